Context: an optimization exercise on an open-source flow, tuned for small area, a short achievable clock period and few clock cycles. The choices shown serve that exercise and are no tape-out recipe.
RTL that was checked went through simulation tests only; none was proved equivalent to the original.
Runs are listed by start time; runs that overlapped did not see each other's results, and the first one shown may already differ from the original design.
The series may have gaps, and a smaller design here may also do less where the tests do not look.
Only the layout flow was run in runs 3 and 4; the RTL was not checked for function there.
Power figures rest on the tool's default switching activity, not on a simulated workload.

--- flow/run.sh ---
#!/bin/bash
# synth_recipe.tcl (not shown) runs the flow's synth.tcl, then flattens the netlist and writes it again
# the make line also repeats each setting of config.mk as NAME=value (left out here)
make -C /OpenROAD-flow-scripts/flow DESIGN_CONFIG=/design/flow/config.mk WORK_HOME=/design/flow/orfs CLKGATE_MAP_FILE= SYNTH_SCRIPT=/design/flow/synth_recipe.tcl finish
--- flow/config.mk ---
export PLATFORM = sky130hd
export DESIGN_NAME = mafc_codec
export DESIGN_NICKNAME = mafc_codec
export VERILOG_FILES = /design/flow/design.v
export SDC_FILE = /design/flow/constraint.sdc
export NUM_CORES = 4
export LEC_CHECK = 0
export CAP_MARGIN = 20
export CORE_MARGIN = 2
export CORE_UTILIZATION = 40
export SLEW_MARGIN = 20
--- flow/constraint.sdc ---
create_clock -name core_clock -period 10.0 [get_ports {clk}]
set_input_delay 2.0000 -clock core_clock [delete_from_list [all_inputs] [get_ports {clk}]]
set_output_delay 2.0000 -clock core_clock [all_outputs]
set_load 0.01 [all_outputs]
--- flow/design.v ---
module mafc_codec (
    input  wire        clk,
    input  wire        rst,
    input  wire [4:0]  csr_addr,
    input  wire        csr_wr,
    input  wire [15:0] csr_wdata,
    output reg  [15:0] csr_rdata,
    input  wire        rx_line_avail,
    output reg         rx_ready,
    input  wire        rx_valid,
    input  wire [7:0]  rx_data,
    input  wire        rx_last
);
    localparam LINE_CAP  = 64;
    localparam FRAME_CAP = 29;
    localparam DEST_CAP  = 13;
    localparam A_CMD = 5'h00, A_STATUS = 5'h01, A_NODE = 5'h02, A_TMO = 5'h03,
               A_AHOLD = 5'h04, A_RHOLD = 5'h05, A_ARG0 = 5'h06, A_ARG1 = 5'h07,
               A_ARG2 = 5'h08, A_RESULT = 5'h09, A_PTR = 5'h0A, A_FBD = 5'h0B,
               A_TXD = 5'h0C, A_RXD = 5'h0D, A_DSTD = 5'h0E, A_FBLEN = 5'h0F,
               A_TXLEN = 5'h10, A_RXLEN = 5'h11, A_DSTLEN = 5'h12, A_VAF = 5'h13,
               A_VREG = 5'h14, A_VVAL = 5'h15, A_PHASE = 5'h16, A_CAPL = 5'h17,
               A_CAPD = 5'h18, A_CAPR = 5'h19, A_ID = 5'h1A, A_VER = 5'h1B;
    localparam C_NONE = 3'd0, C_CKSUM = 3'd3, C_UNSUP = 3'd4, C_OVF = 3'd5;
    localparam D_NONE = 8'h00, D_BAD_START = 8'h06, D_BAD_TERM = 8'h07,
               D_NON_HEX = 8'h08, D_ODD_HEX = 8'h09, D_NO_LRC = 8'h0A, D_LRC = 8'h0B,
               D_RX_OVERFLOW = 8'h0C, D_ENC_OVERFLOW = 8'h0D,
               D_UNSUPPORTED_FUNC = 8'h0E, D_NO_LINE = 8'h0F, D_BAD_OP = 8'h13;
    localparam S_IDLE = 4'd0, S_EXEC = 4'd1, S_LRC = 4'd2, S_ENC = 4'd3,
               S_P_CR = 4'd4, S_P_LF = 4'd5, S_P_HEX = 4'd6, S_P_COPY = 4'd7,
               S_RX = 4'd8;
    reg [15:0] op;
    reg        busy, done, ok;
    reg [2:0]  cause;
    reg [7:0]  diag;
    reg [7:0]  node_addr;
    reg [15:0] timeout_ms, assert_hold, release_hold;
    reg [15:0] arg0, arg1, arg2, result, ptr;
    reg [7:0]  fb   [0:FRAME_CAP-1];
    reg [7:0]  txl  [0:LINE_CAP-1];
    reg [7:0]  rxl  [0:LINE_CAP-1];
    reg [15:0] dest [0:DEST_CAP-1];
    reg [7:0]  fblen;
    reg [9:0]  txlen;
    reg [9:0]  rxlen;
    reg        rxovf;
    reg [3:0]  state;
    reg [6:0]  idx;       
    reg [7:0]  acc;       
    reg [3:0]  hi_nib;    
    reg [7:0]  rx_lrc;    
    wire host_wr = csr_wr && !busy;
    wire [6:0] enc_pos  = idx - 7'd1;
    wire [4:0] enc_byte = enc_pos[5:1];                 
    wire [4:0] fb_ridx  = (state == S_LRC) ? idx[4:0] : enc_byte;
    wire [7:0] fb_rd    = (fb_ridx < FRAME_CAP) ? fb[fb_ridx] : 8'h00;
    wire [7:0] rxl_rd   = rxl[idx[5:0]];
    reg [3:0] nib;
    reg       nib_ok;
    always @(*) begin
        nib_ok = 1'b1;
        if (rxl_rd >= 8'h30 && rxl_rd <= 8'h39)      nib = rxl_rd[3:0];
        else if (rxl_rd >= 8'h41 && rxl_rd <= 8'h46) nib = rxl_rd[3:0] + 4'd9;
        else if (rxl_rd >= 8'h61 && rxl_rd <= 8'h66) nib = rxl_rd[3:0] + 4'd9;
        else begin nib = 4'd0; nib_ok = 1'b0; end
    end
    reg [3:0] hp_hi, hp_lo;
    reg       hp_hi_ok, hp_lo_ok;
    always @(*) begin
        hp_hi_ok = 1'b1;
        if (arg0[15:8] >= 8'h30 && arg0[15:8] <= 8'h39)      hp_hi = arg0[11:8];
        else if (arg0[15:8] >= 8'h41 && arg0[15:8] <= 8'h46) hp_hi = arg0[11:8] + 4'd9;
        else if (arg0[15:8] >= 8'h61 && arg0[15:8] <= 8'h66) hp_hi = arg0[11:8] + 4'd9;
        else begin hp_hi = 4'd0; hp_hi_ok = 1'b0; end
        hp_lo_ok = 1'b1;
        if (arg0[7:0] >= 8'h30 && arg0[7:0] <= 8'h39)      hp_lo = arg0[3:0];
        else if (arg0[7:0] >= 8'h41 && arg0[7:0] <= 8'h46) hp_lo = arg0[3:0] + 4'd9;
        else if (arg0[7:0] >= 8'h61 && arg0[7:0] <= 8'h66) hp_lo = arg0[3:0] + 4'd9;
        else begin hp_lo = 4'd0; hp_lo_ok = 1'b0; end
    end
    reg [3:0] hx_in_a, hx_in_b;
    reg [7:0] hx_a, hx_b;
    always @(*) begin
        hx_a = (hx_in_a < 4'd10) ? (8'h30 + {4'd0, hx_in_a}) : (8'h37 + {4'd0, hx_in_a});
        hx_b = (hx_in_b < 4'd10) ? (8'h30 + {4'd0, hx_in_b}) : (8'h37 + {4'd0, hx_in_b});
    end
    wire [7:0] lrc_out  = 8'h00 - acc;                  
    wire [6:0] enc_last = {fblen[5:0], 1'b0} + 7'd4;    
    wire [6:0] rx_m     = rxlen[6:0];                   
    wire [7:0] pair     = {hi_nib, nib};
    wire [6:0] copy_pos = idx - 7'd2;
    wire [4:0] copy_byte = copy_pos[5:1];              
    wire [7:0] enc_ch;                                  
    assign enc_ch = (idx == 7'd0)            ? 8'h3A :
                    (idx == enc_last)        ? 8'h0A :
                    (idx == enc_last - 7'd1) ? 8'h0D :
                    (idx == enc_last - 7'd3) ? hx_a  :   
                    (idx == enc_last - 7'd2) ? hx_b  :   
                    (idx[0])                 ? hx_a  :   
                                               hx_b;     
    always @(*) begin
        if (state == S_ENC && (idx == enc_last - 7'd3 || idx == enc_last - 7'd2)) begin
            hx_in_a = lrc_out[7:4];
            hx_in_b = lrc_out[3:0];
        end else if (state == S_ENC) begin
            hx_in_a = fb_rd[7:4];
            hx_in_b = fb_rd[3:0];
        end else begin
            hx_in_a = arg0[7:4];                        
            hx_in_b = arg0[3:0];
        end
    end
    always @(posedge clk) begin
        if (rst) begin
            op <= 16'h0000; busy <= 1'b0; done <= 1'b0; ok <= 1'b0;
            cause <= C_NONE; diag <= D_NONE;
            node_addr <= 8'h00; timeout_ms <= 16'h0000;
            assert_hold <= 16'd1000; release_hold <= 16'd1500;
            arg0 <= 16'h0000; arg1 <= 16'h0000; arg2 <= 16'h0000;
            result <= 16'h0000; ptr <= 16'h0000;
            fblen <= 8'h00; txlen <= 10'd0; rxlen <= 10'd0; rxovf <= 1'b0;
            state <= S_IDLE; idx <= 7'd0; acc <= 8'h00; hi_nib <= 4'd0; rx_lrc <= 8'h00;
            rx_ready <= 1'b0;
        end else begin
            if (host_wr) begin
                case (csr_addr)
                    A_CMD: begin
                        op <= csr_wdata; busy <= 1'b1; done <= 1'b0; ok <= 1'b0;
                        cause <= C_NONE; diag <= D_NONE; result <= 16'h0000;
                        state <= S_EXEC;
                    end
                    A_NODE:  node_addr <= csr_wdata[7:0];
                    A_TMO:   timeout_ms <= csr_wdata;
                    A_AHOLD: assert_hold <= csr_wdata;
                    A_RHOLD: release_hold <= csr_wdata;
                    A_ARG0:  arg0 <= csr_wdata;
                    A_ARG1:  arg1 <= csr_wdata;
                    A_ARG2:  arg2 <= csr_wdata;
                    A_PTR:   ptr <= csr_wdata;
                    A_FBD:   if (ptr < FRAME_CAP) fb[ptr[4:0]] <= csr_wdata[7:0];
                    A_RXD:   if (ptr < LINE_CAP) rxl[ptr[5:0]] <= csr_wdata[7:0];
                    A_DSTD:  if (ptr < DEST_CAP) dest[ptr[3:0]] <= csr_wdata;
                    A_FBLEN: fblen <= csr_wdata[7:0];
                    A_RXLEN: if (csr_wdata[9:0] <= LINE_CAP) begin
                                 rxlen <= csr_wdata[9:0]; rxovf <= 1'b0;
                             end
                    default: ;
                endcase
            end
            case (state)
                S_EXEC: begin
                    idx <= 7'd0;
                    acc <= 8'h00;
                    case (op)
                        16'h0000: begin                                
                            finish(1'b1, C_NONE, D_NONE, 16'h0000);
                        end
                        16'h0001: begin                                
                            if (fblen > FRAME_CAP)
                                finish(1'b0, C_OVF, D_ENC_OVERFLOW, 16'h0000);
                            else if (fblen == 8'd0)
                                finish(1'b1, C_NONE, D_NONE, 16'h0000);
                            else
                                state <= S_LRC;
                        end
                        16'h0002: begin                                
                            if (hp_hi_ok && hp_lo_ok)
                                finish(1'b1, C_NONE, D_NONE, {8'h00, hp_hi, hp_lo});
                            else
                                finish(1'b0, C_CKSUM, D_NON_HEX, 16'hFFFF);
                        end
                        16'h0003: begin                                
                            if (fblen > FRAME_CAP)
                                finish(1'b0, C_OVF, D_ENC_OVERFLOW, 16'h0000);
                            else
                                state <= S_ENC;
                        end
                        16'h0004, 16'h0005: begin                      
                            if (rxovf)
                                finish(1'b0, C_OVF, D_RX_OVERFLOW, 16'h0000);
                            else if (rx_m == 7'd0 || rxl[0] != 8'h3A)
                                finish(1'b0, C_CKSUM, D_BAD_START, 16'h0000);
                            else if (rx_m < 7'd3)
                                finish(1'b0, C_CKSUM, D_BAD_TERM, 16'h0000);
                            else begin
                                idx <= rx_m - 7'd2;
                                state <= S_P_CR;
                            end
                        end
                        16'h0006: begin                                
                            if (!rx_line_avail)
                                finish(1'b1, C_NONE, D_NO_LINE, 16'h0000);
                            else begin
                                rxlen <= 10'd0;
                                rxovf <= 1'b0;
                                rx_ready <= 1'b1;
                                state <= S_RX;
                            end
                        end
                        16'h0007: begin                                
                            finish(1'b1, C_NONE, D_NONE, {hx_a, hx_b});
                        end
                        16'h000A: begin                                
                            finish(1'b0, C_UNSUP, D_UNSUPPORTED_FUNC, 16'h0010);
                        end
                        default: begin                                 
                            finish(1'b0, C_UNSUP, D_BAD_OP, 16'h0000);
                        end
                    endcase
                end
                S_LRC: begin
                    acc <= acc + fb_rd;
                    idx <= idx + 7'd1;
                    if (idx == fblen[6:0] - 7'd1)
                        finish(1'b1, C_NONE, D_NONE, {8'h00, 8'h00 - (acc + fb_rd)});
                end
                S_ENC: begin
                    txl[idx[5:0]] <= enc_ch;
                    idx <= idx + 7'd1;
                    if (idx != 7'd0 && idx < enc_last - 7'd3 && !idx[0])
                        acc <= acc + fb_rd;
                    if (idx == enc_last) begin
                        txlen <= {3'd0, enc_last} + 10'd1;
                        finish(1'b1, C_NONE, D_NONE, {9'd0, enc_last} + 16'd1);
                    end
                end
                S_P_CR: begin
                    if (rxl_rd != 8'h0D)
                        finish(1'b0, C_CKSUM, D_BAD_TERM, 16'h0000);
                    else begin
                        idx <= rx_m - 7'd1;
                        state <= S_P_LF;
                    end
                end
                S_P_LF: begin
                    if (rxl_rd != 8'h0A)
                        finish(1'b0, C_CKSUM, D_BAD_TERM, 16'h0000);
                    else if (rx_m == 7'd3)
                        finish(1'b0, C_CKSUM, D_NO_LRC, 16'h0000);
                    else if (!rx_m[0])
                        finish(1'b0, C_CKSUM, D_ODD_HEX, 16'h0000);
                    else begin
                        idx <= 7'd1;
                        state <= S_P_HEX;
                    end
                end
                S_P_HEX: begin
                    idx <= idx + 7'd1;
                    if (!nib_ok)
                        finish(1'b0, C_CKSUM, D_NON_HEX, 16'h0000);
                    else if (idx[0])
                        hi_nib <= nib;
                    else begin
                        acc <= acc + pair;
                        rx_lrc <= pair;
                        if (idx == rx_m - 7'd3) begin
                            if (acc + pair != 8'h00)
                                finish(1'b0, C_CKSUM, D_LRC, 16'h0000);
                            else if (op[0])                    
                                finish(1'b1, C_NONE, D_NONE, 16'h0001);
                            else if (rx_m == 7'd5) begin       
                                fblen <= 8'd0;
                                finish(1'b1, C_NONE, D_NONE, {8'h00, pair});
                            end else begin
                                idx <= 7'd1;
                                state <= S_P_COPY;
                            end
                        end
                    end
                end
                S_P_COPY: begin
                    idx <= idx + 7'd1;
                    if (idx[0])
                        hi_nib <= nib;
                    else begin
                        fb[copy_byte] <= pair;
                        if (idx == rx_m - 7'd5) begin
                            fblen <= {2'd0, (rx_m[6:1] - 6'd2)};
                            finish(1'b1, C_NONE, D_NONE, {8'h00, rx_lrc});
                        end
                    end
                end
                S_RX: begin
                    if (rx_valid) begin
                        if (rxlen < LINE_CAP) begin
                            rxl[rxlen[5:0]] <= rx_data;
                            rxlen <= rxlen + 10'd1;
                        end else
                            rxovf <= 1'b1;
                        if (rx_last) begin
                            rx_ready <= 1'b0;
                            if (rxovf || rxlen == LINE_CAP)
                                finish(1'b0, C_OVF, D_RX_OVERFLOW, 16'h0000);
                            else
                                finish(1'b1, C_NONE, D_NONE, {6'd0, rxlen} + 16'd1);
                        end
                    end
                end
                default: ;
            endcase
        end
    end
    task finish(input f_ok, input [2:0] f_cause, input [7:0] f_diag, input [15:0] f_result);
        begin
            busy   <= 1'b0;
            done   <= 1'b1;
            ok     <= f_ok;
            cause  <= f_cause;
            diag   <= f_diag;
            result <= f_result;
            state  <= S_IDLE;
        end
    endtask
    wire [7:0] b0 = (fblen > 8'd0) ? fb[0] : 8'h00;
    wire [7:0] b1 = (fblen > 8'd1) ? fb[1] : 8'h00;
    wire [7:0] b2 = (fblen > 8'd2) ? fb[2] : 8'h00;
    wire [7:0] b3 = (fblen > 8'd3) ? fb[3] : 8'h00;
    wire [7:0] b4 = (fblen > 8'd4) ? fb[4] : 8'h00;
    wire [7:0] b5 = (fblen > 8'd5) ? fb[5] : 8'h00;
    always @(*) begin
        case (csr_addr)
            A_CMD:    csr_rdata = op;
            A_STATUS: csr_rdata = {diag, rx_line_avail, 1'b0, cause, ok, done, busy};
            A_NODE:   csr_rdata = {8'h00, node_addr};
            A_TMO:    csr_rdata = timeout_ms;
            A_AHOLD:  csr_rdata = assert_hold;
            A_RHOLD:  csr_rdata = release_hold;
            A_ARG0:   csr_rdata = arg0;
            A_ARG1:   csr_rdata = arg1;
            A_ARG2:   csr_rdata = arg2;
            A_RESULT: csr_rdata = result;
            A_PTR:    csr_rdata = ptr;
            A_FBD:    csr_rdata = (ptr < FRAME_CAP) ? {8'h00, fb[ptr[4:0]]} : 16'h0000;
            A_TXD:    csr_rdata = (ptr < LINE_CAP) ? {8'h00, txl[ptr[5:0]]} : 16'h0000;
            A_RXD:    csr_rdata = (ptr < LINE_CAP) ? {8'h00, rxl[ptr[5:0]]} : 16'h0000;
            A_DSTD:   csr_rdata = (ptr < DEST_CAP) ? dest[ptr[3:0]] : 16'h0000;
            A_FBLEN:  csr_rdata = {8'h00, fblen};
            A_TXLEN:  csr_rdata = {6'd0, txlen};
            A_RXLEN:  csr_rdata = {rxovf, 5'd0, rxlen};
            A_DSTLEN: csr_rdata = 16'h0000;
            A_VAF:    csr_rdata = {b0, b1};
            A_VREG:   csr_rdata = {b2, b3};
            A_VVAL:   csr_rdata = {b4, b5};
            A_PHASE:  csr_rdata = {15'd0, busy};
            A_CAPL:   csr_rdata = LINE_CAP;
            A_CAPD:   csr_rdata = {8'd29, 8'd13};
            A_CAPR:   csr_rdata = 16'd15;
            A_ID:     csr_rdata = 16'h4D41;
            A_VER:    csr_rdata = 16'h0007;
            default:  csr_rdata = 16'h0000;
        endcase
    end
endmodule
==> results of run 1 <==
## final timing paths
| kind | slack (ns) | depth (start not counted) | end | from |
|---|---|---|---|---|
| setup / recovery | 1.09 | 9 | csr_rdata[1] | csr_addr[4] |
| setup reg to reg | 1.34 | 28 | result[12] | flop |
| hold reg to reg | 0.46 | 2 | timeout_ms[7] | timeout_ms[7] |
| hold / removal | 0.46 | 2 | timeout_ms[7] | timeout_ms[7] |
## metal layers
metal  GRT usage  vias to the layer above  wire [um]
met5           0                        -         71
met3      0.0568                      712      32400
met2       0.428                     3875     143000
li1            -                    25400          -
met1       0.393                    32100     129000
met4       0.134                       10      17400
## sequential cells by signal, indices dropped and copies added (netlist names), 8 cells and up, named ones only
name and count:
result 16, txl 448, acc 8, timeout_ms 16
rxlen 10, arg2 16, arg1 16, dest 208
release_hold 16, rxl 512, ptr 16, diag 8
fblen 8, fb 256, rx_lrc 8, node_addr 8
assert_hold 16, arg0 16, op 16
## worst min-delay path, delay by kind of cell (launching register included)
kind / cells / cell delay [ns]
and+or+nand+nor: 1 / 0.05
AOI/OAI and AO/OA: 1 / 0.05
DFF: 1 / 0.31
## placed cells by master (no fill, tap or decap), types with 49 or more instances in the layout
cell	count
a21oi_1	285
clkbuf_1	49
buf_4	216
nand2_1	922
xnor2_1	61
clkbuf_16	180
a22oi_1	95
mux2_2	596
nor2_1	299
mux2i_1	139
o21ai_0	274
inv_1	81
mux4_2	569
dfxtp_1	226
ha_1	57
edfxtp_1	1424
nor3_1	57
nand3_1	199
o22ai_1	72
## cell type report
type	count	area, um2
Clock buffer	233	4740
Sequential cell	1660	47500
Multi-Input combinational cell	4290	37400
Antenna cell	11	27.5
Timing Repair Buffer	277	2290
Inverter	83	312
Fill cell	19400	120000
Tap cell	2854	3570
Clock inverter	94	968
## logic make-up after synthesis
kind of cell	after synthesis	share of synthesized area
mux	1309	0.241
flops	1660	0.544
fa+ha+maj	59	0.00864
xor+xnor	92	0.00924
buf+inv	657	0.0310
compound gates	1064	0.0769
simple gates	1766	0.0890
## power by group through the flow
| stage | registers [W] | clock network (W) | logic [W] |
|---|---|---|---|
| final | 0.00750 | 0.00661 | 0.000660 |
| after global routing | 0.00749 | 0.00694 | 0.000688 |
| after CTS | 0.00750 | 0.00667 | 0.000643 |
| after detailed placement | 0.00764 | 0 | 0.000641 |
| after global placement | 0.00764 | 0 | 0.000628 |
| after floorplan | 0.00764 | 0 | 0.000398 |
## stage by stage
stage | hold WS [ns] | instances | power (W) | utilization
4_1_cts | 0.460 | 9489 | 0.0148 | 0.446
3_5_place_dp | 0.449 | 9162 | 0.00828 | 0.420
2_1_floorplan | 0.427 | 6607 | 0.00803 | -
3_3_place_gp | 0.443 | 9154 | 0.00827 | 0.419
5_1_grt | 0.473 | 9495 | 0.0151 | 0.446
6_report | 0.462 | 9502 | 0.0148 | 0.446
==> impl_metrics.json, run 1 <==
{
  "status": "complete, no violations",
  "drive_gt1_frac": 0.266,
  "yosysWarnings": 1,
  "yosys-top-cells-area": "edfxtp_1 49%, mux4_2 15%, mux2_2 7.7%",
  "clock-sinks": 1660,
  "clk_pin_slew_ns": 0.06,
  "synthTopCellsByCount": "1424 x edfxtp_1, 924 x nand2_1, 596 x mux2_2",
  "avgViaCountPerCell": 6.53,
  "crit_buf_inv": 4,
  "rsz0062_at_grt": "false",
  "hold_buffers": 0,
  "synthArstFlopShare": 0,
  "core_um2": 217000,
  "grt_pass1_vias": 58800,
  "skew_ns": 0.0532,
  "grt_pass1_wl_mm": 455,
  "cp.required_ns": 8.00,
  "ys_ff_latch": 1660,
  "slowest_stage": "a2111oi_1",
  "postRouteAntennaNets": 0,
  "cts_setup_buffers": 0,
  "synth_top_area_frac": 0.490,
  "dp_hpwl_mm": 220,
  "finalHoldViolations": 0,
  "drc": 0,
  "synth.largest_area_cell": "edfxtp_1",
  "die_x_um": 471,
  "num-nets-final": 6585,
  "start_util": 0.402,
  "first_pass_iters": 8,
  "antenna_found_initial": 19,
  "min_period_ns": 8.91,
  "leakage_nw": 30.1,
  "drtIter0Drc": 9202,
  "finalWorstSetupSlack_ns": 1.09,
  "powerDensity_nw_per_um2": 152,
  "path_cells": "clkdlybuf4s50_1, inv_1, nand2_1, nor2_1, o2111ai_1, inv_1, a2111oi_1, o21ai_0, clkdlybuf4s50_1",
  "fin_crit_sh": 0.891,
  "combPwrFrac": 0.045,
  "pre_cts_ws_ns": 1.52,
  "clk_latency_ns": 0.87,
  "irDropWorstVdd_mv": 0.147,
  "die_y_um": 471,
  "cts_tree": "built",
  "vias": 62100,
  "seqPwrFrac": 0.508,
  "synth.most_common_cell": "edfxtp_1",
  "io_buffers": 51,
  "switchingPower_w": 0.00336,
  "path_delay_family": "compound AO/OA/AOI/OAI gates",
  "p_clk_frac": 0.448,
  "p_sw_frac": 0.227,
  "hp-class": "flop to flop",
  "synth-edff-count": 1424,
  "setup_violations": 0,
  "die_area_um2": 222000,
  "slew_viol_final": 0,
  "rows": 171,
  "relSlewSlack": 0.0839,
  "critPathArrivalTime_ns": 6.91,
  "synth_seq_area_share": 0.544,
  "cts_made_buffers": 179,
  "setup.worst_path.class": "input port to output port",
  "syn_area_per_cell_um2": 13.2,
  "placed_cell_area_um2": 91000,
  "syn-num-nets": 6701,
  "intPower_w": 0.0114,
  "grt_start_max_net_pins": 99,
  "tightest_slew_ns": 1.37,
  "cp-start-kind": "input port",
  "synthCells": 6607,
  "stdcell_area_um2": 96800,
  "wire_per_inst_um": 33.9,
  "syn-cell-area_um2": 87200,
  "cp_slowest_stage_delay_ns": 1.26,
  "track_usage": 0.284,
  "cts_resized": 0,
  "crit_path_end_kind": "output port",
  "tns_ns": 0,
  "area_growth_pct": 11.0,
  "wl_mm": 322,
  "htreeDepth": 4,
  "path_max_fanout": 14,
  "ys_types": 99,
  "gp_congestion": 1.02,
  "fmax_mhz": 112,
  "gr-total-overflow": 0,
  "synth_ff_type": "edfxtp_1",
  "io_pins": 52,
  "drv_cap": 0,
  "ctsRootBufferMaster": "clkbuf_16",
  "cts_buffer_depth": 3
}
Testbench counts, summed over its fixed seeds: cycles 91,413.
==> inputs of run 2 (changes only) <==
==> flow/design.v (replaced) <==
module mafc_codec (
    input  wire        clk,
    input  wire        rst,
    input  wire [4:0]  csr_addr,
    input  wire        csr_wr,
    input  wire [15:0] csr_wdata,
    output reg  [15:0] csr_rdata,
    input  wire        rx_line_avail,
    output reg         rx_ready,
    input  wire        rx_valid,
    input  wire [7:0]  rx_data,
    input  wire        rx_last
);
    localparam LINE_CAP  = 64;
    localparam FRAME_CAP = 29;
    localparam DEST_CAP  = 13;
    localparam A_CMD = 5'h00, A_STATUS = 5'h01, A_NODE = 5'h02, A_TMO = 5'h03,
               A_AHOLD = 5'h04, A_RHOLD = 5'h05, A_ARG0 = 5'h06, A_ARG1 = 5'h07,
               A_ARG2 = 5'h08, A_RESULT = 5'h09, A_PTR = 5'h0A, A_FBD = 5'h0B,
               A_TXD = 5'h0C, A_RXD = 5'h0D, A_DSTD = 5'h0E, A_FBLEN = 5'h0F,
               A_TXLEN = 5'h10, A_RXLEN = 5'h11, A_DSTLEN = 5'h12, A_VAF = 5'h13,
               A_VREG = 5'h14, A_VVAL = 5'h15, A_PHASE = 5'h16, A_CAPL = 5'h17,
               A_CAPD = 5'h18, A_CAPR = 5'h19, A_ID = 5'h1A, A_VER = 5'h1B;
    localparam C_NONE = 3'd0, C_CKSUM = 3'd3, C_UNSUP = 3'd4, C_OVF = 3'd5;
    localparam D_NONE = 8'h00, D_BAD_START = 8'h06, D_BAD_TERM = 8'h07,
               D_NON_HEX = 8'h08, D_ODD_HEX = 8'h09, D_NO_LRC = 8'h0A, D_LRC = 8'h0B,
               D_RX_OVERFLOW = 8'h0C, D_ENC_OVERFLOW = 8'h0D,
               D_UNSUPPORTED_FUNC = 8'h0E, D_NO_LINE = 8'h0F, D_BAD_OP = 8'h13;
    reg [15:0] op;
    reg        busy, done, ok;
    reg [2:0]  cause;
    reg [7:0]  diag;
    reg [7:0]  node_addr;
    reg [15:0] timeout_ms, assert_hold, release_hold;
    reg [15:0] arg0, arg1, arg2, result, ptr;
    reg [7:0]  fb   [0:FRAME_CAP-1];
    reg [7:0]  rxl  [0:LINE_CAP-1];
    reg [15:0] dest [0:DEST_CAP-1];
    reg [3:0]  tn   [1:60];           
    reg [29:1] crlf;                  
    reg [7:0]  fblen;
    reg [5:0]  txlen;
    reg [6:0]  rxlen;
    reg        rxovf;
    reg        exec;                  
    reg        parse;                 
    reg        lrcpass;               
    reg [5:0]  idx;
    reg [7:0]  fsum;                  
    reg        fsum_ok;
    reg        pv;                    
    reg        p_start;               
    reg        p_hex;                 
    reg [7:0]  p_d1, p_d2;            
    reg [3:0]  p_hi;
    reg [7:0]  p_sum;
    reg [7:0]  p_last;                
    wire host_wr = csr_wr && !busy;
    wire ptr_hi0 = (ptr[15:6] == 10'd0);
    wire ptr_fb  = ptr_hi0 && (ptr[5:0] < FRAME_CAP);
    wire ptr_dst = ptr_hi0 && (ptr[5:0] < DEST_CAP);
    function [3:0] nib_of(input [7:0] c);        
        nib_of = c[3:0] + (c[6] ? 4'd9 : 4'd0);
    endfunction
    function is_hex(input [7:0] c);
        is_hex = (c >= 8'h30 && c <= 8'h39) || (c >= 8'h41 && c <= 8'h46) ||
                 (c >= 8'h61 && c <= 8'h66);
    endfunction
    function [7:0] hex_of(input [3:0] d);        
        hex_of = (d < 4'd10) ? (8'h30 + {4'd0, d}) : (8'h37 + {4'd0, d});
    endfunction
    wire [5:0] rd_idx = busy ? idx : ptr[5:0];
    wire [7:0] rxl_rd = rxl[rd_idx];
    wire [7:0] fb_rd  = fb[rd_idx[4:0]];
    wire       rx_take  = rx_ready && rx_valid && (rxlen != 7'd64);
    wire       p_step   = rx_take || parse;
    wire [7:0] p_c      = parse ? rxl_rd : rx_data;
    wire [5:0] p_pos    = parse ? idx : rxlen[5:0];
    wire [3:0] p_nib    = nib_of(p_d2);
    wire [7:0] p_byte   = {p_hi, p_nib};
    wire [6:0] m = rxlen;
    reg        v_ok;
    reg [2:0]  v_cause;
    reg [7:0]  v_diag;
    always @(*) begin
        v_ok = 1'b0; v_cause = C_CKSUM; v_diag = D_NONE;
        if (rxovf) begin v_cause = C_OVF; v_diag = D_RX_OVERFLOW; end
        else if (m == 7'd0 || !p_start) v_diag = D_BAD_START;
        else if (m < 7'd3 || p_d2 != 8'h0D || p_d1 != 8'h0A) v_diag = D_BAD_TERM;
        else if (m == 7'd3) v_diag = D_NO_LRC;
        else if (!m[0]) v_diag = D_ODD_HEX;
        else if (!p_hex) v_diag = D_NON_HEX;
        else if (p_sum != 8'h00) v_diag = D_LRC;
        else begin v_ok = 1'b1; v_cause = C_NONE; end
    end
    wire need_parse = !pv && !rxovf && (m != 7'd0);
    wire       hp_ok = is_hex(arg0[15:8]) && is_hex(arg0[7:0]);
    wire [7:0] hp_b  = {nib_of(arg0[15:8]), nib_of(arg0[7:0])};
    wire op_nop  = (op == 16'h0000);
    wire op_lrc  = (op == 16'h0001);
    wire op_hexp = (op == 16'h0002);
    wire op_enc  = (op == 16'h0003);
    wire op_dec  = (op == 16'h0004);
    wire op_ver  = (op == 16'h0005);
    wire op_recv = (op == 16'h0006);
    wire op_hexe = (op == 16'h0007);
    wire op_pm   = (op == 16'h000A);
    wire fb_big  = (fblen > FRAME_CAP);
    wire [4:0] n = fblen[4:0];
    wire [7:0] lrc = 8'h00 - fsum;
    wire do_enc = exec && op_enc && !fb_big && fsum_ok;
    wire do_dec = exec && op_dec && !need_parse && v_ok;
    wire [4:0] dec_n = m[5:1] - 5'd2;            
    wire [7:0] rxl_wd = busy ? rx_data : csr_wdata[7:0];
    genvar g;
    generate
        for (g = 0; g < LINE_CAP; g = g + 1) begin : g_rxl
            always @(posedge clk)
                if (!rst && ((host_wr && csr_addr == A_RXD && ptr_hi0 && ptr[5:0] == g) ||
                             (rx_take && rxlen[5:0] == g)))
                    rxl[g] <= rxl_wd;
        end
        for (g = 0; g < FRAME_CAP; g = g + 1) begin : g_fb
            wire [7:0] dec_b = {nib_of(rxl[2*g+1]), nib_of(rxl[2*g+2])};
            always @(posedge clk)
                if (!rst) begin
                    if (do_dec && g < dec_n)
                        fb[g] <= dec_b;
                    else if (host_wr && csr_addr == A_FBD && ptr_fb && ptr[4:0] == g)
                        fb[g] <= csr_wdata[7:0];
                end
        end
        for (g = 0; g < DEST_CAP; g = g + 1) begin : g_dest
            always @(posedge clk)
                if (!rst && host_wr && csr_addr == A_DSTD && ptr_dst && ptr[3:0] == g)
                    dest[g] <= csr_wdata;
        end
        for (g = 0; g < 30; g = g + 1) begin : g_txl
            wire [7:0] src = (g < FRAME_CAP && g < n) ? fb[(g < FRAME_CAP) ? g : 0] : lrc;
            always @(posedge clk)
                if (!rst && do_enc && g <= n) begin
                    tn[2*g+1] <= src[7:4];
                    tn[2*g+2] <= src[3:0];
                end
        end
        for (g = 1; g < 30; g = g + 1) begin : g_crlf
            always @(posedge clk)
                if (!rst && do_enc && g <= n + 1)
                    crlf[g] <= (g == n + 1);
        end
    endgenerate
    wire [5:0] tp = ptr[5:0];
    wire [31:0] crlf_odd  = {1'b0, 1'b1, crlf, 1'b0};           
    wire [31:0] crlf_even = {1'b1, crlf, 1'b0, 1'b0};           
    wire        tx_flag   = tp[0] ? crlf_odd[tp[5:1]] : crlf_even[tp[5:1]];
    wire [3:0]  tx_nib    = (tp >= 6'd1 && tp <= 6'd60) ? tn[tp] : 4'd0;
    wire [7:0]  tx_ch     = (tp == 6'd0) ? 8'h3A :
                            tx_flag ? (tp[0] ? 8'h0D : 8'h0A) : hex_of(tx_nib);
    always @(posedge clk) begin
        if (rst) begin
            op <= 16'h0000; busy <= 1'b0; done <= 1'b0; ok <= 1'b0;
            cause <= C_NONE; diag <= D_NONE;
            node_addr <= 8'h00; timeout_ms <= 16'h0000;
            assert_hold <= 16'd1000; release_hold <= 16'd1500;
            arg0 <= 16'h0000; arg1 <= 16'h0000; arg2 <= 16'h0000;
            result <= 16'h0000; ptr <= 16'h0000;
            fblen <= 8'h00; txlen <= 6'd0; rxlen <= 7'd0; rxovf <= 1'b0;
            exec <= 1'b0; parse <= 1'b0; lrcpass <= 1'b0; idx <= 6'd0;
            fsum <= 8'h00; fsum_ok <= 1'b1;
            pv <= 1'b0; p_start <= 1'b0; p_hex <= 1'b0; p_d1 <= 8'h00; p_d2 <= 8'h00;
            p_hi <= 4'd0; p_sum <= 8'h00; p_last <= 8'h00;
            rx_ready <= 1'b0;
        end else begin
            if (host_wr) begin
                case (csr_addr)
                    A_CMD: begin
                        op <= csr_wdata; busy <= 1'b1; done <= 1'b0; ok <= 1'b0;
                        cause <= C_NONE; diag <= D_NONE; result <= 16'h0000;
                        if (csr_wdata == 16'h0006 && rx_line_avail) begin
                            rx_ready <= 1'b1;
                            rxlen <= 7'd0; rxovf <= 1'b0;
                            pv <= 1'b0; p_hex <= 1'b1; p_sum <= 8'h00;
                        end else
                            exec <= 1'b1;
                    end
                    A_NODE:  node_addr <= csr_wdata[7:0];
                    A_TMO:   timeout_ms <= csr_wdata;
                    A_AHOLD: assert_hold <= csr_wdata;
                    A_RHOLD: release_hold <= csr_wdata;
                    A_ARG0:  arg0 <= csr_wdata;
                    A_ARG1:  arg1 <= csr_wdata;
                    A_ARG2:  arg2 <= csr_wdata;
                    A_PTR:   ptr <= csr_wdata;
                    A_FBD:   if (ptr_fb && ptr[4:0] < fblen)
                                 fsum <= fsum + csr_wdata[7:0] - fb_rd;
                    A_RXD:   pv <= 1'b0;
                    A_FBLEN: begin
                                 fblen <= csr_wdata[7:0];
                                 fsum <= 8'h00;
                                 fsum_ok <= (csr_wdata[7:0] == 8'h00);
                             end
                    A_RXLEN: if (csr_wdata[9:0] <= LINE_CAP) begin
                                 rxlen <= csr_wdata[6:0]; rxovf <= 1'b0; pv <= 1'b0;
                             end
                    default: ;
                endcase
            end
            if (p_step) begin
                if (p_pos == 6'd0) p_start <= (p_c == 8'h3A);
                if (p_pos >= 6'd3) begin
                    p_hex <= p_hex && is_hex(p_d2);
                    if (p_pos[0])
                        p_hi <= p_nib;
                    else begin
                        p_sum <= p_sum + p_byte;
                        p_last <= p_byte;
                    end
                end
                p_d2 <= p_d1;
                p_d1 <= p_c;
            end
            if (rx_ready && rx_valid) begin
                if (rxlen != 7'd64)
                    rxlen <= rxlen + 7'd1;
                else
                    rxovf <= 1'b1;
                if (rx_last) begin
                    rx_ready <= 1'b0;
                    pv <= 1'b1;
                    if (rxovf || rxlen == 7'd64)
                        finish(1'b0, C_OVF, D_RX_OVERFLOW, 16'h0000);
                    else
                        finish(1'b1, C_NONE, D_NONE, {9'd0, rxlen} + 16'd1);
                end
            end
            if (parse) begin
                idx <= idx + 6'd1;
                if ({1'b0, idx} == m - 7'd1) begin
                    parse <= 1'b0; pv <= 1'b1; exec <= 1'b1;
                end
            end
            if (lrcpass) begin
                idx <= idx + 6'd1;
                fsum <= fsum + fb_rd;
                if (idx[4:0] == n - 5'd1) begin
                    lrcpass <= 1'b0; fsum_ok <= 1'b1; exec <= 1'b1;
                end
            end
            if (exec) begin
                exec <= 1'b0;
                idx <= 6'd0;
                if (op_nop)
                    finish(1'b1, C_NONE, D_NONE, 16'h0000);
                else if (op_lrc || op_enc) begin
                    if (fb_big)
                        finish(1'b0, C_OVF, D_ENC_OVERFLOW, 16'h0000);
                    else if (!fsum_ok) begin
                        lrcpass <= 1'b1; fsum <= 8'h00;
                    end else if (op_lrc)
                        finish(1'b1, C_NONE, D_NONE, {8'h00, lrc});
                    else begin
                        txlen <= {n, 1'b0} + 6'd5;
                        finish(1'b1, C_NONE, D_NONE, {10'd0, n, 1'b0} + 16'd5);
                    end
                end else if (op_hexp) begin
                    if (hp_ok)
                        finish(1'b1, C_NONE, D_NONE, {8'h00, hp_b});
                    else
                        finish(1'b0, C_CKSUM, D_NON_HEX, 16'hFFFF);
                end else if (op_dec || op_ver) begin
                    if (need_parse) begin
                        parse <= 1'b1; p_hex <= 1'b1; p_sum <= 8'h00;
                    end else if (!v_ok)
                        finish(1'b0, v_cause, v_diag, 16'h0000);
                    else if (op_ver)
                        finish(1'b1, C_NONE, D_NONE, 16'h0001);
                    else begin
                        fblen <= {3'd0, dec_n};
                        fsum <= 8'h00 - p_last;
                        fsum_ok <= 1'b1;
                        finish(1'b1, C_NONE, D_NONE, {8'h00, p_last});
                    end
                end else if (op_recv)                            
                    finish(1'b1, C_NONE, D_NO_LINE, 16'h0000);
                else if (op_hexe)
                    finish(1'b1, C_NONE, D_NONE, {hex_of(arg0[7:4]), hex_of(arg0[3:0])});
                else if (op_pm)
                    finish(1'b0, C_UNSUP, D_UNSUPPORTED_FUNC, 16'h0010);
                else
                    finish(1'b0, C_UNSUP, D_BAD_OP, 16'h0000);
            end
        end
    end
    task finish(input f_ok, input [2:0] f_cause, input [7:0] f_diag, input [15:0] f_result);
        begin
            busy   <= 1'b0;
            done   <= 1'b1;
            ok     <= f_ok;
            cause  <= f_cause;
            diag   <= f_diag;
            result <= f_result;
        end
    endtask
    wire [7:0] b0 = (fblen > 8'd0) ? fb[0] : 8'h00;
    wire [7:0] b1 = (fblen > 8'd1) ? fb[1] : 8'h00;
    wire [7:0] b2 = (fblen > 8'd2) ? fb[2] : 8'h00;
    wire [7:0] b3 = (fblen > 8'd3) ? fb[3] : 8'h00;
    wire [7:0] b4 = (fblen > 8'd4) ? fb[4] : 8'h00;
    wire [7:0] b5 = (fblen > 8'd5) ? fb[5] : 8'h00;
    always @(*) begin
        case (csr_addr)
            A_CMD:    csr_rdata = op;
            A_STATUS: csr_rdata = {diag, rx_line_avail, 1'b0, cause, ok, done, busy};
            A_NODE:   csr_rdata = {8'h00, node_addr};
            A_TMO:    csr_rdata = timeout_ms;
            A_AHOLD:  csr_rdata = assert_hold;
            A_RHOLD:  csr_rdata = release_hold;
            A_ARG0:   csr_rdata = arg0;
            A_ARG1:   csr_rdata = arg1;
            A_ARG2:   csr_rdata = arg2;
            A_RESULT: csr_rdata = result;
            A_PTR:    csr_rdata = ptr;
            A_FBD:    csr_rdata = ptr_fb ? {8'h00, fb_rd} : 16'h0000;
            A_TXD:    csr_rdata = ptr_hi0 ? {8'h00, tx_ch} : 16'h0000;
            A_RXD:    csr_rdata = ptr_hi0 ? {8'h00, rxl_rd} : 16'h0000;
            A_DSTD:   csr_rdata = ptr_dst ? dest[ptr[3:0]] : 16'h0000;
            A_FBLEN:  csr_rdata = {8'h00, fblen};
            A_TXLEN:  csr_rdata = {10'd0, txlen};
            A_RXLEN:  csr_rdata = {rxovf, 8'd0, rxlen};
            A_DSTLEN: csr_rdata = 16'h0000;
            A_VAF:    csr_rdata = {b0, b1};
            A_VREG:   csr_rdata = {b2, b3};
            A_VVAL:   csr_rdata = {b4, b5};
            A_PHASE:  csr_rdata = {15'd0, busy};
            A_CAPL:   csr_rdata = LINE_CAP;
            A_CAPD:   csr_rdata = {8'd29, 8'd13};
            A_CAPR:   csr_rdata = 16'd15;
            A_ID:     csr_rdata = 16'h4D41;
            A_VER:    csr_rdata = 16'h0007;
            default:  csr_rdata = 16'h0000;
        endcase
    end
endmodule
==> run 2 against run 1 <==
Net effect: first-iteration DRC count increased by 43%; critical path type is now flop to output port; sequential share of layout area grew 0.29 points; via count increased by 7.7%; worst setup slack worse by 0.12 ns; area after synthesis shrank 15%; clock skew is 0.0042 ns higher; highest routed layer unchanged; core utilization rose by 0.93 points; non-clock buffer count up 89; sequential power decreased by 12%; die area down 15%; count of clock-buffer cells in the layout shrank 33; largest power group unchanged.
==> impl_metrics.json, run 2 <==
{
  "hold_buffers": 0,
  "path_max_fanout": 55,
  "ys_ff_latch": 1467,
  "grt_pass1_vias": 59700,
  "crit_path_end_kind": "output port",
  "p_clk_frac": 0.466,
  "register_area_um2": 41600,
  "synth-edff-count": 1221,
  "syn-num-nets": 7047,
  "area_growth_pct": 13.4,
  "clk_latency_ns": 0.86,
  "synthTopCellsByCount": "1221 x edfxtp_1, 996 x nand2_1, 417 x o21ai_0",
  "dp_cells": 9154,
  "rows": 158,
  "num-nets-final": 7062,
  "vias": 66900,
  "synth_seq_area_share": 0.559,
  "tightest_slew_ns": 1.33,
  "syn-cell-area_um2": 74400,
  "start_util": 0.402,
  "irDropWorstVdd_mv": 0.157,
  "muxShareOfSynthArea": 0.0355,
  "synth_comb_area_leader": "compound AO/OA/AOI/OAI gates",
  "core_um2": 185000,
  "fillers": 17300,
  "clk_pin_slew_ns": 0.06,
  "placed_cell_area_um2": 78800,
  "die_y_um": 435,
  "leakage_nw": 28.1,
  "synth_xor_area_frac": 0.0297,
  "synth_top_area_frac": 0.493,
  "finalHoldViolations": 0,
  "finalWorstSetupSlack_ns": 0.966,
  "synthCells": 6825,
  "synth_compound_area_frac": 0.170,
  "synthArstFlopShare": 0,
  "gr-total-overflow": 0,
  "path_cells": "or3_1, nand2_1, buf_12, a22oi_1, o32ai_1, or4_1, or4_1, o22a_1, a221oi_1, o211ai_1, clkdlybuf4s50_1",
  "cp_slowest_stage_delay_ns": 0.79,
  "rsz0062_at_grt": "false",
  "postRouteAntennaNets": 0,
  "combPwrFrac": 0.037,
  "final_common_cell": "edfxtp_1",
  "fmax_mhz": 111,
  "yosysWarnings": 9,
  "grt_pass1_wl_mm": 585,
  "die_x_um": 435,
  "clock-sinks": 1467,
  "stdcell_area_um2": 84300,
  "layout_common_cells": "1221 x edfxtp_1, 993 x nand2_1, 412 x o21ai_0, 393 x a21oi_1, 349 x nor2_1",
  "cts_resized": 0,
  "intPower_w": 0.0101,
  "grt_start_max_net_pins": 145,
  "slew_viol_final": 0,
  "cp-start-kind": "flop",
  "skew_ns": 0.0574,
  "io_pins": 52,
  "relSlewSlack": 0.114,
  "cts_made_buffers": 164,
  "switchingPower_w": 0.00319,
  "avgViaCountPerCell": 7.06,
  "final_cell_count_no_fill": 9466,
  "seqPwrFrac": 0.496,
  "slowest_stage": "dfxtp_4",
  "min_period_ns": 9.03,
  "largest_reg_flops": 512,
  "fin_crit_sh": 0.903,
  "cts_buffer_depth": 3,
  "path_common_cell": "or4_1",
  "die_area_um2": 189000,
  "powerDensity_nw_per_um2": 158,
  "critPathArrivalTime_ns": 7.03,
  "wire_per_inst_um": 47.7,
  "drtIter0Drc": 13100,
  "tns_ns": 0,
  "status": "complete, no violations",
  "drv_cap": 0,
  "cts_tree": "built",
  "synth.most_common_cell": "edfxtp_1",
  "cp.required_ns": 8.00,
  "first_pass_iters": 7,
  "yosys-top-cells-area": "edfxtp_1 49%, dfxtp_1 6.6%, nand2_1 5.0%",
  "cts_setup_buffers": 0,
  "ys_types": 108,
  "hp-class": "flop to flop",
  "setup.worst_path.class": "flop to output port",
  "pre_cts_ws_ns": 1.91,
  "synth-simple-area-share": 0.141,
  "wl_mm": 452,
  "htreeDepth": 4,
  "track_usage": 0.462,
  "io_buffers": 51,
  "synthAdderAreaFrac": 0.0324,
  "antenna_found_initial": 60,
  "dp_hpwl_mm": 336,
  "drc": 0,
  "drive_gt1_frac": 0.136,
  "multi_input_area_um2": 31000,
  "p_sw_frac": 0.239,
  "synth.largest_area_cell": "edfxtp_1",
  "gp_congestion": 1.10,
  "ctsRootBufferMaster": "clkbuf_16",
  "synth_ff_type": "edfxtp_1",
  "syn_area_per_cell_um2": 10.9,
  "setup_violations": 0
}
==> run 2: cell count changes after synthesis, sizes merged, moves of 114 or more <==
| cell | before | now |
|---|---|---|
| mux4 | 570 | 2 |
| o21ai | 295 | 425 |
| xnor2 | 62 | 217 |
| a21oi | 286 | 400 |
| mux2 | 596 | 190 |
| edfxtp | 1424 | 1221 |
| ha | 57 | 178 |
| a22oi | 97 | 292 |
==> run 2: final cells by class <==
| cell class | instances | area share |
|---|---|---|
| multi-input combinational | 4767 | 0.367 |
| clock inverter | 91 | 0.0135 |
| antenna | 21 | 0.000623 |
| inverter | 74 | 0.00329 |
| sequential | 1467 | 0.494 |
| clock buffer | 200 | 0.0505 |
| tap | 2480 | 0.0368 |
| timing repair buffer | 366 | 0.0343 |
==> run 2: through the flow <==
step	total power [W]	hold WS [ns]	utilization
floorplan	0.00696	0.420	-
global placement	0.00721	0.443	0.426
detailed placement	0.00722	0.446	0.426
CTS	0.0133	0.455	0.455
global route	0.0135	0.472	0.455
finish	0.0133	0.457	0.456
==> run 2: worst paths after layout <==
kind | start | end | slack [ns] | cells past startpoint
max | busy | csr_rdata[2] | 0.97 | 11
min | arg1[15] | arg1[15] | 0.46 | 2
max reg2reg | busy | fsum[7] | 2.76 | 19
min reg2reg | arg1[15] | arg1[15] | 0.46 | 2
==> run 2: worst max-delay path: cells and delay by family (launching register included) <==
kind                   cells  cell delay, ns
buffers and inverters      2            0.92
flip-flops                 1            0.79
AND/OR/NAND/NOR            4            2.69
AO/OA/AOI/OAI              5            1.66
==> run 2: cell families (layout without fill, tap and decap cells) <==
group	after synthesis	count (layout)
simple gates	2227	2227
compound gates	1864	1864
flops	1467	1467
buf+inv	591	731
xor+xnor	252	252
mux	237	237
fa+ha+maj	187	187
other cells	0	21
==> run 2: power groups by stage <==
| stage | clock (W) | combinational [W] | sequential, W |
|---|---|---|---|
| after floorplan | 0 | 0.000226 | 0.00673 |
| after global placement | 0 | 0.000473 | 0.00674 |
| after detailed placement | 0 | 0.000475 | 0.00674 |
| after CTS | 0.00620 | 0.000477 | 0.00661 |
| after global routing | 0.00641 | 0.000509 | 0.00661 |
| final | 0.00621 | 0.000499 | 0.00661 |
==> run 2: per-layer routing <==
metal	vias to the layer above	track usage	part of all wire
met4	34	0.322	0.089
met3	1483	0.158	0.14
li1	26000	-	-
met1	33200	0.605	0.37
met5	-	0	0.00056
met2	6102	0.637	0.40
Testbench counts for the RTL of run 2, summed over its fixed seeds: cycles 30,067.
==> inputs of run 3 (changes only) <==
--- a/flow/design.v
+++ b/flow/design.v
@@ -59,18 +59,24 @@
     wire ptr_hi0 = (ptr[15:6] == 10'd0);
     wire ptr_fb  = ptr_hi0 && (ptr[5:0] < FRAME_CAP);
     wire ptr_dst = ptr_hi0 && (ptr[5:0] < DEST_CAP);
-    function [3:0] nib_of(input [7:0] c);        
-        nib_of = c[3:0] + (c[6] ? 4'd9 : 4'd0);
+    function [3:0] nib_of(input [7:0] c);
+        nib_of = c[6] ? {1'b1, c[2:0] + 3'd1} : c[3:0];
     endfunction
     function is_hex(input [7:0] c);
         is_hex = (c >= 8'h30 && c <= 8'h39) || (c >= 8'h41 && c <= 8'h46) ||
                  (c >= 8'h61 && c <= 8'h66);
     endfunction
+    function [7:0] rx_enc(input [7:0] c);
+        rx_enc = {c[7:4], c[3:0] + (c[6] ? 4'd9 : 4'd0)};
+    endfunction
+    function [7:0] rx_dec(input [7:0] s);
+        rx_dec = {s[7:4], s[3:0] + (s[6] ? 4'd7 : 4'd0)};
+    endfunction
     function [7:0] hex_of(input [3:0] d);        
         hex_of = (d < 4'd10) ? (8'h30 + {4'd0, d}) : (8'h37 + {4'd0, d});
     endfunction
     wire [5:0] rd_idx = busy ? idx : ptr[5:0];
-    wire [7:0] rxl_rd = rxl[rd_idx];
+    wire [7:0] rxl_rd = rx_dec(rxl[rd_idx]);
     wire [7:0] fb_rd  = fb[rd_idx[4:0]];
     wire       rx_take  = rx_ready && rx_valid && (rxlen != 7'd64);
     wire       p_step   = rx_take || parse;
@@ -111,7 +117,7 @@
     wire do_enc = exec && op_enc && !fb_big && fsum_ok;
     wire do_dec = exec && op_dec && !need_parse && v_ok;
     wire [4:0] dec_n = m[5:1] - 5'd2;            
-    wire [7:0] rxl_wd = busy ? rx_data : csr_wdata[7:0];
+    wire [7:0] rxl_wd = rx_enc(busy ? rx_data : csr_wdata[7:0]);
     genvar g;
     generate
         for (g = 0; g < LINE_CAP; g = g + 1) begin : g_rxl
@@ -121,7 +127,7 @@
                     rxl[g] <= rxl_wd;
         end
         for (g = 0; g < FRAME_CAP; g = g + 1) begin : g_fb
-            wire [7:0] dec_b = {nib_of(rxl[2*g+1]), nib_of(rxl[2*g+2])};
+            wire [7:0] dec_b = {rxl[2*g+1][3:0], rxl[2*g+2][3:0]};
             always @(posedge clk)
                 if (!rst) begin
                     if (do_dec && g < dec_n)
--- a/flow/config.mk
+++ b/flow/config.mk
@@ -8,4 +8,5 @@
 export CAP_MARGIN = 20
 export CORE_MARGIN = 2
 export CORE_UTILIZATION = 40
+export SETUP_SLACK_MARGIN = 5
 export SLEW_MARGIN = 20
==> run 3 against run 2 <==
Net effect: still clean; cell count is 5.0% lower; sequential share of layout area down 0.43 points; first-iteration DRC count decreased by 13%; global-route usage shrank 1.5 points; clock power barely moved; worst setup slack gained 1.3 ns; combinational power increased by about 20%; largest power group unchanged.
==> impl_metrics.json, run 3 <==
{
  "status": "complete, no violations",
  "wire_per_inst_um": 46.0,
  "synth.most_common_cell": "edfxtp_1",
  "met2_usage": 0.630,
  "syn-num-nets": 6315,
  "ctsRootBufferMaster": "clkbuf_16",
  "start_util": 0.402,
  "drtIter0Drc": 11400,
  "setup.worst_path.class": "flop to output port",
  "reg2regPathDepth": 25,
  "worstHoldStart": "txlen[0]",
  "avgViaCountPerCell": 7.07,
  "synth_seq_area_share": 0.589,
  "clock-sinks": 1467,
  "ys_types": 116,
  "final_common_cell": "edfxtp_1",
  "drc": 0,
  "reg2reg_slack_ns": 4.10,
  "finalPower_w": 0.0134,
  "postRouteAntennaNets": 0,
  "gp_congestion": 1.08,
  "hold_buffers": 0,
  "core_um2": 176000,
  "register_area_um2": 41600,
  "syn_area_per_cell_um2": 11.4,
  "clk_pin_slew_ns": 0.07,
  "worstSetupStartpoint": "ptr[2]",
  "synth-edff-count": 1221,
  "track_usage": 0.447,
  "synth_top_area_frac": 0.519,
  "antenna_found_initial": 58,
  "path_common_cell": "nand4_1",
  "clk_latency_ns": 0.88,
  "cp-start-kind": "flop",
  "rr_endpoint": "fsum[6]",
  "holdPathEnd": "txlen[0]",
  "slowest_stage": "dfxtp_4",
  "hp-class": "flop to flop",
  "grt_util_met3": 0.157,
  "grt_pass1_wl_mm": 539,
  "synthCells": 6202,
  "io_buffers": 51,
  "slew_viol_final": 0,
  "htreeDepth": 4,
  "die_area_um2": 180000,
  "cts_buffer_depth": 3,
  "num-nets-final": 6586,
  "rsz0062_at_grt": "true",
  "skew_ns": 0.0444,
  "tns_ns": 0,
  "largest_reg_flops": 512,
  "grt_pass1_vias": 57500,
  "path_cells": "or3b_4, nand2_2, nand2_1, nor2_4, a22oi_1, nand4_1, nor4_4, a41oi_4, ha_4, fa_2, a221oi_4, nand4_1, nor2_1, o21ai_1, a211o_1, buf_2",
  "fin_crit_sh": 0.769,
  "yosys-top-cells-area": "edfxtp_1 52%, dfxtp_1 7.0%, mux2_2 4.9%",
  "synth_ff_type": "edfxtp_1",
  "hold_ws_ns": 0.455,
  "first_pass_iters": 10,
  "die_y_um": 424,
  "syn-cell-area_um2": 70600,
  "fillers": 15800,
  "min_period_ns": 7.69,
  "grt_start_max_net_pins": 141,
  "hold_depth": 2,
  "drive_gt1_frac": 0.239,
  "critPathArrivalTime_ns": 5.69,
  "synth.largest_area_cell": "edfxtp_1",
  "cp_slowest_stage_delay_ns": 0.59,
  "vias": 63500,
  "die_x_um": 424,
  "met1_usage": 0.566,
  "cp.required_ns": 8.00,
  "r2r_start": "busy",
  "synthTopCellsByCount": "1221 x edfxtp_1, 883 x nand2_1, 411 x nor2_1",
  "setup_violations": 0,
  "cts_made_buffers": 162,
  "fmax_mhz": 130,
  "cts_tree": "built",
  "crit_path_end_kind": "output port",
  "drv_cap": 0,
  "wl_mm": 413,
  "synthArstFlopShare": 0,
  "relSlewSlack": 0.203,
  "powerDensity_nw_per_um2": 158,
  "path_max_fanout": 16,
  "layout_common_cells": "1221 x edfxtp_1, 862 x nand2_1, 412 x buf_4, 366 x a21oi_1, 322 x a22oi_1",
  "gr-total-overflow": 0,
  "leakage_nw": 28.2,
  "rows": 154,
  "io_pins": 52,
  "ys_ff_latch": 1467,
  "top_usage_layer": "met2",
  "yosysWarnings": 9,
  "finalHoldViolations": 0,
  "dp_hpwl_mm": 300,
  "tightest_slew_ns": 1.18,
  "multi_input_area_um2": 29400,
  "area_growth_pct": 20.4,
  "irDropWorstVdd_mv": 0.183
}
==> run 3: cell count changes after synthesis, sizes merged, moves of 96 or more <==
| cell | change |
|---|---|
| nand2 | -111 |
| o21ai | -130 |
| xnor2 | -166 |
| nand3 | -96 |
| ha | -110 |
| mux2 | +118 |
==> run 3: what timing repair did <==
| action | in CTS | in global routing |
|---|---|---|
| setup endpoints to repair | 705 | 208 |
| gates cloned | 8 | 2 |
| gates resized for setup | 383 | 207 |
| pin swaps | 79 | 82 |
| setup buffers | 140 | 89 |
==> run 3: final cells by class <==
type	count	area share
inverter	77	0.00360
multi-input combinational	4202	0.346
clock inverter	107	0.0140
timing repair buffer	563	0.0618
tap	2340	0.0344
clock buffer	191	0.0498
antenna	41	0.00121
sequential	1467	0.489
==> run 3: metal layers <==
metal,vias to the layer above,wire length [um]
met1,31600,149000
met3,1442,56700
met2,5940,169000
li1,24400,-
met4,42,38100
met5,-,282
==> run 3: cells by family after synthesis <==
logic type                 count (synthesis)  synth area share
and+or+nand+nor                         2004             0.134
AOI/OAI and AO/OA                       1683             0.165
DFF                                     1467             0.589
buffers and inverters                    535            0.0314
muxes                                    354            0.0560
xor gates and xnor gates                  81            0.0101
adders and majority gates                 78            0.0149
==> run 3: worst max-delay path by stage <==
stage,to,cells past startpoint
final,csr_rdata[1],16
after global routing,csr_rdata[1],22
after CTS,csr_rdata[1],18
after detailed placement,csr_rdata[4],9
after global placement,csr_rdata[1],16
after floorplan,csr_rdata[1],16
==> run 3: worst max-delay path: cells and delay by family (launching register included) <==
| kind | cells | cell delay [ns] |
|---|---|---|
| adder cells (fa/ha/maj) | 2 | 0.75 |
| buffers and inverters | 1 | 0.17 |
| flip-flops | 1 | 0.59 |
| AND/OR/NAND/NOR | 8 | 1.92 |
| AO/OA/AOI/OAI | 5 | 1.38 |
==> run 3: power by group <==
part | switching (W) | internal (W) | total [W]
Sequential | 0.00000785 | 0.00662 | 0.00663
Combinational | 0.000420 | 0.000177 | 0.000597
Clock | 0.00276 | 0.00345 | 0.00621
==> run 3: per-stage QoR <==
stage	setup slack (ns)	instance area [um2]	cells	utilization
floorplan	4.25	71300	6202	-
global placement	1.79	75100	8408	0.427
detailed placement	1.73	75200	8408	0.428
CTS	2.38	83300	8854	0.474
global route	2.35	85000	8949	0.484
finish	2.31	85100	8988	0.484
==> inputs of run 4 (changes only) <==
--- a/flow/design.v
+++ b/flow/design.v
@@ -46,6 +46,9 @@
     reg        parse;                 
     reg        lrcpass;               
     reg [5:0]  idx;
+    reg        txref;                 
+    reg [7:0]  rx_win, tx_win;
+    reg [4:0]  fidx;                  
     reg [7:0]  fsum;                  
     reg        fsum_ok;
     reg        pv;                    
@@ -75,9 +78,10 @@
     function [7:0] hex_of(input [3:0] d);        
         hex_of = (d < 4'd10) ? (8'h30 + {4'd0, d}) : (8'h37 + {4'd0, d});
     endfunction
-    wire [5:0] rd_idx = busy ? idx : ptr[5:0];
+    wire [5:0] rd_idx = rst ? 6'd0 : busy ? idx : csr_wdata[5:0];
     wire [7:0] rxl_rd = rx_dec(rxl[rd_idx]);
-    wire [7:0] fb_rd  = fb[rd_idx[4:0]];
+    wire [7:0] fb_rd  = fb[fidx];
+    wire       wptr_hi0 = (csr_wdata[15:6] == 10'd0);
     wire       rx_take  = rx_ready && rx_valid && (rxlen != 7'd64);
     wire       p_step   = rx_take || parse;
     wire [7:0] p_c      = parse ? rxl_rd : rx_data;
@@ -155,7 +159,7 @@
                     crlf[g] <= (g == n + 1);
         end
     endgenerate
-    wire [5:0] tp = ptr[5:0];
+    wire [5:0] tp = busy ? ptr[5:0] : csr_wdata[5:0];
     wire [31:0] crlf_odd  = {1'b0, 1'b1, crlf, 1'b0};           
     wire [31:0] crlf_even = {1'b1, crlf, 1'b0, 1'b0};           
     wire        tx_flag   = tp[0] ? crlf_odd[tp[5:1]] : crlf_even[tp[5:1]];
@@ -176,6 +180,8 @@
             pv <= 1'b0; p_start <= 1'b0; p_hex <= 1'b0; p_d1 <= 8'h00; p_d2 <= 8'h00;
             p_hi <= 4'd0; p_sum <= 8'h00; p_last <= 8'h00;
             rx_ready <= 1'b0;
+            txref <= 1'b0; fidx <= 5'd0;
+            rx_win <= rxl_rd; tx_win <= 8'h3A;
         end else begin
             if (host_wr) begin
                 case (csr_addr)
@@ -196,10 +202,18 @@
                     A_ARG0:  arg0 <= csr_wdata;
                     A_ARG1:  arg1 <= csr_wdata;
                     A_ARG2:  arg2 <= csr_wdata;
-                    A_PTR:   ptr <= csr_wdata;
+                    A_PTR:   begin
+                                 ptr <= csr_wdata;
+                                 fidx <= csr_wdata[4:0];
+                                 rx_win <= wptr_hi0 ? rxl_rd : 8'h00;
+                                 tx_win <= wptr_hi0 ? tx_ch : 8'h00;
+                             end
                     A_FBD:   if (ptr_fb && ptr[4:0] < fblen)
                                  fsum <= fsum + csr_wdata[7:0] - fb_rd;
-                    A_RXD:   pv <= 1'b0;
+                    A_RXD:   begin
+                                 pv <= 1'b0;
+                                 if (ptr_hi0) rx_win <= csr_wdata[7:0];
+                             end
                     A_FBLEN: begin
                                  fblen <= csr_wdata[7:0];
                                  fsum <= 8'h00;
@@ -226,6 +240,8 @@
                 p_d1 <= p_c;
             end
             if (rx_ready && rx_valid) begin
+                if (rx_take && ptr_hi0 && rxlen[5:0] == ptr[5:0])
+                    rx_win <= rx_data;
                 if (rxlen != 7'd64)
                     rxlen <= rxlen + 7'd1;
                 else
@@ -246,12 +262,18 @@
                 end
             end
             if (lrcpass) begin
-                idx <= idx + 6'd1;
+                fidx <= fidx + 5'd1;
                 fsum <= fsum + fb_rd;
-                if (idx[4:0] == n - 5'd1) begin
+                if (fidx == n - 5'd1) begin
                     lrcpass <= 1'b0; fsum_ok <= 1'b1; exec <= 1'b1;
+                    fidx <= ptr[4:0];
                 end
             end
+            if (txref) begin
+                txref <= 1'b0;
+                tx_win <= ptr_hi0 ? tx_ch : 8'h00;
+                finish(1'b1, C_NONE, D_NONE, {10'd0, txlen});
+            end
             if (exec) begin
                 exec <= 1'b0;
                 idx <= 6'd0;
@@ -261,12 +283,12 @@
                     if (fb_big)
                         finish(1'b0, C_OVF, D_ENC_OVERFLOW, 16'h0000);
                     else if (!fsum_ok) begin
-                        lrcpass <= 1'b1; fsum <= 8'h00;
+                        lrcpass <= 1'b1; fsum <= 8'h00; fidx <= 5'd0;
                     end else if (op_lrc)
                         finish(1'b1, C_NONE, D_NONE, {8'h00, lrc});
                     else begin
                         txlen <= {n, 1'b0} + 6'd5;
-                        finish(1'b1, C_NONE, D_NONE, {10'd0, n, 1'b0} + 16'd5);
+                        txref <= 1'b1;
                     end
                 end else if (op_hexp) begin
                     if (hp_ok)
@@ -327,8 +349,8 @@
             A_RESULT: csr_rdata = result;
             A_PTR:    csr_rdata = ptr;
             A_FBD:    csr_rdata = ptr_fb ? {8'h00, fb_rd} : 16'h0000;
-            A_TXD:    csr_rdata = ptr_hi0 ? {8'h00, tx_ch} : 16'h0000;
-            A_RXD:    csr_rdata = ptr_hi0 ? {8'h00, rxl_rd} : 16'h0000;
+            A_TXD:    csr_rdata = {8'h00, tx_win};
+            A_RXD:    csr_rdata = {8'h00, rx_win};
             A_DSTD:   csr_rdata = ptr_dst ? dest[ptr[3:0]] : 16'h0000;
             A_FBLEN:  csr_rdata = {8'h00, fblen};
             A_TXLEN:  csr_rdata = {10'd0, txlen};
==> run 4 against run 3 <==
Net effect: largest cell class unchanged; still clean on timing, DRC and antenna; total power increased by 6.1%; combinational power increased by 68%; synthesized cell count increased by 2.7%.
==> impl_metrics.json, run 4 <==
{
  "status": "complete, no violations",
  "yosysWarnings": 9,
  "dp_hpwl_mm": 320,
  "setup_violations": 0,
  "core_um2": 178000,
  "finalPower_w": 0.0143,
  "final_common_cell": "edfxtp_1",
  "synthCells": 6369,
  "antenna_found_initial": 41,
  "num-nets-final": 6782,
  "cts_made_buffers": 164,
  "cts_buffer_depth": 3,
  "multi_input_area_um2": 30100,
  "synth_top_area_frac": 0.513,
  "intPower_w": 0.0107,
  "track_usage": 0.469,
  "synthArstFlopShare": 0,
  "rr_endpoint": "p_start",
  "register_area_um2": 42000,
  "htreeDepth": 4,
  "ys_ff_latch": 1488,
  "rows": 155,
  "reg2regPathDepth": 18,
  "die_y_um": 427,
  "grt_start_max_net_pins": 108,
  "hold_depth": 2,
  "postRouteAntennaNets": 0,
  "synth-edff-count": 1221,
  "synthTopCellsByCount": "1221 x edfxtp_1, 904 x nand2_1, 426 x nor2_1",
  "clock-sinks": 1488,
  "wl_mm": 436,
  "hp-class": "flop to flop",
  "grt_pass1_wl_mm": 565,
  "drv_cap": 0,
  "finalHoldViolations": 0,
  "ys_types": 102,
  "leakage_nw": 29.0,
  "irDropWorstVdd_mv": 0.156,
  "rsz0062_at_grt": "true",
  "gr-total-overflow": 0,
  "largest_reg_flops": 512,
  "final_util": 0.488,
  "reg2reg_slack_ns": 4.19,
  "powerDensity_nw_per_um2": 164,
  "min_period_ns": 6.14,
  "syn-num-nets": 6487,
  "clk_pin_slew_ns": 0.06,
  "dp_cells": 8589,
  "io_pins": 52,
  "first_pass_iters": 10,
  "start_util": 0.401,
  "clk_latency_ns": 0.88,
  "relSlewSlack": 0.151,
  "die_area_um2": 182000,
  "synth.largest_area_cell": "edfxtp_1",
  "holdPathEnd": "arg1[4]",
  "seqPwrFrac": 0.473,
  "yosys-top-cells-area": "edfxtp_1 51%, dfxtp_1 7.5%, nand2_1 4.8%",
  "drc": 0,
  "synth_seq_area_share": 0.588,
  "drtIter0Drc": 12400,
  "final_cell_count_no_fill": 9172,
  "vias": 64500,
  "die_x_um": 427,
  "syn_area_per_cell_um2": 11.2,
  "drive_gt1_frac": 0.241,
  "area_growth_pct": 21.7,
  "syn-cell-area_um2": 71400,
  "cp_slowest_stage_delay_ns": 0.59,
  "cp-start-kind": "flop",
  "p_clk_frac": 0.456,
  "cp.required_ns": 8.00,
  "fillers": 16000,
  "critPathArrivalTime_ns": 4.14,
  "tightest_slew_ns": 1.27,
  "synth_ff_type": "edfxtp_1",
  "slowest_stage": "o32a_2",
  "fin_crit_sh": 0.614,
  "path_max_fanout": 8,
  "r2r_start": "busy",
  "ctsRootBufferMaster": "clkbuf_16",
  "tns_ns": 0,
  "setup.worst_path.class": "flop to output port",
  "switchingPower_w": 0.00351,
  "worstHoldStart": "arg1[4]",
  "avgViaCountPerCell": 7.03,
  "wire_per_inst_um": 47.6,
  "layout_common_cells": "1221 x edfxtp_1, 874 x nand2_1, 443 x buf_4, 354 x a21oi_1, 336 x a22oi_1",
  "p_sw_frac": 0.246,
  "grt_pass1_vias": 58700,
  "combPwrFrac": 0.070,
  "fmax_mhz": 163,
  "gp_congestion": 1.09,
  "synth.most_common_cell": "edfxtp_1",
  "io_buffers": 51,
  "slew_viol_final": 0,
  "crit_path_end_kind": "output port",
  "cts_tree": "built",
  "skew_ns": 0.0935,
  "path_cells": "buf_12, buf_4, and4b_1, a22o_1, a221oi_2, o2111ai_2, o32a_2, a221o_1, buf_2"
}
run 4: changes by cell type after synthesis, moves of 23 or more:
cell      previous run  this run
clkbuf_1           317       411
buf_2               77        20
a221oi_1            82       122
o22ai_1             29        53
mux2_2             308       282
a32oi_1             65       101
nor3_1              97       120
o21ai_0            280       305
run 4: power groups by stage:
stage / clock (W) / combinational [W] / sequential (W)
detailed placement: 0 / 0.000782 / 0.00687
global placement: 0 / 0.000783 / 0.00687
global route: 0.00672 / 0.00101 / 0.00674
CTS: 0.00649 / 0.000925 / 0.00674
finish: 0.00650 / 0.00100 / 0.00675
floorplan: 0 / 0.000408 / 0.00686
run 4: what timing repair did:
item / in CTS / in global routing
hold buffers: 0 / 0
cloned: 12 / 1
setup buffers: 210 / 39
endpoints found under the setup margin: 1206 / 246
resized for setup: 593 / 123
pin swaps: 123 / 91
run 4: per-stage QoR:
step	instance area, um2	setup slack (ns)	hold slack (ns)
6_report	86900	3.86	0.456
3_3_place_gp	76000	1.91	0.443
4_1_cts	86000	3.93	0.456
2_1_floorplan	72000	4.27	0.425
3_5_place_dp	76000	2.04	0.448
5_1_grt	86900	3.89	0.472
run 4: worst max path at each step:
| stage | endpoint | cells after the start | startpoint | slack, ns |
|---|---|---|---|---|
| after CTS | csr_rdata[7] | 13 | csr_addr[3] | 3.93 |
| after global routing | csr_rdata[7] | 13 | csr_addr[3] | 3.89 |
| after global placement | csr_rdata[5] | 9 | csr_addr[4] | 1.91 |
| after detailed placement | csr_rdata[7] | 9 | csr_addr[2] | 2.04 |
| after floorplan | p_start | 20 | csr_wdata[5] | 4.27 |
| final | csr_rdata[7] | 9 | fidx[4] | 3.86 |
run 4: per-layer routing:
layer	wire [um]	vias up	track usage
li1	-	25100	-
met1	168000	32400	0.625
met2	179000	5659	0.665
met3	57000	1208	0.152
met4	32700	26	0.272
met5	161	-	0
run 4: kinds of logic after synthesis:
| kind of cell | synth area share |
|---|---|
| AND/OR/NAND/NOR | 0.134 |
| buffers and inverters | 0.0304 |
| XOR/XNOR | 0.0110 |
| flip-flops | 0.588 |
| adder cells (fa/ha/maj) | 0.0156 |
| AO/OA/AOI/OAI | 0.171 |
| multiplexers | 0.0492 |
run 4: layout make-up:
| cell class | instances | share of cell area |
|---|---|---|
| tap | 2355 | 0.0339 |
| clock buffer | 201 | 0.0497 |
| inverter | 77 | 0.00351 |
| antenna | 14 | 0.000403 |
| clock inverter | 104 | 0.0162 |
| timing repair buffer | 606 | 0.0666 |
| sequential | 1488 | 0.484 |
| multi-input combinational | 4327 | 0.346 |
run 4: worst max-delay path: cells and delay by family (launching register included):
| kind | cells | cell delay (ns) |
|---|---|---|
| simple gates | 1 | 0.36 |
| buf+inv | 3 | 0.45 |
| flops | 1 | 0.44 |
| compound gates | 5 | 2.01 |
==> inputs of run 5 (changes only) <==
--- a/flow/design.v
+++ b/flow/design.v
@@ -21,18 +21,19 @@
                A_TXLEN = 5'h10, A_RXLEN = 5'h11, A_DSTLEN = 5'h12, A_VAF = 5'h13,
                A_VREG = 5'h14, A_VVAL = 5'h15, A_PHASE = 5'h16, A_CAPL = 5'h17,
                A_CAPD = 5'h18, A_CAPR = 5'h19, A_ID = 5'h1A, A_VER = 5'h1B;
-    localparam C_NONE = 3'd0, C_CKSUM = 3'd3, C_UNSUP = 3'd4, C_OVF = 3'd5;
-    localparam D_NONE = 8'h00, D_BAD_START = 8'h06, D_BAD_TERM = 8'h07,
-               D_NON_HEX = 8'h08, D_ODD_HEX = 8'h09, D_NO_LRC = 8'h0A, D_LRC = 8'h0B,
-               D_RX_OVERFLOW = 8'h0C, D_ENC_OVERFLOW = 8'h0D,
-               D_UNSUPPORTED_FUNC = 8'h0E, D_NO_LINE = 8'h0F, D_BAD_OP = 8'h13;
+    localparam [3:0] D_NONE = 4'h0, D_BAD_START = 4'h6, D_BAD_TERM = 4'h7,
+               D_NON_HEX = 4'h8, D_ODD_HEX = 4'h9, D_NO_LRC = 4'hA, D_LRC = 4'hB,
+               D_RX_OVERFLOW = 4'hC, D_ENC_OVERFLOW = 4'hD,
+               D_UNSUPPORTED_FUNC = 4'hE, D_NO_LINE = 4'hF, D_BAD_OP = 4'h3;
+    localparam [1:0] R_BYTE = 2'd0, R_FFFF = 2'd1, R_HEX = 2'd2;
     reg [15:0] op;
     reg        busy, done, ok;
-    reg [2:0]  cause;
-    reg [7:0]  diag;
+    reg [3:0]  dcode;
     reg [7:0]  node_addr;
     reg [15:0] timeout_ms, assert_hold, release_hold;
-    reg [15:0] arg0, arg1, arg2, result, ptr;
+    reg [15:0] arg0, arg1, arg2, ptr;
+    reg [7:0]  res;
+    reg [1:0]  res_form;
     reg [7:0]  fb   [0:FRAME_CAP-1];
     reg [7:0]  rxl  [0:LINE_CAP-1];
     reg [15:0] dest [0:DEST_CAP-1];
@@ -45,8 +46,9 @@
     reg        exec;                  
     reg        parse;                 
     reg        lrcpass;               
+    reg        encw;                  
     reg [5:0]  idx;
-    reg        txref;                 
+    reg [7:0]  saved;                 
     reg [7:0]  rx_win, tx_win;
     reg [4:0]  fidx;                  
     reg [7:0]  fsum;                  
@@ -90,18 +92,17 @@
     wire [7:0] p_byte   = {p_hi, p_nib};
     wire [6:0] m = rxlen;
     reg        v_ok;
-    reg [2:0]  v_cause;
-    reg [7:0]  v_diag;
+    reg [3:0]  v_diag;
     always @(*) begin
-        v_ok = 1'b0; v_cause = C_CKSUM; v_diag = D_NONE;
-        if (rxovf) begin v_cause = C_OVF; v_diag = D_RX_OVERFLOW; end
+        v_ok = 1'b0;
+        if (rxovf) v_diag = D_RX_OVERFLOW;
         else if (m == 7'd0 || !p_start) v_diag = D_BAD_START;
         else if (m < 7'd3 || p_d2 != 8'h0D || p_d1 != 8'h0A) v_diag = D_BAD_TERM;
         else if (m == 7'd3) v_diag = D_NO_LRC;
         else if (!m[0]) v_diag = D_ODD_HEX;
         else if (!p_hex) v_diag = D_NON_HEX;
         else if (p_sum != 8'h00) v_diag = D_LRC;
-        else begin v_ok = 1'b1; v_cause = C_NONE; end
+        else begin v_ok = 1'b1; v_diag = D_NONE; end
     end
     wire need_parse = !pv && !rxovf && (m != 7'd0);
     wire       hp_ok = is_hex(arg0[15:8]) && is_hex(arg0[7:0]);
@@ -118,10 +119,11 @@
     wire fb_big  = (fblen > FRAME_CAP);
     wire [4:0] n = fblen[4:0];
     wire [7:0] lrc = 8'h00 - fsum;
-    wire do_enc = exec && op_enc && !fb_big && fsum_ok;
-    wire do_dec = exec && op_dec && !need_parse && v_ok;
+    wire enc_park = exec && op_enc && !fb_big && fsum_ok;
+    wire do_dec   = exec && op_dec && !need_parse && v_ok;
     wire [4:0] dec_n = m[5:1] - 5'd2;            
     wire [7:0] rxl_wd = rx_enc(busy ? rx_data : csr_wdata[7:0]);
+    wire [7:0] fb_wd  = !busy ? csr_wdata[7:0] : encw ? saved : lrc;
     genvar g;
     generate
         for (g = 0; g < LINE_CAP; g = g + 1) begin : g_rxl
@@ -133,12 +135,11 @@
         for (g = 0; g < FRAME_CAP; g = g + 1) begin : g_fb
             wire [7:0] dec_b = {rxl[2*g+1][3:0], rxl[2*g+2][3:0]};
             always @(posedge clk)
-                if (!rst) begin
-                    if (do_dec && g < dec_n)
-                        fb[g] <= dec_b;
-                    else if (host_wr && csr_addr == A_FBD && ptr_fb && ptr[4:0] == g)
-                        fb[g] <= csr_wdata[7:0];
-                end
+                if (!rst && do_dec && g < dec_n)
+                    fb[g] <= dec_b;
+                else if ((!rst && host_wr && csr_addr == A_FBD && ptr_fb && ptr[4:0] == g) ||
+                         (!rst && enc_park && n == g) || (encw && n == g))
+                    fb[g] <= fb_wd;
         end
         for (g = 0; g < DEST_CAP; g = g + 1) begin : g_dest
             always @(posedge clk)
@@ -146,48 +147,55 @@
                     dest[g] <= csr_wdata;
         end
         for (g = 0; g < 30; g = g + 1) begin : g_txl
-            wire [7:0] src = (g < FRAME_CAP && g < n) ? fb[(g < FRAME_CAP) ? g : 0] : lrc;
+            wire [7:0] src = (g < FRAME_CAP) ? fb[(g < FRAME_CAP) ? g : 0] : lrc;
             always @(posedge clk)
-                if (!rst && do_enc && g <= n) begin
+                if (!rst && encw && g <= n) begin
                     tn[2*g+1] <= src[7:4];
                     tn[2*g+2] <= src[3:0];
                 end
         end
         for (g = 1; g < 30; g = g + 1) begin : g_crlf
             always @(posedge clk)
-                if (!rst && do_enc && g <= n + 1)
+                if (!rst && encw && g <= n + 1)
                     crlf[g] <= (g == n + 1);
         end
     endgenerate
-    wire [5:0] tp = busy ? ptr[5:0] : csr_wdata[5:0];
+    wire [5:0] tp = csr_wdata[5:0];
     wire [31:0] crlf_odd  = {1'b0, 1'b1, crlf, 1'b0};           
     wire [31:0] crlf_even = {1'b1, crlf, 1'b0, 1'b0};           
     wire        tx_flag   = tp[0] ? crlf_odd[tp[5:1]] : crlf_even[tp[5:1]];
     wire [3:0]  tx_nib    = (tp >= 6'd1 && tp <= 6'd60) ? tn[tp] : 4'd0;
     wire [7:0]  tx_ch     = (tp == 6'd0) ? 8'h3A :
                             tx_flag ? (tp[0] ? 8'h0D : 8'h0A) : hex_of(tx_nib);
+    wire [5:0]  pm1      = ptr[5:0] - 6'd1;
+    wire [4:0]  pslot    = pm1[5:1];
+    wire [7:0]  pbyte    = (pslot == 5'd29) ? lrc : fb_rd;
+    wire [3:0]  pnib     = ptr[0] ? pbyte[7:4] : pbyte[3:0];
+    wire [7:0]  enc_ch   = (ptr[5:0] == 6'd0) ? 8'h3A :
+                           (pslot == n + 5'd1) ? (ptr[0] ? 8'h0D : 8'h0A) : hex_of(pnib);
+    wire        enc_hit  = ptr_hi0 && ({1'b0, ptr[5:0]} <= {1'b0, n, 1'b0} + 7'd4);
     always @(posedge clk) begin
         if (rst) begin
-            op <= 16'h0000; busy <= 1'b0; done <= 1'b0; ok <= 1'b0;
-            cause <= C_NONE; diag <= D_NONE;
+            op <= 16'h0000; busy <= 1'b0; done <= 1'b0; ok <= 1'b0; dcode <= D_NONE;
             node_addr <= 8'h00; timeout_ms <= 16'h0000;
             assert_hold <= 16'd1000; release_hold <= 16'd1500;
             arg0 <= 16'h0000; arg1 <= 16'h0000; arg2 <= 16'h0000;
-            result <= 16'h0000; ptr <= 16'h0000;
+            res <= 8'h00; res_form <= R_BYTE; ptr <= 16'h0000;
             fblen <= 8'h00; txlen <= 6'd0; rxlen <= 7'd0; rxovf <= 1'b0;
-            exec <= 1'b0; parse <= 1'b0; lrcpass <= 1'b0; idx <= 6'd0;
+            exec <= 1'b0; parse <= 1'b0; lrcpass <= 1'b0; encw <= 1'b0; idx <= 6'd0;
             fsum <= 8'h00; fsum_ok <= 1'b1;
             pv <= 1'b0; p_start <= 1'b0; p_hex <= 1'b0; p_d1 <= 8'h00; p_d2 <= 8'h00;
             p_hi <= 4'd0; p_sum <= 8'h00; p_last <= 8'h00;
             rx_ready <= 1'b0;
-            txref <= 1'b0; fidx <= 5'd0;
+            fidx <= 5'd0;
             rx_win <= rxl_rd; tx_win <= 8'h3A;
         end else begin
             if (host_wr) begin
                 case (csr_addr)
                     A_CMD: begin
                         op <= csr_wdata; busy <= 1'b1; done <= 1'b0; ok <= 1'b0;
-                        cause <= C_NONE; diag <= D_NONE; result <= 16'h0000;
+                        dcode <= D_NONE; res <= 8'h00; res_form <= R_BYTE;
+                        fidx <= fblen[4:0];
                         if (csr_wdata == 16'h0006 && rx_line_avail) begin
                             rx_ready <= 1'b1;
                             rxlen <= 7'd0; rxovf <= 1'b0;
@@ -250,9 +258,9 @@
                     rx_ready <= 1'b0;
                     pv <= 1'b1;
                     if (rxovf || rxlen == 7'd64)
-                        finish(1'b0, C_OVF, D_RX_OVERFLOW, 16'h0000);
+                        finish(1'b0, D_RX_OVERFLOW, R_BYTE, 8'h00);
                     else
-                        finish(1'b1, C_NONE, D_NONE, {9'd0, rxlen} + 16'd1);
+                        finish(1'b1, D_NONE, R_BYTE, {1'b0, rxlen} + 8'd1);
                 end
             end
             if (parse) begin
@@ -266,67 +274,70 @@
                 fsum <= fsum + fb_rd;
                 if (fidx == n - 5'd1) begin
                     lrcpass <= 1'b0; fsum_ok <= 1'b1; exec <= 1'b1;
-                    fidx <= ptr[4:0];
+                    fidx <= n;
                 end
             end
-            if (txref) begin
-                txref <= 1'b0;
-                tx_win <= ptr_hi0 ? tx_ch : 8'h00;
-                finish(1'b1, C_NONE, D_NONE, {10'd0, txlen});
+            if (encw) begin
+                encw <= 1'b0;
+                if (enc_hit) tx_win <= enc_ch;
+                finish(1'b1, D_NONE, R_BYTE, {2'd0, txlen});
             end
             if (exec) begin
                 exec <= 1'b0;
                 idx <= 6'd0;
                 if (op_nop)
-                    finish(1'b1, C_NONE, D_NONE, 16'h0000);
+                    finish(1'b1, D_NONE, R_BYTE, 8'h00);
                 else if (op_lrc || op_enc) begin
                     if (fb_big)
-                        finish(1'b0, C_OVF, D_ENC_OVERFLOW, 16'h0000);
+                        finish(1'b0, D_ENC_OVERFLOW, R_BYTE, 8'h00);
                     else if (!fsum_ok) begin
                         lrcpass <= 1'b1; fsum <= 8'h00; fidx <= 5'd0;
                     end else if (op_lrc)
-                        finish(1'b1, C_NONE, D_NONE, {8'h00, lrc});
+                        finish(1'b1, D_NONE, R_BYTE, lrc);
                     else begin
+                        saved <= fb_rd;
+                        fidx <= pslot;
                         txlen <= {n, 1'b0} + 6'd5;
-                        txref <= 1'b1;
+                        encw <= 1'b1;
                     end
                 end else if (op_hexp) begin
                     if (hp_ok)
-                        finish(1'b1, C_NONE, D_NONE, {8'h00, hp_b});
+                        finish(1'b1, D_NONE, R_BYTE, hp_b);
                     else
-                        finish(1'b0, C_CKSUM, D_NON_HEX, 16'hFFFF);
+                        finish(1'b0, D_NON_HEX, R_FFFF, 8'h00);
                 end else if (op_dec || op_ver) begin
                     if (need_parse) begin
                         parse <= 1'b1; p_hex <= 1'b1; p_sum <= 8'h00;
                     end else if (!v_ok)
-                        finish(1'b0, v_cause, v_diag, 16'h0000);
+                        finish(1'b0, v_diag, R_BYTE, 8'h00);
                     else if (op_ver)
-                        finish(1'b1, C_NONE, D_NONE, 16'h0001);
+                        finish(1'b1, D_NONE, R_BYTE, 8'h01);
                     else begin
                         fblen <= {3'd0, dec_n};
                         fsum <= 8'h00 - p_last;
                         fsum_ok <= 1'b1;
-                        finish(1'b1, C_NONE, D_NONE, {8'h00, p_last});
+                        finish(1'b1, D_NONE, R_BYTE, p_last);
                     end
                 end else if (op_recv)                            
-                    finish(1'b1, C_NONE, D_NO_LINE, 16'h0000);
+                    finish(1'b1, D_NO_LINE, R_BYTE, 8'h00);
                 else if (op_hexe)
-                    finish(1'b1, C_NONE, D_NONE, {hex_of(arg0[7:4]), hex_of(arg0[3:0])});
+                    finish(1'b1, D_NONE, R_HEX, arg0[7:0]);
                 else if (op_pm)
-                    finish(1'b0, C_UNSUP, D_UNSUPPORTED_FUNC, 16'h0010);
+                    finish(1'b0, D_UNSUPPORTED_FUNC, R_BYTE, 8'h10);
                 else
-                    finish(1'b0, C_UNSUP, D_BAD_OP, 16'h0000);
+                    finish(1'b0, D_BAD_OP, R_BYTE, 8'h00);
             end
         end
     end
-    task finish(input f_ok, input [2:0] f_cause, input [7:0] f_diag, input [15:0] f_result);
+    task finish(input f_ok, input [3:0] f_diag, input [1:0] f_form, input [7:0] f_res);
         begin
-            busy   <= 1'b0;
-            done   <= 1'b1;
-            ok     <= f_ok;
-            cause  <= f_cause;
-            diag   <= f_diag;
-            result <= f_result;
+            busy     <= 1'b0;
+            done     <= 1'b1;
+            ok       <= f_ok;
+            dcode    <= f_diag;
+            res_form <= f_form;
+            res      <= f_res;
+            fidx     <= ptr[4:0];
         end
     endtask
     wire [7:0] b0 = (fblen > 8'd0) ? fb[0] : 8'h00;
@@ -335,6 +346,13 @@
     wire [7:0] b3 = (fblen > 8'd3) ? fb[3] : 8'h00;
     wire [7:0] b4 = (fblen > 8'd4) ? fb[4] : 8'h00;
     wire [7:0] b5 = (fblen > 8'd5) ? fb[5] : 8'h00;
+    wire [2:0] cause = (dcode >= 4'h6 && dcode <= 4'hB) ? 3'd3 :
+                       (dcode == 4'hC || dcode == 4'hD) ? 3'd5 :
+                       (dcode == 4'hE || dcode == 4'h3) ? 3'd4 : 3'd0;
+    wire [7:0] diag  = {3'd0, dcode == 4'h3, dcode};
+    wire [15:0] result = (res_form == R_FFFF) ? 16'hFFFF :
+                         (res_form == R_HEX) ? {hex_of(res[7:4]), hex_of(res[3:0])} :
+                                               {8'h00, res};
     always @(*) begin
         case (csr_addr)
             A_CMD:    csr_rdata = op;
==> run 5 against run 4 <==
Net effect: still clean on timing, DRC and antenna; fmax increased by 2.0%; sequential share of layout area grew 0.15 points; synthesized cell count down 1.5%; non-clock buffer count is 66 higher; total power down 2.7%; global-route usage fell by 3.2 points; critical path depth up 3; critical path type unchanged; largest cell class unchanged.
==> impl_metrics.json, run 5 <==
{
  "fmax_mhz": 166,
  "relSlewSlack": 0.137,
  "rr_endpoint": "fsum[5]",
  "ys_types": 119,
  "synth_xor_area_frac": 0.0119,
  "io_buffers": 51,
  "reg2reg_slack_ns": 4.11,
  "irDropWorstVdd_mv": 0.153,
  "synth-simple-area-share": 0.146,
  "cts_buffer_depth": 3,
  "syn-cell-area_um2": 70400,
  "track_usage": 0.437,
  "first_pass_iters": 10,
  "synth_top_area_frac": 0.524,
  "yosys-top-cells-area": "edfxtp_1 52%, dfxtp_1 7.3%, nand2_1 4.5%",
  "largest_reg_flops": 512,
  "status": "complete, no violations",
  "synthAdderAreaFrac": 0.0174,
  "synth_seq_area_share": 0.597,
  "area_growth_pct": 23.2,
  "antenna_found_initial": 43,
  "core_um2": 174000,
  "rows": 153,
  "syn-num-nets": 6399,
  "htreeDepth": 4,
  "fin_crit_sh": 0.602,
  "dp_cells": 8459,
  "synth-edff-count": 1229,
  "grt_pass1_wl_mm": 528,
  "yosysWarnings": 9,
  "io_pins": 52,
  "synth.most_common_cell": "edfxtp_1",
  "ys_ff_latch": 1484,
  "syn_area_per_cell_um2": 11.2,
  "cp.required_ns": 8.00,
  "finalHoldViolations": 0,
  "final_util": 0.497,
  "hold_depth": 2,
  "cts_tree": "built",
  "die_y_um": 423,
  "synthTopCellsByCount": "1229 x edfxtp_1, 838 x nand2_1, 401 x nor2_1",
  "holdPathEnd": "timeout_ms[2]",
  "slew_viol_final": 0,
  "hold_buffers": 0,
  "critPathArrivalTime_ns": 4.02,
  "tns_ns": 0,
  "synth_ff_type": "edfxtp_1",
  "grt_pass1_vias": 57100,
  "synth_compound_area_frac": 0.176,
  "setup_violations": 0,
  "gr-total-overflow": 0,
  "clk_latency_ns": 0.86,
  "drc": 0,
  "multi_input_area_um2": 29100,
  "drtIter0Drc": 12600,
  "cts_made_buffers": 163,
  "hp-class": "flop to flop",
  "crit_path_end_kind": "output port",
  "dp_hpwl_mm": 290,
  "drv_cap": 0,
  "clock-sinks": 1484,
  "gp_congestion": 1.08,
  "synthArstFlopShare": 0,
  "worstHoldStart": "timeout_ms[2]",
  "skew_ns": 0.0522,
  "drive_gt1_frac": 0.221,
  "register_area_um2": 42000,
  "synth.largest_area_cell": "edfxtp_1",
  "rsz0062_at_grt": "true",
  "setup.worst_path.class": "flop to output port",
  "vias": 63900,
  "r2r_start": "fidx[1]",
  "leakage_nw": 28.5,
  "grt_start_max_net_pins": 87,
  "reg2regPathDepth": 33,
  "postRouteAntennaNets": 0,
  "layout_common_cells": "1229 x edfxtp_1, 822 x nand2_1, 460 x buf_4, 358 x o21ai_0, 315 x a21oi_1",
  "final_cell_count_no_fill": 9131,
  "tightest_slew_ns": 1.29,
  "num-nets-final": 6769,
  "cp-start-kind": "flop",
  "synthCells": 6272,
  "wl_mm": 403,
  "fillers": 15400,
  "synth_comb_area_leader": "compound AO/OA/AOI/OAI gates",
  "min_period_ns": 6.02,
  "path_max_fanout": 5,
  "die_x_um": 423,
  "start_util": 0.403,
  "clk_pin_slew_ns": 0.06,
  "powerDensity_nw_per_um2": 160,
  "final_common_cell": "edfxtp_1",
  "die_area_um2": 179000,
  "muxShareOfSynthArea": 0.0186,
  "wire_per_inst_um": 44.1,
  "ctsRootBufferMaster": "clkbuf_16",
  "avgViaCountPerCell": 7.00,
  "finalWorstSetupSlack_ns": 3.98,
  "pre_cts_ws_ns": 2.07,
  "hold_ws_ns": 0.462
}
run 5: cell count changes after synthesis, sizes merged, moves of 23 or more:
cell / previous run / this run
a21oi: 392 / 354
a221oi: 124 / 72
a22o: 95 / 71
buf: 66 / 133
clkbuf: 411 / 339
mux2: 282 / 43
mux2i: 34 / 68
nand2: 908 / 839
nand3: 161 / 197
nor2b: 22 / 53
nor3: 123 / 151
nor4bb: 2 / 25
o21ai: 315 / 398
run 5: kinds of logic after synthesis:
| group | count (synthesis) |
|---|---|
| XOR/XNOR | 96 |
| adder cells (fa/ha/maj) | 92 |
| buffers and inverters | 567 |
| multiplexers | 117 |
| AO/OA/AOI/OAI | 1803 |
| AND/OR/NAND/NOR | 2113 |
| flip-flops | 1484 |
run 5: stage by stage:
step | total power [W] | area (um2)
after floorplan | 0.00728 | 71000
after global placement | 0.00765 | 74600
after detailed placement | 0.00765 | 74800
after CTS | 0.0137 | 85200
after global routing | 0.0141 | 86600
final | 0.0139 | 86700
run 5: repair_timing:
action	4_1_cts	5_1_grt
pin swaps	163	120
hold endpoints to repair	0	0
setup buffers	252	64
endpoints found under the setup margin	778	332
resized for setup	617	157
cloned	23	2
run 5: worst max path at each step:
| stage | from | to | cells after the start |
|---|---|---|---|
| 3_5_place_dp | csr_addr[0] | csr_rdata[0] | 9 |
| 3_3_place_gp | csr_addr[0] | csr_rdata[0] | 9 |
| 2_1_floorplan | rst | p_start | 15 |
| 4_1_cts | fidx[3] | csr_rdata[5] | 10 |
| 5_1_grt | ptr[0] | csr_rdata[5] | 11 |
| 6_report | fidx[1] | csr_rdata[5] | 12 |
run 5: cell type report:
class                           instances  area share
Clock buffer                          208      0.0498
Clock inverter                         92      0.0112
Sequential cell                      1484       0.485
Tap cell                             2325      0.0336
Inverter                               95     0.00443
Antenna cell                           29    0.000837
Multi-Input combinational cell       4226       0.336
Timing Repair Buffer                  672      0.0793
run 5: critical path, stage by stage (launching register included):
cell	delay, ns
dfxtp_4	0.39
inv_4	0.05
ha_4	0.17
buf_4	0.15
bufbuf_16	0.28
nand2b_2	0.20
a21o_1	0.36
o211ai_1	0.25
or4_4	0.57
mux2_4	0.33
clkinvlp_4	0.18
o21ai_4	0.09
buf_2	0.15
run 5: routing by layer:
metal,track usage,up-vias,routed length (um)
met3,0.157,1271,58800
met2,0.598,5939,160000
met5,0,-,322
li1,-,24900,-
met4,0.252,20,30000
met1,0.593,31800,153000
run 5: power breakdown:
part	switching, W	internal [W]	total (W)
sequential	0.0000333	0.00671	0.00674
combinational	0.000697	0.000357	0.00105
clock	0.00269	0.00337	0.00607
total	0.00343	0.0104	0.0139
Testbench counts for the RTL of run 5, summed over its fixed seeds: cycles 30,547.
==> inputs of run 6 (changes only) <==
--- a/flow/config.mk
+++ b/flow/config.mk
@@ -7,6 +7,6 @@
 export LEC_CHECK = 0
 export CAP_MARGIN = 20
 export CORE_MARGIN = 2
-export CORE_UTILIZATION = 40
+export CORE_UTILIZATION = 55
 export SETUP_SLACK_MARGIN = 5
 export SLEW_MARGIN = 20
==> run 6 against run 5 <==
Net effect: sequential power about the same; sequential share of layout area is 1.1 points higher; via count increased by 2.5%; clock power is 4.0% higher; largest cell class unchanged; still clean on timing, DRC and antenna; largest power group unchanged; global-route usage is 12 points higher; non-clock buffer count decreased by 96; combinational power hardly changed; design area down 2.2%.
==> impl_metrics.json, run 6 <==
{
  "crit_path_end_kind": "output port",
  "final_common_cell": "edfxtp_1",
  "drtIter0Drc": 15600,
  "grt_pass1_vias": 58200,
  "io_buffers": 51,
  "drive_gt1_frac": 0.205,
  "status": "complete, no violations",
  "clk_latency_ns": 0.85,
  "grt_start_max_net_pins": 94,
  "largest_reg_flops": 512,
  "finalHoldViolations": 0,
  "ys_ff_latch": 1484,
  "start_util": 0.553,
  "cp-start-kind": "flop",
  "avgViaCountPerCell": 7.83,
  "first_pass_iters": 14,
  "synth_top_area_frac": 0.524,
  "die_x_um": 362,
  "synthCells": 6272,
  "io_pins": 52,
  "critPathArrivalTime_ns": 4.19,
  "wl_mm": 373,
  "tightest_slew_ns": 1.32,
  "syn-num-nets": 6399,
  "slew_viol_final": 0,
  "layout_common_cells": "1229 x edfxtp_1, 824 x nand2_1, 400 x buf_4, 368 x o21ai_0, 329 x a21oi_1",
  "core_um2": 127000,
  "synth_seq_area_share": 0.597,
  "gr-total-overflow": 0,
  "postRouteAntennaNets": 0,
  "yosys-top-cells-area": "edfxtp_1 52%, dfxtp_1 7.3%, nand2_1 4.5%",
  "hp-class": "flop to flop",
  "hold_buffers": 0,
  "dp_hpwl_mm": 261,
  "yosysWarnings": 9,
  "die_area_um2": 131000,
  "wire_per_inst_um": 44.6,
  "setup.worst_path.class": "flop to output port",
  "path_max_fanout": 22,
  "ys_types": 119,
  "track_usage": 0.555,
  "drv_cap": 0,
  "cp.required_ns": 8.00,
  "fin_crit_sh": 0.619,
  "clk_pin_slew_ns": 0.06,
  "final_cell_count_no_fill": 8363,
  "relSlewSlack": 0.118,
  "synthTopCellsByCount": "1229 x edfxtp_1, 838 x nand2_1, 401 x nor2_1",
  "vias": 65500,
  "irDropWorstVdd_mv": 0.213,
  "cts_buffer_depth": 3,
  "min_period_ns": 6.19,
  "dp_cells": 7755,
  "hold_depth": 0,
  "clock-sinks": 1484,
  "powerDensity_nw_per_um2": 166,
  "reg2regPathDepth": 16,
  "synth_ff_type": "edfxtp_1",
  "synth.largest_area_cell": "edfxtp_1",
  "skew_ns": 0.0422,
  "synthArstFlopShare": 0,
  "rsz0062_at_grt": "true",
  "grt_pass1_wl_mm": 493,
  "finalPower_w": 0.0141,
  "synth.most_common_cell": "edfxtp_1",
  "fmax_mhz": 162,
  "leakage_nw": 28.0,
  "ctsRootBufferMaster": "clkbuf_16",
  "syn_area_per_cell_um2": 11.2,
  "antenna_found_initial": 49,
  "htreeDepth": 4,
  "tns_ns": 0,
  "finalWorstSetupSlack_ns": 3.81,
  "num-nets-final": 6670,
  "cts_tree": "built",
  "pre_cts_ws_ns": 1.84,
  "cts_made_buffers": 156,
  "syn-cell-area_um2": 70400,
  "drc": 0,
  "gp_congestion": 1.14,
  "rows": 131,
  "area_growth_pct": 20.5,
  "synth-edff-count": 1229,
  "die_y_um": 362,
  "setup_violations": 0
}
[run 6: cell counts after synthesis]
No cell type changed its count.
[run 6: logic make-up (layout without fill, tap and decap cells)]
kind of cell | after synthesis | in the layout | synth area share
DFF | 1484 | 1484 | 0.597
AOI/OAI and AO/OA | 1803 | 1804 | 0.176
buffers and inverters | 567 | 959 | 0.0334
xor gates and xnor gates | 96 | 96 | 0.0119
other | 0 | 28 | 0
adders and majority gates | 92 | 92 | 0.0174
and+or+nand+nor | 2113 | 2121 | 0.146
muxes | 117 | 117 | 0.0186
[run 6: routing by layer]
layer	track usage	vias to the layer above	part of all wire
met1	0.700	31200	0.33
li1	-	24700	-
met2	0.725	7465	0.37
met5	0.0252	-	0.0030
met4	0.382	52	0.099
met3	0.293	2043	0.19
[run 6: final cells by class]
| type | instances | area [um2] |
|---|---|---|
| Tap cell | 1662 | 2080 |
| Timing Repair Buffer | 576 | 5800 |
| Clock inverter | 99 | 1350 |
| Fill cell | 9381 | 42400 |
| Inverter | 95 | 378 |
| Multi-Input combinational cell | 4230 | 28800 |
| Antenna cell | 28 | 70.1 |
| Clock buffer | 189 | 4200 |
| Sequential cell | 1484 | 42000 |
[run 6: final timing paths]
| check | startpoint | end | slack, ns |
|---|---|---|---|
| worst max-delay path | ptr[1] | csr_rdata[6] | 3.81 |
| worst min-delay path | fb[12][7] | tn[25][3] | 0.45 |
| worst max register to register | busy | p_start | 4.70 |
| worst min register to register | fb[12][7] | tn[25][3] | 0.45 |
[run 6: power breakdown]
part           total [W]  switching (W)  internal (W)
clock network    0.00631        0.00266       0.00366
registers        0.00674      0.0000354       0.00671
logic            0.00102       0.000692      0.000331
total             0.0141        0.00338        0.0107
[run 6: worst max-delay path: stages, from the launching register on]
cell	delay [ns]
dfxtp_4	0.43
clkinvlp_4	0.17
buf_12	0.17
ha_4	0.22
and2_1	0.20
buf_12	0.22
a22oi_2	0.21
nand4_1	0.52
o21ai_2	0.34
o221ai_2	0.14
a2111oi_4	0.38
o21ai_2	0.15
buf_2	0.17
[run 6: repair_timing]
item                                     CTS  global route
endpoints found under the setup margin  1062           235
setup buffers                            181            83
pin swaps                                119            70
cloned                                    23             4
gates resized for setup                  564           141
[run 6: through the flow]
stage | area (um2) | utilization | hold WS [ns]
floorplan | 71000 | - | 0.417
global placement | 73500 | 0.578 | 0.436
detailed placement | 73500 | 0.578 | 0.449
CTS | 83200 | 0.654 | 0.458
global route | 84700 | 0.666 | 0.467
finish | 84800 | 0.666 | 0.454
==> inputs of run 7 (changes only) <==
--- a/flow/config.mk
+++ b/flow/config.mk
@@ -7,6 +7,7 @@
 export LEC_CHECK = 0
 export CAP_MARGIN = 20
 export CORE_MARGIN = 2
-export CORE_UTILIZATION = 55
+export CORE_UTILIZATION = 40
+export PLACE_DENSITY = 0.7
 export SETUP_SLACK_MARGIN = 5
 export SLEW_MARGIN = 20
==> run 7 against run 6 <==
Net effect: routed wire length increased by 6.3%; via count is 0.30% higher; clock skew fell by 0.00071 ns; count of clock-buffer cells in the layout is 2 lower; critical path depth down 3; critical path type unchanged.
==> impl_metrics.json, run 7 <==
{
  "status": "complete, no violations",
  "multi_input_area_um2": 28900,
  "largest_reg_flops": 512,
  "io_pins": 52,
  "final_common_cell": "edfxtp_1",
  "die_x_um": 423,
  "leakage_nw": 28.4,
  "core_um2": 174000,
  "drive_gt1_frac": 0.218,
  "final_cell_count_no_fill": 9105,
  "dp_hpwl_mm": 276,
  "htreeDepth": 4,
  "drtIter0Drc": 14200,
  "synth_xor_area_frac": 0.0119,
  "synth_seq_area_share": 0.597,
  "synthTopCellsByCount": "1229 x edfxtp_1, 838 x nand2_1, 401 x nor2_1",
  "critPathArrivalTime_ns": 4.12,
  "tightest_slew_ns": 1.34,
  "fillers": 15300,
  "start_util": 0.403,
  "synthArstFlopShare": 0,
  "switchingPower_w": 0.00343,
  "yosysWarnings": 9,
  "die_y_um": 423,
  "avgViaCountPerCell": 7.22,
  "synth_compound_area_frac": 0.176,
  "postRouteAntennaNets": 0,
  "wl_mm": 396,
  "ctsRootBufferMaster": "clkbuf_16",
  "drv_cap": 0,
  "synth.most_common_cell": "edfxtp_1",
  "seqPwrFrac": 0.483,
  "cts_made_buffers": 159,
  "muxShareOfSynthArea": 0.0186,
  "hold_buffers": 0,
  "met1_usage": 0.547,
  "fin_crit_sh": 0.612,
  "synth_comb_area_leader": "compound AO/OA/AOI/OAI gates",
  "wire_per_inst_um": 43.5,
  "irDropWorstVdd_mv": 0.209,
  "register_area_um2": 42000,
  "ys_ff_latch": 1484,
  "synthCells": 6272,
  "grt_util_met3": 0.181,
  "fmax_mhz": 163,
  "clk_pin_slew_ns": 0.06,
  "layout_common_cells": "1229 x edfxtp_1, 823 x nand2_1, 474 x buf_4, 360 x o21ai_0, 323 x a21oi_1",
  "cts_tree": "built",
  "antenna_found_initial": 46,
  "synth_top_area_frac": 0.524,
  "intPower_w": 0.0105,
  "crit_buf_inv": 3,
  "synth.largest_area_cell": "edfxtp_1",
  "die_area_um2": 179000,
  "met2_usage": 0.575,
  "tns_ns": 0,
  "path_max_fanout": 17,
  "rsz0062_at_grt": "true",
  "cp-start-kind": "flop",
  "grt_pass1_vias": 58100,
  "skew_ns": 0.0415,
  "synth-simple-area-share": 0.146,
  "synth-edff-count": 1229,
  "num-nets-final": 6758,
  "slew_viol_final": 0,
  "io_buffers": 51,
  "vias": 65700,
  "yosys-top-cells-area": "edfxtp_1 52%, dfxtp_1 7.3%, nand2_1 4.5%",
  "min_period_ns": 6.12,
  "relSlewSlack": 0.107,
  "synthAdderAreaFrac": 0.0174,
  "crit_path_end_kind": "output port",
  "drc": 0,
  "setup_violations": 0,
  "clk_latency_ns": 0.85,
  "gp_congestion": 1.14,
  "clock-sinks": 1484,
  "powerDensity_nw_per_um2": 162,
  "syn-num-nets": 6399,
  "finalHoldViolations": 0,
  "syn_area_per_cell_um2": 11.2,
  "area_growth_pct": 22.9,
  "gr-total-overflow": 0,
  "ys_types": 119,
  "cp.required_ns": 8.00,
  "combPwrFrac": 0.076,
  "dp_cells": 8425,
  "first_pass_iters": 11,
  "path_delay_family": "compound AO/OA/AOI/OAI gates",
  "p_sw_frac": 0.246,
  "grt_pass1_wl_mm": 516,
  "setup.worst_path.class": "flop to output port",
  "rows": 153,
  "syn-cell-area_um2": 70400,
  "synth_ff_type": "edfxtp_1",
  "p_clk_frac": 0.442,
  "cp_slowest_stage_delay_ns": 0.80,
  "grt_start_max_net_pins": 134,
  "cts_buffer_depth": 3,
  "top_usage_layer": "met2",
  "path_cells": "inv_2, ha_2, buf_12, a222oi_1, o221ai_1, or4_4, mux2i_4, o2111ai_4, buf_2",
  "hp-class": "flop to flop",
  "slowest_stage": "a222oi_1",
  "track_usage": 0.424
}
[run 7: power groups by stage]
stage	registers [W]	clock network (W)	logic (W)
global route	0.00674	0.00634	0.00106
floorplan	0.00685	0	0.000428
global placement	0.00687	0	0.000761
finish	0.00674	0.00617	0.00106
CTS	0.00674	0.00612	0.000929
detailed placement	0.00687	0	0.000768
[run 7: what timing repair did]
item | 4_1_cts | 5_1_grt
pin swaps | 134 | 90
resized for setup | 589 | 122
setup buffers | 276 | 66
endpoints found under the setup margin | 1109 | 309
cloned | 23 | 4
[run 7: through the flow]
| stage | total power, W | hold WS, ns | cell area, um2 | setup WS, ns | util |
|---|---|---|---|---|---|
| floorplan | 0.00728 | 0.417 | 71000 | 4.34 | - |
| finish | 0.0140 | 0.453 | 86500 | 3.88 | 0.496 |
| global route | 0.0141 | 0.456 | 86400 | 3.94 | 0.496 |
| CTS | 0.0138 | 0.453 | 85100 | 4.02 | 0.488 |
| global placement | 0.00763 | 0.435 | 74400 | 2.06 | 0.427 |
| detailed placement | 0.00764 | 0.439 | 74600 | 2.11 | 0.427 |
[run 7: path summary, 6_finish.rpt]
path / endpoint / cells past startpoint / slack [ns] / from
max: csr_rdata[2] / 9 / 3.88 / fidx[0]
min: tn[26][3] / 0 / 0.45 / fb[12][3]
min reg2reg: tn[26][3] / 0 / 0.45 / fb[12][3]
max reg2reg: fsum[7] / 19 / 4.48 / fidx[0]
[run 7: logic make-up (layout without fill, tap and decap cells)]
logic type	Yosys count	after routing
flip-flops	1484	1484
AO/OA/AOI/OAI	1803	1803
multiplexers	117	117
other	0	23
adder cells (fa/ha/maj)	92	92
XOR/XNOR	96	96
buffers and inverters	567	1048
AND/OR/NAND/NOR	2113	2117
[run 7: worst reg2reg max path, stage by stage, from the launching register on]
cell and delay [ns]:
dfxtp_4 0.40, inv_2 0.07, ha_2 0.20, buf_12 0.16
a222oi_1 0.84, o221ai_1 0.28, or4_4 0.66, mux2i_4 0.30
buf_4 0.18, buf_6 0.12, fa_1 0.46, ha_4 0.28
a21oi_2 0.15, o21bai_1 0.11, a21oi_2 0.21, o21ai_1 0.11
xnor2_1 0.15, or4_1 0.43, a21o_1 0.19, a31oi_1 0.15
[run 7: cell type report]
cell class | instances | area share
Tap cell | 2325 | 0.0336
Clock buffer | 187 | 0.0477
Inverter | 95 | 0.00446
Sequential cell | 1484 | 0.486
Clock inverter | 100 | 0.0138
Antenna cell | 23 | 0.000665
Timing Repair Buffer | 666 | 0.0798
Multi-Input combinational cell | 4225 | 0.334
[run 7: per-layer routing]
metal | up-vias | part of all wire
li1 | 24900 | -
met1 | 32000 | 0.35
met2 | 7010 | 0.39
met3 | 1817 | 0.17
met4 | 32 | 0.092
met5 | - | 0.00057

-- static timing again, ports no longer ideal --
In the flow no input, the clock included, has a driving cell. The finished layouts below were timed again as built, in two steps.
Step 1, drivers: a clkbuf_16 drives clk and a buf_2 each remaining input, both assumed.
Step 2 moves the port delays by t, midway between the first and last clock arrival at a register: inputs arrive t later, outputs are due t later. That takes back most of the time a late clock gives input paths.
Slacks: no drivers / after step 1 / after step 2; pairs: no drivers / after step 1.
run | shift t [ns] | setup WS [ns] | worst setup path after step 2 | worst register clock-pin slew, ns
run 1 | 0.936 | 1.085 / 1.043 / 1.043 | input to output | 0.07 / 0.07
run 2 | 0.924 | 0.966 / 0.881 / 1.805 | register to output | 0.07 / 0.07
run 3 | 0.947 | 2.305 / 2.212 / 3.101 | input to output | 0.07 / 0.07
run 4 | 0.928 | 3.861 / 3.768 / 2.906 | input to register | 0.07 / 0.07
run 5 | 0.925 | 3.982 / 3.886 / 3.448 | input to register | 0.07 / 0.07
run 6 | 0.919 | 3.810 / 3.722 / 3.236 | input to register | 0.07 / 0.07
run 7 | 0.915 | 3.879 / 3.800 / 3.435 | input to register | 0.07 / 0.07
After both steps every run listed still meets setup and hold. The setup slack of run 4, which loses most, moves by -0.093 ns with the drivers and by -0.955 ns with both steps.
